Context: an optimization exercise on an open-source flow, tuned for small area. The choices shown serve that exercise and are no tape-out recipe. Where RTL was checked, it was by simulation tests only, not by an equivalence proof against the original. The runs stand in the order in which they began. Some may have run side by side, so a run need not build on the results above it, and the first need not be the original design. The series may have gaps, and a smaller design here may also do less where the tests do not look. Only the layout flow was run in runs 6 to 8; the RTL was not checked for function there. Power figures rest on the tool's default switching activity, not on a simulated workload.

### design.v
module vmstack_core (
    input  wire        clk,
    input  wire        rst,           
    input  wire        start,         
    input  wire [8:0]  img_len,       
    output wire        mem_req,
    output wire        mem_we,
    output wire [7:0]  mem_addr,
    output wire [31:0] mem_wdata,
    input  wire        mem_ack,
    input  wire [31:0] mem_rdata,
    output wire [1:0]  run,
    output wire [2:0]  fcause,
    output wire [8:0]  pc,
    output wire [8:0]  sp,
    output wire [31:0] result,
    output wire        result_valid,
    output wire        trace_valid,
    output wire [8:0]  trace_pc,
    output wire [2:0]  trace_op,
    output wire [31:0] trace_tos,
    output wire        trace_tos_valid
);
    reg [4:0]  st;
    reg [3:0]  ph;         
    reg [2:0]  slice;      
    reg [4:0]  step;       
    reg [31:0] T;
    reg [7:0]  b0, b1, b2, b3;    
    reg        sbit;       
    reg        g;          
    reg        cy;         
    reg        qneg;       
    reg [7:0]  pco;        
    reg [7:0]  len;        
    reg [6:0]  spr;
    wire       running = (st[4:3] == 2'b00);
    wire [2:0] op      = st[2:0];
    wire       fetch   = running & (op == 3'd6);
    wire       o_halt  = (op == 3'd0);
    wire       o_sub   = (op == 3'd2);
    wire       o_as    = (op == 3'd1) | (op == 3'd2);
    wire       o_mul   = (op == 3'd3);
    wire       o_div   = (op == 3'd4);
    wire       o_push  = (op == 3'd5);
    wire [8:0] pcv = {1'b0, pco} + 9'd100;
    assign pc       = pcv;
    assign trace_pc = pcv;
    assign sp       = {2'b00, spr};
    wire   sp_ne = (spr != 7'd100);
    assign run             = st[4:3];
    assign fcause          = st[2:0];
    assign result          = T;
    assign trace_tos       = T;
    assign mem_wdata       = T;
    assign result_valid    = (st[4:3] == 2'b01) & sp_ne;
    assign trace_op        = op;
    assign trace_tos_valid = sp_ne;
    localparam A_PC = 2'd0, A_SPM = 2'd1, A_SP = 2'd2, A_SPP = 2'd3;
    localparam X_0 = 2'd0, X_T = 2'd1, X_2T = 2'd2, X_B = 2'd3;
    reg       pass, rd, wr, br, yen, sub, rev, last_step_ph;
    reg [1:0] asel, xsel;
    reg [3:0] nph;
    reg       trace;
    wire divzero = b3[7] & b2[7] & (slice == 3'd0);
    always @(*) begin
        pass = 1'b0; rd = 1'b0; wr = 1'b0; br = 1'b0; yen = 1'b1; sub = 1'b0;
        rev = 1'b0; asel = A_SP; xsel = X_0; nph = ph; trace = 1'b0;
        last_step_ph = 1'b0;
        case (ph)
            4'd0: begin
                pass = 1'b1; rd = ~o_mul; yen = ~o_mul;
                asel = o_push ? A_PC : (o_div ? A_SPP : A_SP);
                sub  = o_sub | (o_div & mem_rdata[31]);
                nph  = o_push ? 4'd8 : o_halt ? 4'd9 : o_mul ? 4'd3 : 4'd1;
            end
            4'd1: begin
                if (o_div) begin
                    wr = 1'b1; asel = A_SPP; nph = 4'd2;
                end else begin
                    pass = 1'b1; rd = 1'b1; asel = A_SPP; xsel = X_T; nph = 4'd8;
                end
            end
            4'd2: begin
                pass = 1'b1; yen = 1'b0; nph = 4'd3;
            end
            4'd3: begin
                br = 1'b1; rd = 1'b1; asel = A_SPP; nph = 4'd4;
            end
            4'd4: begin
                pass = 1'b1; rd = 1'b1; asel = A_SP; xsel = X_2T;
                yen = o_mul ? g : 1'b1;
                sub = o_div & ~(g ^ mem_rdata[31]);
                last_step_ph = 1'b1;
                nph = (step != 5'd31) ? 4'd3 : (o_div ? 4'd5 : 4'd8);
            end
            4'd5: begin
                pass = 1'b1; yen = 1'b0; xsel = X_B; nph = 4'd6;
            end
            4'd6: begin
                wr = 1'b1; asel = A_SPP; nph = 4'd7;
            end
            4'd7: begin
                pass = 1'b1; rd = 1'b1; asel = A_SPP; sub = qneg; rev = 1'b1; nph = 4'd8;
            end
            4'd8: begin
                wr = 1'b1; asel = o_push ? A_SPM : A_SPP; nph = 4'd9;
            end
            default: begin
                trace = 1'b1;
            end
        endcase
    end
    wire ex = running & ~fetch;        
    wire go_pass  = ex & pass & ~(ph == 4'd5 & divzero);
    wire       pc_ok = (pco < len);
    assign mem_req = fetch ? pc_ok : ex & (rd & (pass | br) | wr);
    assign mem_we  = ~fetch & wr;
    wire [6:0] spa = spr + {{6{asel == A_SPM}}, asel != A_SP};
    assign mem_addr = (fetch | asel == A_PC) ? pcv[7:0] : {1'b0, spa};
    assign trace_valid = ex & trace;
    wire [2:0] ysel = br ? ~step[4:2] : (rev ? ~slice : slice);
    reg  [3:0] ylane;
    always @(*) begin
        case (ysel)
            3'd0: ylane = mem_rdata[3:0];
            3'd1: ylane = mem_rdata[7:4];
            3'd2: ylane = mem_rdata[11:8];
            3'd3: ylane = mem_rdata[15:12];
            3'd4: ylane = mem_rdata[19:16];
            3'd5: ylane = mem_rdata[23:20];
            3'd6: ylane = mem_rdata[27:24];
            default: ylane = mem_rdata[31:28];
        endcase
    end
    wire       brbit = ylane[~step[1:0]];
    wire       mask  = o_push & (slice == 3'd7);
    wire [3:0] yv    = ylane & {4{yen}} & {~mask, ~mask, 2'b11};
    wire [3:0] yy    = yv ^ {4{sub}};
    reg  [3:0] xv;
    always @(*) begin
        case (xsel)
            X_0:  xv = 4'd0;
            X_T:  xv = T[3:0];
            X_2T: xv = {T[2:0], sbit};
            default: xv = {b3[7], b2[7], b1[7], b0[7]};
        endcase
    end
    wire       cin = (slice == 3'd0) ? sub : cy;
    wire [4:0] s   = {1'b0, xv} + {1'b0, yy} + {4'd0, cin};
    wire adv   = go_pass & (~rd | mem_ack);
    wire lastsl = (slice == 3'd7);
    wire pass_done = adv & lastsl;
    wire q = ~s[3];
    always @(posedge clk) begin
        if (adv) begin
            T    <= {s[3:0], T[31:4]};
            sbit <= T[3];
            cy   <= s[4];
        end
        if (ex & br & mem_ack) begin
            g    <= o_mul ? brbit : T[31];
            sbit <= o_mul ? 1'b0 : brbit;
        end
        if (ex & ph == 4'd0 & adv)
            qneg <= mem_rdata[31];
        if (ex & last_step_ph & pass_done & (step == 5'd31))
            qneg <= qneg ^ mem_rdata[31];
        if ((ex & ph == 4'd5 & adv) | (ex & o_div & last_step_ph & pass_done & (step[1:0] == 2'd3))) b0 <= {b0[6:0], q};
        if ((ex & ph == 4'd5 & adv) | (ex & o_div & last_step_ph & pass_done & (step[1:0] == 2'd2))) b1 <= {b1[6:0], q};
        if ((ex & ph == 4'd5 & adv) | (ex & o_div & last_step_ph & pass_done & (step[1:0] == 2'd1))) b2 <= {b2[6:0], q};
        if ((ex & ph == 4'd5 & adv) | (ex & o_div & last_step_ph & pass_done & (step[1:0] == 2'd0))) b3 <= {b3[6:0], q};
    end
    always @(posedge clk) begin
        if (~running) begin
            slice <= 3'd0;
            step  <= 5'd0;
        end else begin
            if (adv) slice <= slice + 3'd1;
            if (ex & last_step_ph & pass_done) step <= step + 5'd1;
        end
    end
    always @(posedge clk) begin
        if (rst) begin
            st <= 5'b11000;
        end else if (~running) begin
            if (start) begin
                if (img_len > 9'd156) begin
                    st <= 5'b11000;
                end else begin
                    st  <= 5'b00110;
                    pco <= 8'd0;
                    spr <= 7'd100;
                    len <= img_len[7:0];
                end
            end
        end else if (fetch) begin
            if (!pc_ok) begin
                st <= 5'b10110;                           
            end else if (mem_ack) begin
                ph <= 4'd0;
                if (mem_rdata[31:30] == 2'b10)
                    st <= 5'b10101;                       
                else if (mem_rdata[31] | (mem_rdata[30] &
                         ((mem_rdata[29:3] != 27'd0) | (mem_rdata[2:0] > 3'd4))))
                    st <= 5'b10001;                       
                else if (~mem_rdata[30]) begin
                    if (spr == 7'd0) st <= 5'b10011;      
                    else             st <= 5'b00101;      
                end else if (mem_rdata[2:0] == 3'd0) begin
                    st <= 5'b00000;                       
                    if (!sp_ne) ph <= 4'd9;
                end else if (spr > 7'd98)
                    st <= 5'b10010;                       
                else
                    st <= {2'b00, mem_rdata[2:0]};
            end
        end else begin
            if (trace) begin
                pco <= pco + 8'd1;
                st  <= o_halt ? 5'b01000 : 5'b00110;
            end else if (ph == 4'd5 & divzero) begin
                st <= 5'b10100;                           
            end else if ((pass & pass_done) | (br & mem_ack) | (wr & mem_ack)) begin
                ph <= nph;
                if (ph == 4'd8) spr <= spa;
            end
        end
    end
endmodule
### run.sh
#!/bin/bash
# synth_recipe.tcl (not shown) runs the flow's synth.tcl, then flattens the netlist and writes it again
# the make line also repeats each setting of config.mk as NAME=value (left out here)
make -C /OpenROAD-flow-scripts/flow DESIGN_CONFIG=/design/flow/config.mk WORK_HOME=/design/flow/orfs CLKGATE_MAP_FILE= SYNTH_SCRIPT=/design/flow/synth_recipe.tcl finish
### config.mk
export PLATFORM = sky130hd
export DESIGN_NAME = vmstack_core
export DESIGN_NICKNAME = vmstack_core
export VERILOG_FILES = /design/flow/design.v
export SDC_FILE = /design/flow/constraint.sdc
export NUM_CORES = 4
export LEC_CHECK = 0
export CAP_MARGIN = 20
export CORE_MARGIN = 2
export CORE_UTILIZATION = 40
export SLEW_MARGIN = 20
### constraint.sdc
create_clock -name core_clock -period 10.0 [get_ports {clk}]
set_input_delay 2.0000 -clock core_clock [delete_from_list [all_inputs] [get_ports {clk}]]
set_output_delay 2.0000 -clock core_clock [all_outputs]
set_load 0.01 [all_outputs]
==> results.yml, run 1 <==
detailed_routing:
  viasPerCell: 5.24
  drt_iter0_drc: 331
  vias: 5140
  wl_per_cell_um: 17.5
  first_pass_iters: 5
  ant_nets: 0
  drc: 0
  routed_wl_mm: 17.2
die:
  num_io_pins: 189
  coreArea_um2: 16500
  die_x_um: 133
  start_util_pct: 40.5
  dieArea_um2: 17700
  die_h_um: 133
  rows: 47
clock_network:
  root_buffer: "clkbuf_16"
  cts_resized: 0
  numCtsBuffers: 9
  cts_sinks: 108
  cts_tree: "built"
  cts_setup_buffers: 0
  clk_pin_slew_ns: 0.08
  insertion_delay_ns: 0.36
  postCtsHoldBufs: 0
  h-tree-depth: 3
  cts-root-to-sink-buffers: 2
finish:
  drive_gt1_share_pct: 4.34
  syn_to_final_growth_pct: 26.4
  final_common_cell: "clkdlybuf4s50_1"
  antenna_cells: 0
  final_area_um2: 8440
  layout.cells.non_filler: 980
  final_nets: 829
  final_cell_mix: "186 x clkdlybuf4s50_1, 95 x edfxtp_1, 59 x nor2_1"
  finalCoreUtilization_pct: 51.3
grt:
  grt_first_pass_wirelength_mm: 27.1
  overflow: 0
  track_usage_pct: 19.3
  grt_start_max_net_pins: 43
  grt_pass1_vias: 5014
  antenna_found_initial: 0
timing:
  fmax_ghz: 0.171
  fin_crit_sh_pct: 58.4
  setup_viol: 0
  finClkSkew_ns: 0.00713
  hold_viol: 0
  setup_tns_ns: 0
  final_max_slew_viol_count: 0
  worst_slack_ns: 4.16
  max_slew.worst_pin.slew_ns: 1.06
  relSlewSlack_pct: 28.5
  rsz0062_at_grt: "no"
  fin_crit_ns: 5.84
synth:
  synth_edf_count: 95
  synth_top_area_cell: "edfxtp_1"
  ys_seq_area_share_pct: 46.6
  syn-cell-area_um2: 6680
  syn_avg_cell_area_um2: 10.1
  syn_inst: 660
  synthArstFlopShare_pct: 0
  ys.flop_type: "edfxtp_1"
  synth_top_area_share_pct: 42.7
  synth_cell_types: 68
  synth_seq_cells: 108
  synth_area_leaders: "edfxtp_1 43%, buf_4 9.2%, ha_1 4.9%"
  yosysWarnings: 1
pwr:
  peakVddDrop_v: 0.0000782
  power_leakage_uw: 0.00304
  powerDensity_nw_per_um2: 109
outcome:
  status: "finished clean"
flow_run:
  drv_cap: 0
placement:
  finalWeightedCongestion: 0.922
  place_area_um2: 8130
  io_buffers: 186
  place_hpwl_mm: 13.2
  dp_cells: 964
  pre_cts_slack_ns: 4.55
setup_path:
  start_kind: "flop"
  crit_fanout: 25
  cp.arrival_ns: 3.84
  crit_path_end_kind: "output pin"
  critPathKind: "reg -> out"
  required_ns: 8.00
worst_hold_path:
  min_path_type: "reg -> reg"
[stage by stage]
stage	hold slack (ns)	power, uW
2_1_floorplan	0.400	535
3_3_place_gp	0.403	573
3_5_place_dp	0.405	574
4_1_cts	0.424	929
5_1_grt	0.428	952
6_report	0.426	921
[power by group]
part	total [uW]	leakage, uW	internal (uW)	switching [uW]
combinational	70.1	0.00194	37.7	32.4
sequential	493	0.000957	488	4.88
clock	358	0.000141	177	180
[worst max-delay path: stages (launching register included)]
cell	delay, ns
edfxtp_1	0.82
o21bai_1	0.15
mux2_2	0.27
o21ai_0	0.19
ha_1	0.21
inv_1	0.05
fa_1	0.40
inv_1	0.07
a21oi_1	0.06
o21bai_1	0.20
a21o_1	0.15
a21oi_1	0.07
xnor2_1	0.14
mux2i_1	0.13
clkdlybuf4s50_1	0.55
[cells in the mapped netlist (4+ instances only)]
| cell type | count |
|---|---|
| a211oi_1 | 5 |
| a21boi_0 | 4 |
| a21o_1 | 8 |
| a21oi_1 | 26 |
| a222oi_1 | 4 |
| a311oi_1 | 5 |
| and2_1 | 8 |
| and3_1 | 4 |
| buf_4 | 82 |
| clkbuf_1 | 18 |
| dfxtp_1 | 13 |
| edfxtp_1 | 95 |
| ha_1 | 26 |
| inv_1 | 35 |
| mux2i_1 | 9 |
| nand2_1 | 48 |
| nand2b_1 | 8 |
| nand3_1 | 16 |
| nand3b_1 | 5 |
| nand4_1 | 7 |
| nor2_1 | 59 |
| nor2b_1 | 10 |
| nor3_1 | 14 |
| nor4_1 | 11 |
| o21a_1 | 7 |
| o21ai_0 | 34 |
| o21bai_1 | 4 |
| or3_1 | 4 |
| xnor2_1 | 18 |
| xor2_1 | 9 |
[state kept, by name, indices dropped and copies added (netlist names)]
signal / flops
sbit: 1
cy: 1
b3: 8
T: 32
g: 1
pco: 8
len: 8
ph: 4
b1: 8
slice: 3
b2: 8
spr: 7
qneg: 1
step: 5
st: 5
b0: 8
[path summary, 6_finish.rpt]
path	startpoint	end	slack, ns	cells after the start
max	ph[3]	mem_addr[6]	4.16	14
min	b1[5]	b1[6]	0.43	0
max reg2reg	ph[2]	T[31]	5.66	12
min reg2reg	b1[5]	b1[6]	0.43	0
[per-layer routing]
| layer | part of all wire [%] | wire [um] | up-vias | GRT usage, % |
|---|---|---|---|---|
| met5 | 0 | 0 | - | 0 |
| met4 | 2.0 | 347 | 0 | 5.97 |
| met3 | 5.3 | 905 | 28 | 4.98 |
| met2 | 48 | 8310 | 156 | 31.8 |
| met1 | 44 | 7640 | 2468 | 25.2 |
| li1 | - | - | 2488 | - |
[cells by family after synthesis]
group                    Yosys count  share of synthesized area [%]
AO/OA/AOI/OAI                    126                           12.7
XOR/XNOR                          27                           3.54
adder cells (fa/ha/maj)           29                           5.77
buffers and inverters            141                           12.8
flip-flops                       108                           46.6
multiplexers                      11                           1.69
other                              1                         0.0562
AND/OR/NAND/NOR                  217                           16.7
[layout make-up]
type	instances	area, um^2
well taps	220	275
inverters	35	131
multi-input cells	412	2730
clock inverters	7	78.8
flip-flops and latches	108	3110
clock buffers	9	225
repair buffers	189	1880
fillers	1488	8030
==> run 2, diff against run 1 <==
==> flow/run.sh (new file) <==
#!/bin/bash
# The standard layout, with the port buffers that global placement inserts
# made of the smallest buffer cell. Each tool's output goes to its own log
# under orfs/logs (ORFS's own logging); the make output goes to flow.log.
set -euo pipefail
export BUFFER_PORTS_ARGS="-buffer_cell sky130_fd_sc_hd__buf_1"
bash standard.sh > flow.log 2>&1
==> standard.sh (new file) <==
#!/bin/bash
# synth_recipe.tcl (not shown) runs the flow's synth.tcl, then flattens the netlist and writes it again
# the make line also repeats each setting of config.mk as NAME=value (left out here)
make -C /OpenROAD-flow-scripts/flow DESIGN_CONFIG=/design/flow/config.mk WORK_HOME=/design/flow/orfs CLKGATE_MAP_FILE= SYNTH_SCRIPT=/design/flow/synth_recipe.tcl "${@:-finish}"
removed: run.sh
==> run 2 against run 1 <==
  * Still clean
  * Die area did not move
  * Via count fell by 1.5%
  * Sequential share of layout area rose by 5.9 points
  * First-iteration DRC count fell by 3.3%
  * Design area fell by 14%
  * Register-to-register slack improved by 0.10 ns
  * Non-clock buffer count rose by 2
  * Synthesized cell count did not move
  * Combinational power fell by 29%
  * Critical path depth did not move
  * Wire length fell by 9.7%
==> results.yml, run 2 <==
grt:
  grt_start_max_net_pins: 43
  grt_first_pass_wirelength_mm: 23.7
  track_usage_pct: 17.1
  overflow: 0
  grt.met3_usage_pct: 3.96
  met2_usage_pct: 26.7
  top_usage_layer: "met2"
  grt_pass1_vias: 4491
  met1_usage_pct: 23.4
  antenna_found_initial: 0
timing:
  max_slew.worst_pin.slew_ns: 0.872
  fmax_ghz: 0.183
  relSlewSlack_pct: 41.9
  finClkSkew_ns: 0.0108
  fin_crit_ns: 5.47
  setup_tns_ns: 0
  setup_viol: 0
  final_max_slew_viol_count: 0
  rsz0062_at_grt: "no"
  worst_slack_ns: 4.53
  fin_crit_sh_pct: 54.7
  hold_viol: 0
die:
  coreArea_um2: 16500
  die_h_um: 133
  die_x_um: 133
  rows: 47
  start_util_pct: 40.5
  dieArea_um2: 17700
  num_io_pins: 189
detailed_routing:
  routed_wl_mm: 15.5
  ant_nets: 0
  viasPerCell: 5.15
  wl_per_cell_um: 15.8
  drt_iter0_drc: 320
  drc: 0
  first_pass_iters: 5
  vias: 5062
finish:
  final_cell_mix: "186 x buf_1, 95 x edfxtp_1, 59 x nor2_1"
  drive_gt1_share_pct: 4.46
  regArea_um2: 3110
  final_nets: 831
  final_area_um2: 7270
  multi_input_area_um2: 2730
  regMostFlops: "T"
  syn_to_final_growth_pct: 8.98
  antenna_cells: 0
  fillerInstances: 1646
  largest_reg_flops: 32
  final_common_cell: "buf_1"
setup_path:
  crit_path_end_kind: "output pin"
  cp_slowest_stage_delay_ns: 0.82
  path_cells: "o21bai_1 > mux2_2 > o21ai_0 > ha_1 > inv_1 > fa_1 > inv_1 > a21oi_1 > o21bai_1 > a21o_1 > a21oi_1 > xnor2_1 > mux2i_1 > buf_1"
  cp.arrival_ns: 3.47
  required_ns: 8.00
  crit_fanout: 25
  start_kind: "flop"
  cpMaxStageDelayCell: "edfxtp_1"
  critPathKind: "reg -> out"
clock_network:
  numCtsBuffers: 9
  cts-root-to-sink-buffers: 2
  clk_pin_slew_ns: 0.08
  cts_tree: "built"
  cts_resized: 0
  root_buffer: "clkbuf_16"
  cts_setup_buffers: 0
  cts_sinks: 108
  h-tree-depth: 3
  postCtsHoldBufs: 0
  insertion_delay_ns: 0.36
synth:
  syn-cell-area_um2: 6680
  ys.flop_type: "edfxtp_1"
  synth_edf_count: 95
  yosysWarnings: 1
  synth_top_area_cell: "edfxtp_1"
  ys_seq_area_share_pct: 46.6
  synth_area_leaders: "edfxtp_1 43%, buf_4 9.2%, ha_1 4.9%"
  syn_inst: 660
  syn_avg_cell_area_um2: 10.1
  synth_seq_cells: 108
  synthArstFlopShare_pct: 0
  synth_most_common_cell: "edfxtp_1"
  synth_top_area_share_pct: 42.7
  yosys-top-cells-count: "95 x edfxtp_1, 82 x buf_4, 59 x nor2_1"
  synth_cell_types: 68
flow_run:
  drv_cap: 0
outcome:
  status: "finished clean"
placement:
  finalWeightedCongestion: 0.901
  place_hpwl_mm: 11.9
  io_buffers: 186
  pre_cts_slack_ns: 4.96
  place_area_um2: 6980
pwr:
  power_leakage_uw: 0.00254
  peakVddDrop_v: 0.000103
  powerDensity_nw_per_um2: 123
worst_hold_path:
  min_path_type: "reg -> reg"
## run 2: cell families after synthesis
family | synth area share [%]
multiplexers | 1.69
adder cells (fa/ha/maj) | 5.77
XOR/XNOR | 3.54
AND/OR/NAND/NOR | 16.7
other | 0.0562
buffers and inverters | 12.8
AO/OA/AOI/OAI | 12.7
flip-flops | 46.6
## run 2: power by group
| group | total, uW | switching (uW) | internal, uW |
|---|---|---|---|
| sequential | 493 | 4.73 | 488 |
| clock | 352 | 170 | 181 |
| combinational | 50.0 | 31.4 | 18.6 |
| total | 895 | 207 | 688 |
## run 2: final cells by class
type                       count  area share, %
tap                          220           3.78
timing repair buffer         191           10.1
clock inverter                 6          0.740
sequential                   108           42.8
clock buffer                  10           3.29
multi-input combinational    412           37.5
inverter                      35           1.81
## run 2: worst paths after layout
| path | to | slack (ns) | start | cells past startpoint |
|---|---|---|---|---|
| min reg2reg | b1[2] | 0.42 | b1[1] | 0 |
| max reg2reg | T[31] | 5.76 | ph[3] | 12 |
| max | mem_addr[6] | 4.53 | ph[3] | 14 |
| min | b1[2] | 0.42 | b1[1] | 0 |
## run 2: layer usage
metal,wire (um),part of all wire (%),up-vias
met3,1020,6.5,16
li1,-,-,2487
met5,0,0,-
met4,288,1.9,0
met2,7120,46,189
met1,7110,46,2370
## run 2: per-stage QoR
stage | std cells | total power, uW | hold slack [ns] | utilization, %
after floorplan | 661 | 535 | 0.400 | -
after global placement | 966 | 553 | 0.402 | 42.4
after detailed placement | 966 | 553 | 0.405 | 42.4
after CTS | 982 | 904 | 0.417 | 44.1
after global routing | 982 | 924 | 0.426 | 44.2
final | 982 | 895 | 0.416 | 44.2
## run 2: critical path: cells and delay by family (launching register included)
kind | cells | cell delay [ns]
AO/OA/AOI/OAI | 6 | 0.85
flip-flops | 1 | 0.82
adder cells (fa/ha/maj) | 2 | 0.60
multiplexers | 2 | 0.41
buffers and inverters | 3 | 0.30
XOR/XNOR | 1 | 0.14
==> run 3, diff against run 2 <==
--- a/config.mk
+++ b/config.mk
@@ -8,4 +8,5 @@
 export CAP_MARGIN = 20
 export CORE_MARGIN = 2
 export CORE_UTILIZATION = 40
+export CTS_BUF_LIST = sky130_fd_sc_hd__clkbuf_8
 export SLEW_MARGIN = 20
==> run 3 against run 2 <==
  * Still clean on timing, DRC and antenna
  * Worst hold slack better by 0.0065 ns
  * Sequential power barely moved
  * Synthesized area stayed put
  * Clock-buffer cell count unchanged
  * Via count is 0.24% lower
  * Global-route usage about the same
  * Synthesized cell count stayed put
  * Combinational power about the same
  * Sequential share of layout area grew 0.60 points
  * Total power is 9.9% lower
  * Die area unchanged
  * Largest cell class unchanged
==> results.yml, run 3 <==
finish:
  syn_to_final_growth_pct: 7.46
  final_nets: 831
  final_cell_mix: "186 x buf_1, 95 x edfxtp_1, 59 x nor2_1"
  antenna_cells: 0
  regArea_um2: 3110
  final_common_cell: "buf_1"
  drive_gt1_share_pct: 4.46
  layout.cells.non_filler: 982
  fillerInstances: 1664
  multi_input_area_um2: 2730
  largest_reg_flops: 32
  regMostFlops: "T"
grt:
  grt_pass1_vias: 4482
  overflow: 0
  antenna_found_initial: 0
  grt_start_max_net_pins: 43
  grt_first_pass_wirelength_mm: 23.7
  track_usage_pct: 17.1
die:
  die_x_um: 133
  num_io_pins: 189
  rows: 47
  start_util_pct: 40.5
  coreArea_um2: 16500
  dieArea_um2: 17700
  die_h_um: 133
synth:
  synth-simple-area-share_pct: 16.7
  yosys-top-cells-count: "95 x edfxtp_1, 82 x buf_4, 59 x nor2_1"
  synth_fa_ha_area_share_pct: 5.77
  syn_avg_cell_area_um2: 10.1
  synth_seq_cells: 108
  synthArstFlopShare_pct: 0
  ys.flop_type: "edfxtp_1"
  synth_edf_count: 95
  ys_seq_area_share_pct: 46.6
  synth_most_common_cell: "edfxtp_1"
  synth_top_area_cell: "edfxtp_1"
  synth_compound_area_share_pct: 12.7
  syn-cell-area_um2: 6680
  synth_cell_types: 68
  synth_area_leaders: "edfxtp_1 43%, buf_4 9.2%, ha_1 4.9%"
  syn_inst: 660
  synth_top_area_share_pct: 42.7
  synth_comb_area_leader: "simple AND/OR/NAND/NOR gates"
  yosysWarnings: 1
  synthMuxAreaShare_pct: 1.69
  synth_xor_area_share_pct: 3.54
setup_path:
  critPathKind: "reg -> out"
  required_ns: 8.00
  cp.arrival_ns: 3.52
  rr_startpoint: "ph[3]"
  crit_path_end_kind: "output pin"
  reg2regPathDepth: 12
  r2r-end: "T[31]"
  r2r_setup_slack_ns: 5.76
  start_kind: "flop"
  crit_fanout: 25
detailed_routing:
  drc: 0
  vias: 5050
  wl_per_cell_um: 15.7
  first_pass_iters: 5
  viasPerCell: 5.14
  ant_nets: 0
  drt_iter0_drc: 346
  routed_wl_mm: 15.5
pwr:
  peakVddDrop_v: 0.0000677
  finalPower_uw: 807
  powerDensity_nw_per_um2: 112
  power_leakage_uw: 0.00250
clock_network:
  insertion_delay_ns: 0.39
  numCtsBuffers: 9
  cts_setup_buffers: 0
  cts_sinks: 108
  h-tree-depth: 3
  cts_resized: 0
  cts-root-to-sink-buffers: 2
  cts_tree: "built"
  clk_pin_slew_ns: 0.11
  postCtsHoldBufs: 0
  root_buffer: "clkbuf_8"
timing:
  fin_crit_sh_pct: 55.2
  fmax_ghz: 0.181
  setup_viol: 0
  max_slew.worst_pin.slew_ns: 0.840
  setup_tns_ns: 0
  worst_slack_ns: 4.48
  hold_slack_ns: 0.422
  relSlewSlack_pct: 44.0
  rsz0062_at_grt: "no"
  finClkSkew_ns: 0.0143
  hold_viol: 0
  final_max_slew_viol_count: 0
  fin_crit_ns: 5.52
flow_run:
  drv_cap: 0
outcome:
  status: "finished clean"
placement:
  dp_cells: 966
  place_hpwl_mm: 11.9
  pre_cts_slack_ns: 4.96
  io_buffers: 186
  finalWeightedCongestion: 0.901
worst_hold_path:
  min_path_type: "reg -> reg"
  hold_path_depth: 0
  min_to: "b1[2]"
  min_from: "b1[1]"
## run 3: how the worst max path moves through the flow
stage,start,end
2_1_floorplan,ph[3],mem_addr[6]
3_3_place_gp,ph[3],mem_addr[6]
3_5_place_dp,ph[3],mem_addr[6]
4_1_cts,ph[3],mem_addr[6]
5_1_grt,ph[3],mem_addr[6]
6_report,ph[3],mem_addr[6]
## run 3: area by class of cell
cell class	count	share of cell area [%]
sequential	108	43.4
clock inverter	6	0.750
tap	220	3.84
multi-input combinational	412	38.0
timing repair buffer	191	10.3
clock buffer	10	1.92
inverter	35	1.83
## run 3: kinds of logic (layout without fill, tap and decap cells)
kind of cell | after synthesis | after routing
buffers and inverters | 141 | 242
AND/OR/NAND/NOR | 217 | 217
multiplexers | 11 | 11
AO/OA/AOI/OAI | 126 | 126
XOR/XNOR | 27 | 27
adder cells (fa/ha/maj) | 29 | 29
other | 1 | 2
flip-flops | 108 | 108
## run 3: power by group
part / internal [uW] / total, uW / leakage [uW] / switching (uW)
logic: 18.6 / 50.0 / 0.00144 / 31.4
clock network: 103 / 264 / 0.000101 / 161
registers: 488 / 493 / 0.000957 / 4.75
## run 3: per-stage QoR
stage                     util, %  cell area [um^2]
after floorplan                 -              6680
after global placement       42.4              6980
after detailed placement     42.4              6980
after CTS                    43.5              7170
after global routing         43.6              7170
final                        43.6              7170
## run 3: routing by layer
metal	vias up	part of all wire (%)	routed length [um]	track usage (%)
met3	22	6.2	965	3.08
met5	-	0	0	0
met2	182	46	7110	26.8
met4	0	2.0	311	6.50
met1	2356	46	7080	23.8
li1	2490	-	-	-
## run 3: critical path, cell delays in order, from the launching register on
cell and delay (ns):
edfxtp_1 0.83, o21bai_1 0.16, mux2_2 0.28, o21ai_0 0.19, ha_1 0.21, inv_1 0.06, fa_1 0.39, inv_1 0.07
a21oi_1 0.07, o21bai_1 0.21, a21o_1 0.15, a21oi_1 0.07, xnor2_1 0.14, mux2i_1 0.13, buf_1 0.17
==> run 4, diff against run 3 <==
==> design.v (replaced) <==
module vmstack_core (
    input  wire        clk,
    input  wire        rst,           
    input  wire        start,         
    input  wire [8:0]  img_len,       
    output wire        mem_req,
    output wire        mem_we,
    output wire [7:0]  mem_addr,
    output wire [31:0] mem_wdata,
    input  wire        mem_ack,
    input  wire [31:0] mem_rdata,
    output wire [1:0]  run,
    output wire [2:0]  fcause,
    output wire [8:0]  pc,
    output wire [8:0]  sp,
    output wire [31:0] result,
    output wire        result_valid,
    output wire        trace_valid,
    output wire [8:0]  trace_pc,
    output wire [2:0]  trace_op,
    output wire [31:0] trace_tos,
    output wire        trace_tos_valid
);
    reg [4:0]  st;
    reg [5:0]  idx;        
    reg [2:0]  slice;      
    reg [31:0] T;
    reg [7:0]  b0, b1, b2, b3;
    reg        sbit;       
    reg        g;          
    reg        cy;         
    reg        qneg;       
    reg [7:0]  pco;        
    reg [7:0]  len;        
    reg [6:0]  spr;
    wire       running = (st[4:3] == 2'b00);
    wire [2:0] op      = st[2:0];
    wire       fetch   = running & (op == 3'd6);
    wire       ex      = running & ~fetch;
    wire       o_halt  = (op == 3'd0);
    wire       o_as    = (op == 3'd1) | (op == 3'd2);
    wire       o_sub   = (op == 3'd2);
    wire       o_mul   = (op == 3'd3);
    wire       o_div   = (op == 3'd4);
    wire       o_push  = (op == 3'd5);
    wire       o_long  = o_mul | o_div;
    wire [8:0] pcv = {1'b0, pco} + 9'd100;
    assign pc       = pcv;
    assign trace_pc = pcv;
    assign sp       = {2'b00, spr};
    wire   sp_ne = (spr != 7'd100);
    assign run             = st[4:3];
    assign fcause          = st[2:0];
    assign result          = T;
    assign trace_tos       = T;
    assign mem_wdata       = T;
    assign result_valid    = (st[4:3] == 2'b01) & sp_ne;
    assign trace_op        = op;
    assign trace_tos_valid = sp_ne;
    localparam A_PC = 2'd0, A_SPM = 2'd1, A_SP = 2'd2, A_SPP = 2'd3;
    localparam X_0 = 2'd0, X_T = 2'd1, X_2T = 2'd2, X_B = 2'd3;
    wire i0 = (idx == 6'd0), i1 = (idx == 6'd1), i2 = (idx == 6'd2), i3 = (idx == 6'd3);
    wire loop  = o_long & (idx >= 6'd4) & (idx < 6'd36);
    wire lastl = o_long & (idx == 6'd35);
    wire trace = o_long ? (idx == 6'd40) : i3;
    wire wfin  = o_long ? (idx == 6'd39) : (i2 & ~o_halt);
    wire wpass = wfin | o_long & (i1 | idx == 6'd37);
    wire ldp   = o_long & i2;                        
    wire xfer  = o_long & (idx == 6'd36);
    wire sgnp  = o_long & (idx == 6'd38);
    wire wr    = wpass & (slice == 3'd0);
    reg       rd, yen, sub, rev;
    reg [1:0] asel, xsel;
    wire [1:0] ci = ~idx[1:0];                        
    wire       head = (ci == 2'd0) ? b0[7] : (ci == 2'd1) ? b1[7] :
                      (ci == 2'd2) ? b2[7] : b3[7];
    always @(*) begin
        rd = 1'b0; yen = 1'b0; sub = 1'b0; rev = 1'b0;
        asel = A_SPP; xsel = X_T;
        if (wpass) begin
            asel = (o_push) ? A_SPM : A_SPP;
        end else if (i0) begin
            rd = 1'b1; yen = 1'b1; xsel = X_0;
            asel = o_push ? A_PC : o_long ? A_SPP : A_SP;
            sub  = o_sub | (o_div & mem_rdata[31]);
        end else if (o_as & i1) begin
            rd = 1'b1; yen = 1'b1;
        end else if (ldp) begin
            rd = 1'b1; yen = 1'b1; xsel = X_0; rev = 1'b1;
        end else if (o_long & i3) begin
            xsel = X_0;
        end else if (loop) begin
            rd = 1'b1; asel = A_SP; xsel = X_2T;
            yen = o_mul ? head : 1'b1;
            sub = o_div & ~(g ^ mem_rdata[31]);
        end else if (xfer) begin
            xsel = o_div ? X_B : X_T;
        end else if (sgnp) begin
            rd = 1'b1; yen = 1'b1; xsel = X_0; rev = o_div; sub = o_div & qneg;
        end
    end
    wire divzero = o_div & xfer & (slice == 3'd0) & b3[7] & b2[7];
    wire       pc_ok = (pco < len);
    assign mem_req = fetch ? pc_ok : ex & ~trace & (rd | wr);
    assign mem_we  = ~fetch & wr;
    wire [6:0] spa = spr + {{6{asel == A_SPM}}, asel != A_SP};
    assign mem_addr = (fetch | asel == A_PC) ? pcv[7:0] : {1'b0, spa};
    assign trace_valid = ex & trace;
    wire [2:0] ysel = rev ? ~slice : slice;
    reg  [3:0] ylane;
    always @(*) begin
        case (ysel)
            3'd0: ylane = mem_rdata[3:0];
            3'd1: ylane = mem_rdata[7:4];
            3'd2: ylane = mem_rdata[11:8];
            3'd3: ylane = mem_rdata[15:12];
            3'd4: ylane = mem_rdata[19:16];
            3'd5: ylane = mem_rdata[23:20];
            3'd6: ylane = mem_rdata[27:24];
            default: ylane = mem_rdata[31:28];
        endcase
    end
    wire       mask  = o_push & (slice == 3'd7);
    wire [3:0] yv    = ylane & {4{yen}} & {~mask, ~mask, 2'b11};
    wire [3:0] yy    = yv ^ {4{sub}};
    wire       sin   = (slice == 3'd0) ? (o_div & head) : sbit;
    reg  [3:0] xv;
    always @(*) begin
        case (xsel)
            X_0:  xv = 4'd0;
            X_T:  xv = T[3:0];
            X_2T: xv = {T[2:0], sin};
            default: xv = {b3[7], b2[7], b1[7], b0[7]};
        endcase
    end
    wire       cin = (slice == 3'd0) ? sub : cy;
    wire [4:0] s   = {1'b0, xv} + {1'b0, yy} + {4'd0, cin};
    wire adv   = ex & ~trace & ~divzero & (~(rd | wr) | mem_ack);
    wire pass_done = adv & (slice == 3'd7);
    wire q = ~s[3];
    wire shall = adv & (ldp | xfer);
    wire shone = pass_done & loop;
    always @(posedge clk) begin
        if (adv) begin
            T    <= {s[3:0], T[31:4]};
            sbit <= T[3];
            cy   <= s[4];
        end
        if (pass_done)
            g    <= s[3];
        if (adv & i0)
            qneg <= mem_rdata[31];
        if (pass_done & lastl)
            qneg <= qneg ^ mem_rdata[31];
        if (shall | shone & (ci == 2'd0)) b0 <= {b0[6:0], ldp ? s[0] : q};
        if (shall | shone & (ci == 2'd1)) b1 <= {b1[6:0], ldp ? s[1] : q};
        if (shall | shone & (ci == 2'd2)) b2 <= {b2[6:0], ldp ? s[2] : q};
        if (shall | shone & (ci == 2'd3)) b3 <= {b3[6:0], ldp ? s[3] : q};
    end
    always @(posedge clk) begin
        if (~ex) begin
            slice <= 3'd0;
            idx   <= 6'd0;
        end else if (adv) begin
            {idx, slice} <= {idx, slice} + 9'd1;
        end
    end
    always @(posedge clk) begin
        if (rst) begin
            st <= 5'b11000;
        end else if (~running) begin
            if (start) begin
                if (img_len > 9'd156) begin
                    st <= 5'b11000;
                end else begin
                    st  <= 5'b00110;
                    pco <= 8'd0;
                    spr <= 7'd100;
                    len <= img_len[7:0];
                end
            end
        end else if (fetch) begin
            if (!pc_ok) begin
                st <= 5'b10110;                           
            end else if (mem_ack) begin
                if (mem_rdata[31:30] == 2'b10)
                    st <= 5'b10101;                       
                else if (mem_rdata[31] | (mem_rdata[30] &
                         ((mem_rdata[29:3] != 27'd0) | (mem_rdata[2:0] > 3'd4))))
                    st <= 5'b10001;                       
                else if (~mem_rdata[30]) begin
                    if (spr == 7'd0) st <= 5'b10011;      
                    else             st <= 5'b00101;      
                end else if (mem_rdata[2:0] == 3'd0)
                    st <= 5'b00000;                       
                else if (spr > 7'd98)
                    st <= 5'b10010;                       
                else
                    st <= {2'b00, mem_rdata[2:0]};
            end
        end else begin
            if (trace) begin
                pco <= pco + 8'd1;
                st  <= o_halt ? 5'b01000 : 5'b00110;
            end else if (divzero) begin
                st <= 5'b10100;                           
            end
            if (wfin & wr & mem_ack) spr <= spa;
        end
    end
endmodule
==> run 4 against run 3 <==
  * Largest power group unchanged
  * Total power increased by 0.87%
  * Wire length rose by 6.0%
  * Final cell count decreased by 1.0%
  * Clock skew is 0.0056 ns lower
  * Largest cell class unchanged
  * Critical endpoint is now mem_addr[5]
==> results.yml, run 4 <==
outcome:
  status: "finished clean"
detailed_routing:
  viasPerCell: 5.41
  vias: 5260
  first_pass_iters: 5
  drt_iter0_drc: 427
  drc: 0
  routed_wl_mm: 16.4
  wl_per_cell_um: 16.9
  ant_nets: 0
placement:
  finalWeightedCongestion: 0.906
  io_buffers: 186
  place_hpwl_mm: 12.6
die:
  dieArea_um2: 17800
  num_io_pins: 189
  start_util_pct: 40.6
  rows: 47
  die_h_um: 133
  die_x_um: 133
  coreArea_um2: 16500
clock_network:
  clk_pin_slew_ns: 0.10
  cts-root-to-sink-buffers: 2
  cts_resized: 0
  numCtsBuffers: 9
  cts_sinks: 105
  h-tree-depth: 3
  insertion_delay_ns: 0.38
  cts_tree: "built"
  cts_setup_buffers: 0
  root_buffer: "clkbuf_8"
  postCtsHoldBufs: 0
timing:
  setup_tns_ns: 0
  fin_crit_sh_pct: 56.0
  hold_viol: 0
  fmax_ghz: 0.179
  final_max_slew_viol_count: 0
  finClkSkew_ns: 0.00869
  fin_crit_ns: 5.60
  rsz0062_at_grt: "no"
  relSlewSlack_pct: 32.1
  max_slew.worst_pin.slew_ns: 1.02
  setup_viol: 0
finish:
  drive_gt1_share_pct: 6.38
  largest_reg_flops: 32
  regArea_um2: 3010
  multi_input_area_um2: 2850
  final_cell_mix: "186 x buf_1, 91 x edfxtp_1, 52 x nor2_1"
  syn_to_final_growth_pct: 7.18
  final_nets: 816
  regMostFlops: "T"
  antenna_cells: 0
  fillerInstances: 1593
  final_common_cell: "buf_1"
pwr:
  finalPower_uw: 814
  powerDensity_nw_per_um2: 113
  p_clk_share_pct: 32.3
  p_switching_uw: 203
  power_leakage_uw: 0.00238
  p_int_uw: 611
  p_seq_share_pct: 59.2
  pwr-share-comb_pct: 8.5
  peakVddDrop_v: 0.0000652
  p_sw_share_pct: 24.9
synth:
  synth_top_area_share_pct: 40.8
  syn-cell-area_um2: 6690
  synthArstFlopShare_pct: 0
  synth_top_area_cell: "edfxtp_1"
  synth_most_common_cell: "edfxtp_1"
  synth_area_leaders: "edfxtp_1 41%, buf_4 9.2%, dfxtp_1 4.2%"
  syn_inst: 651
  syn_avg_cell_area_um2: 10.3
  synth_edf_count: 91
  synth_cell_types: 79
  ys.flop_type: "edfxtp_1"
  synth_seq_cells: 105
  yosys-top-cells-count: "91 x edfxtp_1, 82 x buf_4, 52 x nor2_1"
  ys_seq_area_share_pct: 45.0
  yosysWarnings: 1
grt:
  antenna_found_initial: 0
  track_usage_pct: 18.2
  grt_pass1_vias: 4767
  grt_first_pass_wirelength_mm: 25.6
  overflow: 0
  grt_start_max_net_pins: 33
setup_path:
  crit_fanout: 13
  crit_path_end_kind: "output pin"
  cp.arrival_ns: 3.60
  required_ns: 8.00
  start_kind: "flop"
  critPathKind: "reg -> out"
worst_hold_path:
  min_path_type: "reg -> reg"
flow_run:
  drv_cap: 0
-- run 4: changes by cell type after synthesis, sizes merged, moves of 6 or more --
cell	before	now
mux2i	9	18
o211ai	2	10
inv	35	29
nand2	48	40
a21oi	26	39
-- run 4: area by class of cell --
type / count / share of cell area (%)
tap: 220 / 3.84
multi-input combinational: 411 / 39.7
sequential: 105 / 42.0
inverter: 29 / 1.52
timing repair buffer: 191 / 10.2
clock inverter: 5 / 0.611
clock buffer: 11 / 2.11
-- run 4: stage by stage --
step / hold WS [ns] / utilization [%] / std cells / worst slack, ns / area (um^2)
finish: 0.431 / 43.5 / 972 / 4.40 / 7170
CTS: 0.430 / 43.5 / 971 / 4.44 / 7160
global placement: 0.401 / 42.3 / 955 / 4.97 / 6970
detailed placement: 0.405 / 42.3 / 955 / 4.88 / 6970
global route: 0.435 / 43.5 / 972 / 4.12 / 7170
floorplan: 0.400 / - / 652 / 5.23 / 6690
-- run 4: worst max-delay path, stage by stage (launching register included) --
cell	delay [ns]
dfxtp_1	0.64
nor2b_1	0.48
and3_1	0.26
nand2_1	0.13
inv_1	0.19
ha_1	0.26
a21o_1	0.18
a21oi_1	0.26
o21bai_1	0.11
a21oi_1	0.19
xnor2_1	0.11
mux2_2	0.27
buf_1	0.13
-- run 4: power by group through the flow --
stage / clock [uW] / combinational [uW] / sequential, uW
floorplan: 0 / 47.6 / 490
global placement: 0 / 67.4 / 492
detailed placement: 0 / 68.6 / 492
CTS: 270 / 68.9 / 482
global route: 285 / 76.3 / 483
finish: 263 / 68.8 / 482
-- run 4: logic make-up after synthesis --
kind of cell / count (synthesis) / share of synthesized area (%)
AND/OR/NAND/NOR: 194 / 15.3
multiplexers: 27 / 5.24
buffers and inverters: 136 / 12.6
AO/OA/AOI/OAI: 138 / 13.6
flip-flops: 105 / 45.0
other: 1 / 0.0561
adder cells (fa/ha/maj): 24 / 4.83
XOR/XNOR: 26 / 3.40
-- run 4: metal layers --
metal	up-vias	global-route usage [%]	wire [um]
met5	-	0	0
met4	0	6.50	391
met3	30	3.88	1080
met2	204	27.6	7440
met1	2542	25.7	7480
li1	2484	-	-
-- run 4: final timing paths --
path / cells past startpoint / startpoint / slack, ns / end
worst min register to register: 0 / b1[4] / 0.43 / b1[5]
worst min-delay path: 0 / b1[4] / 0.43 / b1[5]
worst max register to register: 13 / st[2] / 5.66 / b1[0]
worst max-delay path: 12 / idx[1] / 4.40 / mem_addr[5]
==> run 5, diff against run 4 <==
--- a/config.mk
+++ b/config.mk
@@ -5,6 +5,7 @@
 export SDC_FILE = /design/flow/constraint.sdc
 export NUM_CORES = 4
 export LEC_CHECK = 0
+export ABC_AREA = 1
 export CAP_MARGIN = 20
 export CORE_MARGIN = 2
 export CORE_UTILIZATION = 40
==> run 5 against run 4 <==
  * Core utilization up 0.61 points
  * Synthesized area is 2.4% lower
  * Critical path type unchanged
  * Worst hold slack lost 0.015 ns
  * Still clean
  * Design area down 1.8%
  * Register-to-register slack better by 0.71 ns
  * Via count grew 0.15%
  * Sequential share of layout area increased by 0.78 points
  * Die area down 2.4%
  * Critical endpoint is now mem_addr[6]
  * Largest cell class unchanged
==> results.yml, run 5 <==
outcome:
  status: "finished clean"
synth:
  synthArstFlopShare_pct: 0
  synth_most_common_cell: "nand2_1"
  syn-cell-area_um2: 6530
  synth_seq_cells: 105
  yosysWarnings: 1
  syn_avg_cell_area_um2: 8.56
  synth_area_leaders: "edfxtp_1 42%, buf_4 9.4%, nand2_1 9.4%"
  yosys-top-cells-count: "164 x nand2_1, 91 x edfxtp_1, 82 x buf_4"
  synth_top_area_cell: "edfxtp_1"
  synth_top_area_share_pct: 41.9
  ys_seq_area_share_pct: 46.2
  synth_edf_count: 91
  syn_inst: 762
  ys.flop_type: "edfxtp_1"
  synth_cell_types: 43
timing:
  finClkSkew_ns: 0.0141
  hold_slack_ns: 0.416
  fin_crit_sh_pct: 58.6
  max_slew.worst_pin.slew_ns: 1.01
  setup_tns_ns: 0
  final_max_slew_viol_count: 0
  hold_viol: 0
  rsz0062_at_grt: "no"
  fmax_ghz: 0.171
  setup_viol: 0
  fin_crit_ns: 5.86
  relSlewSlack_pct: 32.0
setup_path:
  critPathBufInv: 4
  critPathTopFamily: "simple AND/OR/NAND/NOR gates"
  crit_fanout: 9
  critPathKind: "reg -> out"
  start_kind: "flop"
  cp.arrival_ns: 3.86
  cpMaxStageDelayCell: "fa_1"
  required_ns: 8.00
  crit_path_end_kind: "output pin"
  path_cells: "inv_1 > nand3_1 > nand2_4 > inv_2 > nand3_1 > nand2_1 > nor2_1 > nand2_1 > nand2_1 > nor2_1 > inv_1 > fa_1 > o21ai_0 > a21oi_1 > o21bai_1 > xor2_1 > or2_2 > nand3b_1 > nand2_1 > buf_1"
  cp_slowest_stage_delay_ns: 0.44
  cp_common_cell: "nand2_1"
detailed_routing:
  vias: 5268
  viasPerCell: 4.82
  dr_wl_met2_mm: 6.95
  drt-met1-wl_mm: 7.06
  first_pass_iters: 5
  routed_wl_mm: 15.1
  drt_iter0_drc: 502
  wl_per_cell_um: 13.8
  drc: 0
  dr.max_layer_used: "met4"
  ant_nets: 0
  met3_length_um: 860
finish:
  final_nets: 942
  regArea_um2: 3010
  largest_reg_flops: 32
  drive_gt1_share_pct: 6.15
  multi_input_area_um2: 2520
  final_common_cell: "buf_1"
  regMostFlops: "T"
  fillerInstances: 1626
  antenna_cells: 0
  syn_to_final_growth_pct: 7.88
  final_cell_mix: "186 x buf_1, 164 x nand2_1, 91 x edfxtp_1"
grt:
  antenna_found_initial: 0
  overflow: 0
  grt_first_pass_wirelength_mm: 24.4
  track_usage_pct: 17.4
  grt_start_max_net_pins: 42
  grt_pass1_vias: 4716
die:
  coreArea_um2: 15900
  start_util_pct: 40.9
  die_h_um: 132
  num_io_pins: 189
  die_x_um: 132
  rows: 46
  dieArea_um2: 17400
pwr:
  peakVddDrop_v: 0.0000525
  p_switching_uw: 232
  p_clk_share_pct: 31.5
  p_sw_share_pct: 27.7
  powerDensity_nw_per_um2: 119
  power_leakage_uw: 0.00280
  p_seq_share_pct: 58.0
  pwr-share-comb_pct: 10.4
  p_int_uw: 606
clock_network:
  insertion_delay_ns: 0.39
  postCtsHoldBufs: 0
  cts_resized: 0
  h-tree-depth: 3
  cts-root-to-sink-buffers: 2
  cts_sinks: 105
  cts_setup_buffers: 0
  cts_tree: "built"
  clk_pin_slew_ns: 0.12
  root_buffer: "clkbuf_8"
  numCtsBuffers: 9
placement:
  io_buffers: 186
  place_hpwl_mm: 11.9
  finalWeightedCongestion: 0.911
flow_run:
  drv_cap: 0
worst_hold_path:
  min_path_type: "reg -> reg"
==> run 5: cell count changes after synthesis, sizes merged, moves of 10 or more <==
cell,before,now
inv,29,86
nor2,55,87
nand3,20,60
clkbuf,15,3
nand2,40,174
mux2i,18,0
nand4,6,16
o211ai,10,0
xnor2,16,5
o21ai,30,45
==> run 5: layout make-up <==
type / count / share of cell area, %
clock buffer: 9 / 1.76
clock inverter: 7 / 1.07
inverter: 86 / 4.59
multi-input combinational: 483 / 35.8
sequential: 105 / 42.8
tap: 216 / 3.84
timing repair buffer: 188 / 10.1
==> run 5: path summary, 6_finish.rpt <==
kind | startpoint | cells after the start | endpoint | slack [ns]
hold / removal | b1[4] | 0 | b1[5] | 0.42
setup / recovery | st[2] | 20 | mem_addr[6] | 4.14
setup reg to reg | st[2] | 19 | b1[0] | 6.37
hold reg to reg | b1[4] | 0 | b1[5] | 0.42
==> run 5: per-layer routing <==
| metal | up-vias | global-route usage, % |
|---|---|---|
| li1 | 2683 | - |
| met1 | 2415 | 24.5 |
| met2 | 157 | 27.5 |
| met3 | 13 | 3.54 |
| met4 | 0 | 4.83 |
| met5 | - | 0 |
==> run 5: kinds of logic (layout without fill, tap and decap cells) <==
family	after synthesis	in the layout	synth area share, %
buffers and inverters	175	290	15.2
flip-flops	105	105	46.2
AO/OA/AOI/OAI	91	91	7.52
AND/OR/NAND/NOR	353	353	24.3
XOR/XNOR	13	13	1.74
adder cells (fa/ha/maj)	24	24	4.95
other	1	2	0.0575
==> run 5: power groups by stage <==
stage               Combinational [uW]  Clock (uW)  Sequential (uW)
floorplan                         60.5           0              496
global placement                  87.9           0              496
detailed placement                87.9           0              496
CTS                               88.2         274              486
global route                      99.1         290              488
finish                            87.3         264              486
==> run 5: stage by stage <==
stage	setup WS [ns]	cells	power (uW)	util, %	cell area, um^2
floorplan	4.99	763	557	-	6530
global placement	4.66	1078	584	42.9	6840
detailed placement	4.59	1078	584	42.9	6840
CTS	4.13	1094	848	44.2	7040
global route	3.79	1094	876	44.2	7040
finish	4.14	1094	838	44.2	7040
==> run 6, diff against run 5 <==
--- a/design.v
+++ b/design.v
@@ -21,7 +21,8 @@
     output wire [31:0] trace_tos,
     output wire        trace_tos_valid
 );
-    reg [4:0]  st;
+    reg [1:0]  runr;
+    reg [2:0]  low;
     reg [5:0]  idx;        
     reg [2:0]  slice;      
     reg [31:0] T;
@@ -33,8 +34,8 @@
     reg [7:0]  pco;        
     reg [7:0]  len;        
     reg [6:0]  spr;
-    wire       running = (st[4:3] == 2'b00);
-    wire [2:0] op      = st[2:0];
+    wire       running = (runr == 2'b00);
+    wire [2:0] op      = low;
     wire       fetch   = running & (op == 3'd6);
     wire       ex      = running & ~fetch;
     wire       o_halt  = (op == 3'd0);
@@ -49,12 +50,12 @@
     assign trace_pc = pcv;
     assign sp       = {2'b00, spr};
     wire   sp_ne = (spr != 7'd100);
-    assign run             = st[4:3];
-    assign fcause          = st[2:0];
+    assign run             = runr;
+    assign fcause          = low;
     assign result          = T;
     assign trace_tos       = T;
     assign mem_wdata       = T;
-    assign result_valid    = (st[4:3] == 2'b01) & sp_ne;
+    assign result_valid    = (runr == 2'b01) & sp_ne;
     assign trace_op        = op;
     assign trace_tos_valid = sp_ne;
     localparam A_PC = 2'd0, A_SPM = 2'd1, A_SP = 2'd2, A_SPP = 2'd3;
@@ -120,8 +121,7 @@
             default: ylane = mem_rdata[31:28];
         endcase
     end
-    wire       mask  = o_push & (slice == 3'd7);
-    wire [3:0] yv    = ylane & {4{yen}} & {~mask, ~mask, 2'b11};
+    wire [3:0] yv    = ylane & {4{yen}};
     wire [3:0] yy    = yv ^ {4{sub}};
     wire       sin   = (slice == 3'd0) ? (o_div & head) : sbit;
     reg  [3:0] xv;
@@ -165,47 +165,47 @@
             {idx, slice} <= {idx, slice} + 9'd1;
         end
     end
-    always @(posedge clk) begin
-        if (rst) begin
-            st <= 5'b11000;
-        end else if (~running) begin
-            if (start) begin
-                if (img_len > 9'd156) begin
-                    st <= 5'b11000;
-                end else begin
-                    st  <= 5'b00110;
-                    pco <= 8'd0;
-                    spr <= 7'd100;
-                    len <= img_len[7:0];
-                end
-            end
+    wire [1:0] tag   = mem_rdata[31:30];
+    wire [2:0] pl    = mem_rdata[2:0];
+    wire       pbig  = (mem_rdata[29:3] != 27'd0) | (pl > 3'd4);
+    wire       sp0   = (spr == 7'd0);
+    wire       spu   = (spr > 7'd98);
+    wire       dfault = tag[1] | (~tag[0] & sp0) | (tag[0] & (pbig | (pl != 3'd0) & spu));
+    reg  [2:0] dlow;
+    always @(*) begin
+        if (tag[1])        dlow = tag[0] ? 3'd1 : 3'd5;      
+        else if (~tag[0])  dlow = sp0 ? 3'd3 : 3'd5;         
+        else if (pbig)     dlow = 3'd1;                      
+        else if (pl != 3'd0 && spu) dlow = 3'd2;             
+        else               dlow = pl;                        
+    end
+    always @(posedge clk) begin
+        if (rst)
+            runr <= 2'b11;
+        else if (~running) begin
+            if (start) runr <= (img_len > 9'd156) ? 2'b11 : 2'b00;
         end else if (fetch) begin
-            if (!pc_ok) begin
-                st <= 5'b10110;                           
-            end else if (mem_ack) begin
-                if (mem_rdata[31:30] == 2'b10)
-                    st <= 5'b10101;                       
-                else if (mem_rdata[31] | (mem_rdata[30] &
-                         ((mem_rdata[29:3] != 27'd0) | (mem_rdata[2:0] > 3'd4))))
-                    st <= 5'b10001;                       
-                else if (~mem_rdata[30]) begin
-                    if (spr == 7'd0) st <= 5'b10011;      
-                    else             st <= 5'b00101;      
-                end else if (mem_rdata[2:0] == 3'd0)
-                    st <= 5'b00000;                       
-                else if (spr > 7'd98)
-                    st <= 5'b10010;                       
-                else
-                    st <= {2'b00, mem_rdata[2:0]};
-            end
-        end else begin
-            if (trace) begin
-                pco <= pco + 8'd1;
-                st  <= o_halt ? 5'b01000 : 5'b00110;
-            end else if (divzero) begin
-                st <= 5'b10100;                           
-            end
-            if (wfin & wr & mem_ack) spr <= spa;
-        end
+            if (~pc_ok | mem_ack & dfault) runr <= 2'b10;
+        end else if (trace & o_halt)
+            runr <= 2'b01;
+        else if (divzero)
+            runr <= 2'b10;
+    end
+    always @(posedge clk) begin
+        if (~running) begin
+            if (start) low <= 3'd6;
+        end else if (fetch) begin
+            if (pc_ok & mem_ack) low <= dlow;
+        end else if (trace & ~o_halt)
+            low <= 3'd6;
+    end
+    always @(posedge clk) begin
+        if (~running & start) begin
+            pco <= 8'd0;
+            spr <= 7'd100;
+            len <= img_len[7:0];
+        end
+        if (ex & trace) pco <= pco + 8'd1;
+        if (ex & wfin & wr & mem_ack) spr <= spa;
     end
 endmodule
==> run 6 against run 5 <==
  * Sequential power about the same
  * Sequential cell count unchanged
  * Via count is 5.3% lower
  * Worst hold slack improved by 0.014 ns
  * Final cell count fell by 3.4%
  * Total power fell by 1.6%
  * Critical endpoint unchanged
  * Largest cell class unchanged
  * Largest power group unchanged
==> results.yml, run 6 <==
outcome:
  status: "finished clean"
clock_network:
  cts_setup_buffers: 0
  h-tree-depth: 3
  insertion_delay_ns: 0.40
  postCtsHoldBufs: 0
  cts_resized: 0
  clk_pin_slew_ns: 0.11
  numCtsBuffers: 9
  cts-root-to-sink-buffers: 2
  cts_sinks: 105
  cts_tree: "built"
  root_buffer: "clkbuf_8"
die:
  die_h_um: 130
  rows: 46
  coreArea_um2: 15800
  num_io_pins: 189
  start_util_pct: 40.5
  dieArea_um2: 17000
  die_x_um: 130
setup_path:
  start_kind: "flop"
  critPathBufInv: 2
  critPathKind: "reg -> out"
  cp.arrival_ns: 3.98
  reg2regPathDepth: 18
  crit_fanout: 12
  required_ns: 8.00
  crit_path_end_kind: "output pin"
  cp_common_cell: "nor2_1"
  path_cells: "nor2_2 > nand2_1 > nand2_2 > nand3_1 > nand3_1 > o21ai_0 > nor2_1 > inv_1 > fa_1 > o21ai_0 > a21oi_1 > nor2_1 > nor2_1 > xor2_1 > xor2_1 > o21ai_1 > buf_1"
  cp.depth: 17
  cpMaxStageDelayCell: "edfxtp_1"
  cp_slowest_stage_delay_ns: 0.48
  critPathTopFamily: "simple AND/OR/NAND/NOR gates"
synth:
  synth_edf_count: 94
  synth_area_leaders: "edfxtp_1 44%, buf_4 9.6%, nand2_1 8.2%"
  syn-cell-area_um2: 6390
  ys.flop_type: "edfxtp_1"
  synth_top_area_share_pct: 44.2
  ys_seq_area_share_pct: 47.6
  syn_inst: 724
  syn_avg_cell_area_um2: 8.83
  synthArstFlopShare_pct: 0
  yosysWarnings: 1
  yosys-top-cells-count: "139 x nand2_1, 94 x edfxtp_1, 90 x nor2_1"
  synth_top_area_cell: "edfxtp_1"
  synth_most_common_cell: "nand2_1"
  synth_cell_types: 45
  synth_seq_cells: 105
worst_hold_path:
  min_path_type: "reg -> reg"
  hold_path_depth: 0
timing:
  setup_tns_ns: 0
  fmax_ghz: 0.167
  max_slew.worst_pin.slew_ns: 0.811
  finClkSkew_ns: 0.0186
  rsz0062_at_grt: "no"
  relSlewSlack_pct: 45.9
  final_max_slew_viol_count: 0
  fin_crit_ns: 5.98
  hold_viol: 0
  setup_viol: 0
  fin_crit_sh_pct: 59.8
finish:
  largest_reg_flops: 32
  final_cell_mix: "186 x buf_1, 139 x nand2_1, 94 x edfxtp_1"
  drive_gt1_share_pct: 5.95
  syn_to_final_growth_pct: 8.56
  final_nets: 905
  antenna_cells: 0
  regMostFlops: "T"
  final_common_cell: "buf_1"
  fillerInstances: 1608
placement:
  finalWeightedCongestion: 0.897
  io_buffers: 186
  place_hpwl_mm: 11.0
detailed_routing:
  routed_wl_mm: 14.1
  drt_iter0_drc: 326
  wl_per_cell_um: 13.4
  first_pass_iters: 5
  ant_nets: 0
  drc: 0
  vias: 4989
  viasPerCell: 4.72
pwr:
  peakVddDrop_v: 0.0000564
  p_seq_share_pct: 59.0
  pwr-share-comb_pct: 7.8
  power_leakage_uw: 0.00271
  p_sw_share_pct: 26.8
  p_switching_uw: 221
  p_clk_share_pct: 33.2
  powerDensity_nw_per_um2: 119
  p_int_uw: 604
  finalPower_uw: 825
grt:
  grt_start_max_net_pins: 39
  grt_pass1_vias: 4295
  antenna_found_initial: 0
  grt_first_pass_wirelength_mm: 21.6
  overflow: 0
  track_usage_pct: 16.6
flow_run:
  drv_cap: 0
[run 6: changes by cell type in the layout (fill, tap and decap cells not counted), sizes merged, moves of 3 or more]
cell / before / now
nand2: 174 / 147
nor2: 87 / 97
a21oi: 34 / 26
inv: 88 / 82
nand3: 60 / 54
nand4: 16 / 10
xor2: 8 / 13
a31oi: 2 / 5
dfxtp: 14 / 11
edfxtp: 91 / 94
nor3: 9 / 6
o211ai: 0 / 3
[run 6: kinds of logic after synthesis]
| logic type | count (synthesis) | share of synthesized area [%] |
|---|---|---|
| simple gates | 320 | 22.4 |
| buf+inv | 168 | 14.9 |
| flops | 105 | 47.6 |
| compound gates | 88 | 7.46 |
| fa+ha+maj | 24 | 5.05 |
| xor+xnor | 18 | 2.47 |
| other cells | 1 | 0.0587 |
[run 6: metrics by stage]
| stage | utilization [%] | cells | setup WS, ns | hold WS (ns) | instance area, um^2 |
|---|---|---|---|---|---|
| 6_report | 44.0 | 1057 | 4.02 | 0.430 | 6940 |
| 3_3_place_gp | 42.6 | 1041 | 4.55 | 0.401 | 6720 |
| 5_1_grt | 44.0 | 1057 | 3.62 | 0.444 | 6940 |
| 3_5_place_dp | 42.6 | 1041 | 4.47 | 0.405 | 6720 |
| 2_1_floorplan | - | 725 | 4.85 | 0.400 | 6390 |
| 4_1_cts | 44.0 | 1057 | 4.01 | 0.430 | 6940 |
[run 6: layer usage]
layer | wire length, um | global-route usage (%)
met5 | 0 | 0
met4 | 225 | 6.32
met3 | 765 | 2.93
met2 | 6570 | 26.1
met1 | 6560 | 23.1
[run 6: power groups by stage]
stage                     Sequential [uW]  Clock, uW  Combinational [uW]
after floorplan                       496          0                44.3
after global placement                496          0                64.5
after detailed placement              496          0                64.7
after CTS                             486        282                65.0
after global routing                  487        296                73.6
final                                 486        274                64.3
[run 6: worst paths after layout]
| path | start | to | slack [ns] |
|---|---|---|---|
| worst max-delay path | low[1] | mem_addr[6] | 4.02 |
| worst max register to register | low[1] | b1[0] | 6.14 |
| worst min register to register | b0[1] | b0[2] | 0.43 |
| worst min-delay path | b0[1] | b0[2] | 0.43 |
[run 6: cell type report]
type                       instances  area, um^2  share of cell area, %
sequential                       105        3040                   43.9
multi-input combinational        452        2400                   34.5
timing repair buffer             187         706                   10.2
inverter                          81         304                   4.38
tap                              216         270                   3.90
clock buffer                       9         124                   1.79
clock inverter                     7        93.8                   1.35
[run 6: worst register-to-register path, stage by stage (launching register included)]
cell and delay, ns:
edfxtp_1 0.48, nor2_2 0.18, nand2_1 0.14, nand2_2 0.27, nand2_2 0.25, nand2_4 0.16, nand2_1 0.07, nand2_2 0.23
inv_2 0.16, o21ai_1 0.14, nand2_1 0.06, nor2_1 0.15, nand2_1 0.10, nand3_1 0.08, nand2_1 0.09, fa_1 0.46
inv_1 0.09, fa_1 0.44, o21ai_0 0.16
==> run 7, diff against run 6 <==
==> flow/run.sh (replaced) <==
#!/bin/bash
# The standard layout (standard.sh, the standard flow's own ORFS run) with two changes:
# the port buffers that global placement inserts use the smallest buffer
# cell, and clock tree synthesis inserts no dummy loads. Each ORFS step
# writes its own log under orfs/logs; the make output goes to flow.log.
set -euo pipefail
export BUFFER_PORTS_ARGS="-buffer_cell sky130_fd_sc_hd__buf_1"
export CTS_ARGS="-sink_clustering_enable -repair_clock_nets -buf_list sky130_fd_sc_hd__clkbuf_8 -dont_use_dummy_load"
bash standard.sh > flow.log 2>&1
==> run 7 against run 6 <==
  * Still clean
  * Final cell count fell by 0.66%
  * Sequential share of layout area increased by 0.60 points
  * Die area did not move
  * Clock power down 23%
  * Non-clock buffer count did not move
==> results.yml, run 7 <==
clock_network:
  root_buffer: "clkbuf_8"
  insertion_delay_ns: 0.39
  numCtsBuffers: 9
  cts_sinks: 105
  cts-root-to-sink-buffers: 2
  cts_tree: "built"
  postCtsHoldBufs: 0
  h-tree-depth: 3
  cts_setup_buffers: 0
  cts_resized: 0
  clk_pin_slew_ns: 0.12
pwr:
  p_clk_share_pct: 27.6
  power_leakage_uw: 0.00267
  powerDensity_nw_per_um2: 111
  p_switching_uw: 177
  p_sw_share_pct: 23.3
  p_seq_share_pct: 64.0
  pwr-share-comb_pct: 8.5
  p_int_uw: 583
  peakVddDrop_v: 0.0000536
synth:
  synthArstFlopShare_pct: 0
  synth_top_area_share_pct: 44.2
  syn_inst: 724
  syn_avg_cell_area_um2: 8.83
  syn-cell-area_um2: 6390
  synth_top_area_cell: "edfxtp_1"
  synth_seq_cells: 105
  synth_cell_types: 45
  yosysWarnings: 1
  synth_area_leaders: "edfxtp_1 44%, buf_4 9.6%, nand2_1 8.2%"
  synth_edf_count: 94
  ys_seq_area_share_pct: 47.6
  synth_most_common_cell: "nand2_1"
  yosys-top-cells-count: "139 x nand2_1, 94 x edfxtp_1, 90 x nor2_1"
  ys.flop_type: "edfxtp_1"
timing:
  rsz0062_at_grt: "no"
  relSlewSlack_pct: 45.1
  fmax_ghz: 0.169
  final_max_slew_viol_count: 0
  setup_viol: 0
  fin_crit_ns: 5.92
  max_slew.worst_pin.slew_ns: 0.822
  fin_crit_sh_pct: 59.2
  setup_tns_ns: 0
  finClkSkew_ns: 0.0431
  hold_viol: 0
  worst_slack_ns: 4.08
die:
  coreArea_um2: 15800
  die_h_um: 130
  rows: 46
  start_util_pct: 40.5
  num_io_pins: 189
  die_x_um: 130
  dieArea_um2: 17000
setup_path:
  r2r_setup_slack_ns: 6.17
  start_kind: "flop"
  required_ns: 8.00
  crit_path_end_kind: "output pin"
  cp.arrival_ns: 3.92
  crit_fanout: 12
  critPathKind: "reg -> out"
detailed_routing:
  wl_per_cell_um: 13.4
  ant_nets: 0
  drc: 0
  routed_wl_mm: 14.1
  first_pass_iters: 5
  drt_iter0_drc: 325
  vias: 4984
  viasPerCell: 4.75
outcome:
  status: "finished clean"
grt:
  antenna_found_initial: 0
  grt_first_pass_wirelength_mm: 21.6
  grt_pass1_vias: 4290
  grt_start_max_net_pins: 39
  track_usage_pct: 16.5
  overflow: 0
placement:
  place_hpwl_mm: 11.0
  io_buffers: 186
  finalWeightedCongestion: 0.897
  pre_cts_slack_ns: 4.47
finish:
  syn_to_final_growth_pct: 7.09
  antenna_cells: 0
  final_cell_mix: "186 x buf_1, 139 x nand2_1, 94 x edfxtp_1"
  final_common_cell: "buf_1"
  final_nets: 905
  largest_reg_flops: 32
  drive_gt1_share_pct: 5.16
  regMostFlops: "T"
flow_run:
  drv_cap: 0
worst_hold_path:
  min_path_type: "reg -> reg"
[run 7: cell families (layout without fill, tap and decap cells)]
group                    after synthesis  in the layout  share of synthesized area (%)
AND/OR/NAND/NOR                      320            320                           22.4
buffers and inverters                168            277                           14.9
flip-flops                           105            105                           47.6
AO/OA/AOI/OAI                         88             88                           7.46
adder cells (fa/ha/maj)               24             24                           5.05
XOR/XNOR                              18             18                           2.47
other                                  1              2                         0.0587
[run 7: power by group through the flow]
stage | Clock, uW | Combinational (uW) | Sequential, uW
final | 210 | 64.4 | 486
after detailed placement | 0 | 64.7 | 496
after CTS | 217 | 65.0 | 486
after floorplan | 0 | 44.3 | 496
after global placement | 0 | 64.5 | 496
after global routing | 230 | 73.6 | 487
[run 7: layer usage]
metal	up-vias	global-route usage, %	wire length [um]
met5	-	0	0
li1	2551	-	-
met1	2280	22.9	6660
met2	132	26.2	6530
met4	0	6.13	247
met3	21	2.81	658
[run 7: cell type report]
cell class              count  area, um^2
clock buffers               9         124
fillers                  1612        8930
inverters                  81         304
multi-input cells         452        2400
flip-flops and latches    105        3040
well taps                 216         270
repair buffers            187         706
[run 7: per-stage QoR]
step | hold slack (ns) | instance area (um^2) | total power [uW] | utilization, % | cells
final | 0.416 | 6840 | 760 | 43.4 | 1050
after global routing | 0.429 | 6840 | 791 | 43.4 | 1050
after CTS | 0.420 | 6840 | 769 | 43.4 | 1050
after detailed placement | 0.405 | 6720 | 561 | 42.6 | 1041
after global placement | 0.401 | 6720 | 561 | 42.6 | 1041
after floorplan | 0.400 | 6390 | 540 | - | 725
[run 7: worst paths after layout]
path	startpoint	endpoint	cells after the start
max	low[1]	mem_addr[6]	17
min	b3[1]	b3[2]	0
max reg2reg	low[1]	b1[0]	18
min reg2reg	b3[1]	b3[2]	0
[run 7: worst max-delay path, stage by stage, from the launching register on]
cell and delay (ns):
edfxtp_1 0.47, nor2_2 0.18, nand2_1 0.14, nand2_2 0.26
nand3_1 0.12, nand3_1 0.13, o21ai_0 0.11, nor2_1 0.44
inv_1 0.12, fa_1 0.44, o21ai_0 0.29, a21oi_1 0.11
nor2_1 0.10, nor2_1 0.05, xor2_1 0.14, xor2_1 0.16
o21ai_1 0.14, buf_1 0.17
==> run 8, diff against run 7 <==
--- a/design.v
+++ b/design.v
@@ -60,13 +60,13 @@
     assign trace_tos_valid = sp_ne;
     localparam A_PC = 2'd0, A_SPM = 2'd1, A_SP = 2'd2, A_SPP = 2'd3;
     localparam X_0 = 2'd0, X_T = 2'd1, X_2T = 2'd2, X_B = 2'd3;
-    wire i0 = (idx == 6'd0), i1 = (idx == 6'd1), i2 = (idx == 6'd2), i3 = (idx == 6'd3);
+    wire i1 = (idx == 6'd1), i2 = (idx == 6'd2), i3 = (idx == 6'd3), i4 = (idx == 6'd4);
     wire loop  = o_long & (idx >= 6'd4) & (idx < 6'd36);
     wire lastl = o_long & (idx == 6'd35);
-    wire trace = o_long ? (idx == 6'd40) : i3;
-    wire wfin  = o_long ? (idx == 6'd39) : (i2 & ~o_halt);
-    wire wpass = wfin | o_long & (i1 | idx == 6'd37);
-    wire ldp   = o_long & i2;                        
+    wire trace = ex & (o_long ? (idx == 6'd40) : i4);
+    wire wfin  = o_long ? (idx == 6'd39) : (i3 & ~o_halt);
+    wire wpass = ex & (wfin | o_long & (i2 | idx == 6'd37));
+    wire ldp   = ex & o_long & i3;                   
     wire xfer  = o_long & (idx == 6'd36);
     wire sgnp  = o_long & (idx == 6'd38);
     wire wr    = wpass & (slice == 3'd0);
@@ -78,18 +78,18 @@
     always @(*) begin
         rd = 1'b0; yen = 1'b0; sub = 1'b0; rev = 1'b0;
         asel = A_SPP; xsel = X_T;
-        if (wpass) begin
+        if (fetch) begin
+            rd = 1'b1; yen = 1'b1; xsel = X_0; asel = A_PC;
+        end else if (wpass) begin
             asel = (o_push) ? A_SPM : A_SPP;
-        end else if (i0) begin
-            rd = 1'b1; yen = 1'b1; xsel = X_0;
-            asel = o_push ? A_PC : o_long ? A_SPP : A_SP;
+        end else if (i1) begin
+            rd = ~o_push; yen = ~o_push; xsel = o_push ? X_T : X_0;
+            asel = o_long ? A_SPP : A_SP;
             sub  = o_sub | (o_div & mem_rdata[31]);
-        end else if (o_as & i1) begin
+        end else if (o_as & i2) begin
             rd = 1'b1; yen = 1'b1;
         end else if (ldp) begin
-            rd = 1'b1; yen = 1'b1; xsel = X_0; rev = 1'b1;
-        end else if (o_long & i3) begin
-            xsel = X_0;
+            rd = 1'b1; xsel = X_0; rev = 1'b1;
         end else if (loop) begin
             rd = 1'b1; asel = A_SP; xsel = X_2T;
             yen = o_mul ? head : 1'b1;
@@ -100,13 +100,14 @@
             rd = 1'b1; yen = 1'b1; xsel = X_0; rev = o_div; sub = o_div & qneg;
         end
     end
-    wire divzero = o_div & xfer & (slice == 3'd0) & b3[7] & b2[7];
-    wire       pc_ok = (pco < len);
-    assign mem_req = fetch ? pc_ok : ex & ~trace & (rd | wr);
-    assign mem_we  = ~fetch & wr;
+    wire divzero = ex & o_div & xfer & (slice == 3'd0) & b3[7] & b2[7];
+    wire       pc_ok  = (pco < len);
+    wire       pcfail = fetch & (slice == 3'd0) & ~pc_ok;
+    assign mem_req = running & ~trace & ~pcfail & (rd | wr);
+    assign mem_we  = wr;
     wire [6:0] spa = spr + {{6{asel == A_SPM}}, asel != A_SP};
-    assign mem_addr = (fetch | asel == A_PC) ? pcv[7:0] : {1'b0, spa};
-    assign trace_valid = ex & trace;
+    assign mem_addr = fetch ? pcv[7:0] : {1'b0, spa};
+    assign trace_valid = trace;
     wire [2:0] ysel = rev ? ~slice : slice;
     reg  [3:0] ylane;
     always @(*) begin
@@ -135,7 +136,7 @@
     end
     wire       cin = (slice == 3'd0) ? sub : cy;
     wire [4:0] s   = {1'b0, xv} + {1'b0, yy} + {4'd0, cin};
-    wire adv   = ex & ~trace & ~divzero & (~(rd | wr) | mem_ack);
+    wire adv   = running & ~trace & ~divzero & ~pcfail & (~(rd | wr) | mem_ack);
     wire pass_done = adv & (slice == 3'd7);
     wire q = ~s[3];
     wire shall = adv & (ldp | xfer);
@@ -148,17 +149,17 @@
         end
         if (pass_done)
             g    <= s[3];
-        if (adv & i0)
+        if (adv & i1)
             qneg <= mem_rdata[31];
         if (pass_done & lastl)
             qneg <= qneg ^ mem_rdata[31];
-        if (shall | shone & (ci == 2'd0)) b0 <= {b0[6:0], ldp ? s[0] : q};
-        if (shall | shone & (ci == 2'd1)) b1 <= {b1[6:0], ldp ? s[1] : q};
-        if (shall | shone & (ci == 2'd2)) b2 <= {b2[6:0], ldp ? s[2] : q};
-        if (shall | shone & (ci == 2'd3)) b3 <= {b3[6:0], ldp ? s[3] : q};
-    end
-    always @(posedge clk) begin
-        if (~ex) begin
+        if (shall | shone & (ci == 2'd0)) b0 <= {b0[6:0], ldp ? ylane[0] : q};
+        if (shall | shone & (ci == 2'd1)) b1 <= {b1[6:0], ldp ? ylane[1] : q};
+        if (shall | shone & (ci == 2'd2)) b2 <= {b2[6:0], ldp ? ylane[2] : q};
+        if (shall | shone & (ci == 2'd3)) b3 <= {b3[6:0], ldp ? ylane[3] : q};
+    end
+    always @(posedge clk) begin
+        if (~running | trace) begin
             slice <= 3'd0;
             idx   <= 6'd0;
         end else if (adv) begin
@@ -185,7 +186,7 @@
         else if (~running) begin
             if (start) runr <= (img_len > 9'd156) ? 2'b11 : 2'b00;
         end else if (fetch) begin
-            if (~pc_ok | mem_ack & dfault) runr <= 2'b10;
+            if (pcfail | pass_done & dfault) runr <= 2'b10;
         end else if (trace & o_halt)
             runr <= 2'b01;
         else if (divzero)
@@ -195,7 +196,7 @@
         if (~running) begin
             if (start) low <= 3'd6;
         end else if (fetch) begin
-            if (pc_ok & mem_ack) low <= dlow;
+            if (pass_done) low <= dlow;
         end else if (trace & ~o_halt)
             low <= 3'd6;
     end
@@ -205,7 +206,7 @@
             spr <= 7'd100;
             len <= img_len[7:0];
         end
-        if (ex & trace) pco <= pco + 8'd1;
+        if (trace) pco <= pco + 8'd1;
         if (ex & wfin & wr & mem_ack) spr <= spa;
     end
 endmodule
==> flow/run.sh (replaced) <==
#!/bin/bash
# The standard layout (standard.sh, the standard flow's own ORFS run) with three changes:
#  - synthesis maps the combinational logic with a stronger area-oriented
#    ABC script (deepsyn, then choice computation and &nf area recovery).
#    The synthesis script is the standard flow's synth_recipe.tcl, sourced unchanged after
#    a wrapper that swaps the script abc is given; the flip-flop mapping runs
#    before abc, so the registers are the standard synthesis's;
#  - the port buffers that global placement inserts use the smallest buffer;
#  - clock tree synthesis inserts no dummy loads.
# Each ORFS step writes its own log under orfs/logs; the make output goes to
# flow.log in this folder.
set -euo pipefail
W=$(pwd)
cat > "$W/abc_area_deep.script" <<'ABC'
&get -n
&st
&deepsyn -T 30
&dch -f
&nf -R 1000
&st
&dch -f
&nf -R 1000
&put
topo
dnsize -c
ABC
cat > "$W/deep_synth.tcl" <<TCL
proc abc {args} {
  set i [lsearch \$args -script]
  if { \$i >= 0 } { set args [lreplace \$args [expr {\$i+1}] [expr {\$i+1}] $W/abc_area_deep.script] }
  yosys abc {*}\$args
}
source $W/synth_recipe.tcl
TCL
export BUFFER_PORTS_ARGS="-buffer_cell sky130_fd_sc_hd__buf_1"
export CTS_ARGS="-sink_clustering_enable -repair_clock_nets -buf_list sky130_fd_sc_hd__clkbuf_8 -dont_use_dummy_load"
bash standard.sh SYNTH_SCRIPT="$W/deep_synth.tcl" finish > flow.log 2>&1
==> run 8 against run 7 <==
  * Still clean on timing, DRC and antenna
  * Clock skew is 0.011 ns lower
  * Clock power is 2% higher
  * Register-to-register slack worse by 1.3 ns
  * Design area is 7.0% lower
  * Global-route usage is 1.8 points higher
  * Clock-buffer cell count stayed put
  * Via count is 7.5% lower
  * Core utilization is 0.71 points higher
  * Worst setup slack worse by 1.2 ns
  * Sequential share of layout area is 3.4 points higher
  * Critical path depth is 2 higher
  * Synthesized area is 8.2% lower
  * Critical endpoint unchanged
  * Highest routed layer unchanged
==> results.yml, run 8 <==
outcome:
  status: "finished clean"
synth:
  syn_avg_cell_area_um2: 10.5
  syn_inst: 559
  synth_top_area_cell: "edfxtp_1"
  synthArstFlopShare_pct: 0
  ys_seq_area_share_pct: 51.9
  yosysWarnings: 1
  synth_most_common_cell: "edfxtp_1"
  yosys-top-cells-count: "94 x edfxtp_1, 80 x buf_4, 57 x nand2_1"
  syn-cell-area_um2: 5870
  ys.flop_type: "edfxtp_1"
  synth_cell_types: 44
  synth_area_leaders: "edfxtp_1 48%, buf_4 10%, ha_1 4.5%"
  synth_edf_count: 94
  synth_seq_cells: 105
  synth_top_area_share_pct: 48.1
die:
  die_h_um: 125
  start_util_pct: 40.7
  dieArea_um2: 15600
  num_io_pins: 189
  rows: 44
  die_x_um: 125
  coreArea_um2: 14400
detailed_routing:
  routed_wl_mm: 14.5
  drt_iter0_drc: 365
  first_pass_iters: 5
  viasPerCell: 5.35
  vias: 4611
  drc: 0
  wl_per_cell_um: 16.9
  ant_nets: 0
timing:
  rsz0062_at_grt: "no"
  finClkSkew_ns: 0.0325
  max_slew.worst_pin.slew_ns: 1.01
  hold_slack_ns: 0.410
  fin_crit_sh_pct: 71.6
  hold_viol: 0
  setup_tns_ns: 0
  relSlewSlack_pct: 32.0
  fin_crit_ns: 7.16
  setup_viol: 0
  final_max_slew_viol_count: 0
  fmax_ghz: 0.140
grt:
  antenna_found_initial: 0
  grt_first_pass_wirelength_mm: 22.7
  grt_start_max_net_pins: 42
  grt_pass1_vias: 4143
  overflow: 0
  track_usage_pct: 18.4
finish:
  final_cell_mix: "186 x buf_1, 94 x edfxtp_1, 57 x nand2_1"
  final_area_um2: 6360
  syn_to_final_growth_pct: 8.45
  drive_gt1_share_pct: 2.06
  antenna_cells: 0
  final_common_cell: "buf_1"
  largest_reg_flops: 32
  final_nets: 749
  regMostFlops: "T"
setup_path:
  start_kind: "flop"
  crit_path_end_kind: "output pin"
  required_ns: 8.00
  critPathKind: "reg -> out"
  crit_fanout: 11
  cp.arrival_ns: 5.16
clock_network:
  cts-root-to-sink-buffers: 2
  insertion_delay_ns: 0.38
  postCtsHoldBufs: 0
  cts_setup_buffers: 0
  h-tree-depth: 3
  cts_resized: 0
  clk_pin_slew_ns: 0.10
  cts_tree: "built"
  cts_sinks: 105
  numCtsBuffers: 9
  root_buffer: "clkbuf_8"
placement:
  finalWeightedCongestion: 0.910
  io_buffers: 186
  place_area_um2: 6220
  place_hpwl_mm: 11.1
flow_run:
  drv_cap: 0
pwr:
  power_leakage_uw: 0.00214
  powerDensity_nw_per_um2: 128
  peakVddDrop_v: 0.0000626
worst_hold_path:
  min_path_type: "reg -> reg"
[run 8: changes by cell type in the layout (fill, tap and decap cells not counted), moves of 8 or more]
cell / previous run / this run
nor3_1: 4 / 17
a222oi_1: 0 / 8
nor2_1: 90 / 52
nor2b_1: 0 / 8
o21ai_1: 16 / 1
inv_1: 72 / 0
and3_1: 0 / 8
xnor2_1: 5 / 13
nand3_1: 50 / 12
inv_2: 8 / 0
a21oi_1: 26 / 35
clkinv_1: 1 / 28
nand2_1: 139 / 57
[run 8: cell families (layout without fill, tap and decap cells)]
kind of cell,Yosys count,count (layout),synth area share [%]
compound gates,109,109,11.8
xor+xnor,19,19,2.84
fa+ha+maj,24,24,5.50
buf+inv,108,226,12.0
flops,105,105,51.9
mux,4,4,0.683
other cells,1,2,0.0639
simple gates,189,189,15.2
[run 8: layout make-up]
cell class / instances / area, um^2
fillers: 1428 / 8060
flip-flops and latches: 105 / 3040
multi-input cells: 347 / 2140
repair buffers: 189 / 716
well taps: 184 / 230
clock buffers: 9 / 124
inverters: 28 / 105
[run 8: final timing paths]
path | slack, ns | depth (start not counted) | from | endpoint
setup / recovery | 2.84 | 19 | low[1] | mem_addr[6]
hold / removal | 0.41 | 0 | b2[4] | b2[5]
setup reg to reg | 4.91 | 17 | idx[5] | b2[0]
hold reg to reg | 0.41 | 0 | b2[4] | b2[5]
[run 8: metal layers]
metal | routed length, um | global-route usage [%]
met1 | 6620 | 25.7
met2 | 6580 | 28.5
met3 | 1090 | 4.71
met4 | 257 | 5.10
met5 | 0 | 0
[run 8: metrics by stage]
step                      std cells  total power, uW  setup slack, ns  utilization (%)
after detailed placement        851              608             3.29             43.1
final                           862              814             2.84             44.1
after floorplan                 560              572             3.23                -
after global routing            862              850             2.30             44.1
after global placement          851              607             3.53             43.1
after CTS                       860              822             2.89             44.0
[run 8: power by group]
part           switching [uW]  total, uW  internal (uW)  leakage (uW)
registers                10.3        491            481      0.000948
clock network             133        214           81.2     0.0000647
logic                    68.0        109           40.7       0.00113
[run 8: worst max-delay path: stages (launching register included)]
cell      delay [ns]
edfxtp_1        0.57
nor2b_1         0.22
nand2_1         0.11
and2_0          0.20
nor4_1          0.83
nor2b_1         0.09
nor3_1          0.29
a311oi_1        0.11
nor2_1          0.51
clkinv_1        0.20
fa_1            0.46
clkinv_1        0.06
a21oi_1         0.05
o21bai_1        0.20
a21o_1          0.16
a21oi_1         0.08
xnor2_1         0.14
xnor2_1         0.14
a21oi_1         0.20
buf_1           0.17
==> run 9, diff against run 8 <==
--- a/design.v
+++ b/design.v
@@ -49,7 +49,7 @@
     assign pc       = pcv;
     assign trace_pc = pcv;
     assign sp       = {2'b00, spr};
-    wire   sp_ne = (spr != 7'd100);
+    wire   sp_ne = ~(spr[6] & spr[5] & spr[2]);    
     assign run             = runr;
     assign fcause          = low;
     assign result          = T;
@@ -60,15 +60,17 @@
     assign trace_tos_valid = sp_ne;
     localparam A_PC = 2'd0, A_SPM = 2'd1, A_SP = 2'd2, A_SPP = 2'd3;
     localparam X_0 = 2'd0, X_T = 2'd1, X_2T = 2'd2, X_B = 2'd3;
-    wire i1 = (idx == 6'd1), i2 = (idx == 6'd2), i3 = (idx == 6'd3), i4 = (idx == 6'd4);
-    wire loop  = o_long & (idx >= 6'd4) & (idx < 6'd36);
-    wire lastl = o_long & (idx == 6'd35);
-    wire trace = ex & (o_long ? (idx == 6'd40) : i4);
-    wire wfin  = o_long ? (idx == 6'd39) : (i3 & ~o_halt);
-    wire wpass = ex & (wfin | o_long & (i2 | idx == 6'd37));
-    wire ldp   = ex & o_long & i3;                   
-    wire xfer  = o_long & (idx == 6'd36);
-    wire sgnp  = o_long & (idx == 6'd38);
+    wire i0 = (idx[1:0] == 2'd0), i1 = (idx[1:0] == 2'd1), i2 = (idx[1:0] == 2'd2), i3 = (idx[1:0] == 2'd3);
+    wire lo4   = (idx[5:2] == 4'd0);                 
+    wire hi    = idx[5] & idx[2];                    
+    wire loop  = o_long & (~idx[5] & ~lo4 | idx[5] & ~idx[3] & ~idx[2]);
+    wire lastl = o_long & idx[5] & ~idx[3] & ~idx[2] & i3;
+    wire trace = o_long ? idx[5] & idx[3] : i3;
+    wire wfin  = o_long ? hi & i3 : (i2 & ~o_halt);
+    wire wpass = wfin | o_long & (lo4 & i1 | hi & i1);
+    wire ldp   = o_long & lo4 & i2;                  
+    wire xfer  = o_long & hi & i0;
+    wire sgnp  = o_long & hi & i2;
     wire wr    = wpass & (slice == 3'd0);
     reg       rd, yen, sub, rev;
     reg [1:0] asel, xsel;
@@ -78,18 +80,18 @@
     always @(*) begin
         rd = 1'b0; yen = 1'b0; sub = 1'b0; rev = 1'b0;
         asel = A_SPP; xsel = X_T;
-        if (fetch) begin
-            rd = 1'b1; yen = 1'b1; xsel = X_0; asel = A_PC;
-        end else if (wpass) begin
+        if (wpass) begin
             asel = (o_push) ? A_SPM : A_SPP;
-        end else if (i1) begin
-            rd = ~o_push; yen = ~o_push; xsel = o_push ? X_T : X_0;
-            asel = o_long ? A_SPP : A_SP;
+        end else if (lo4 & i0) begin
+            rd = 1'b1; yen = 1'b1; xsel = X_0;
+            asel = o_push ? A_PC : o_long ? A_SPP : A_SP;
             sub  = o_sub | (o_div & mem_rdata[31]);
-        end else if (o_as & i2) begin
+        end else if (o_as & i1) begin
             rd = 1'b1; yen = 1'b1;
         end else if (ldp) begin
-            rd = 1'b1; xsel = X_0; rev = 1'b1;
+            rd = 1'b1; yen = 1'b1; xsel = X_0; rev = 1'b1;
+        end else if (o_long & lo4 & i3) begin
+            xsel = X_0;
         end else if (loop) begin
             rd = 1'b1; asel = A_SP; xsel = X_2T;
             yen = o_mul ? head : 1'b1;
@@ -100,14 +102,13 @@
             rd = 1'b1; yen = 1'b1; xsel = X_0; rev = o_div; sub = o_div & qneg;
         end
     end
-    wire divzero = ex & o_div & xfer & (slice == 3'd0) & b3[7] & b2[7];
-    wire       pc_ok  = (pco < len);
-    wire       pcfail = fetch & (slice == 3'd0) & ~pc_ok;
-    assign mem_req = running & ~trace & ~pcfail & (rd | wr);
-    assign mem_we  = wr;
+    wire divzero = o_div & xfer & (slice == 3'd0) & b3[7] & b2[7];
+    wire       pc_ok = (pco != len);    
+    assign mem_req = fetch ? pc_ok : ex & ~trace & (rd | wr);
+    assign mem_we  = ~fetch & wr;
     wire [6:0] spa = spr + {{6{asel == A_SPM}}, asel != A_SP};
-    assign mem_addr = fetch ? pcv[7:0] : {1'b0, spa};
-    assign trace_valid = trace;
+    assign mem_addr = (fetch | asel == A_PC) ? pcv[7:0] : {1'b0, spa};
+    assign trace_valid = ex & trace;
     wire [2:0] ysel = rev ? ~slice : slice;
     reg  [3:0] ylane;
     always @(*) begin
@@ -136,7 +137,7 @@
     end
     wire       cin = (slice == 3'd0) ? sub : cy;
     wire [4:0] s   = {1'b0, xv} + {1'b0, yy} + {4'd0, cin};
-    wire adv   = running & ~trace & ~divzero & ~pcfail & (~(rd | wr) | mem_ack);
+    wire adv   = ex & ~trace & ~divzero & (~(rd | wr) | mem_ack);
     wire pass_done = adv & (slice == 3'd7);
     wire q = ~s[3];
     wire shall = adv & (ldp | xfer);
@@ -149,17 +150,17 @@
         end
         if (pass_done)
             g    <= s[3];
-        if (adv & i1)
+        if (adv & lo4 & i0)
             qneg <= mem_rdata[31];
         if (pass_done & lastl)
             qneg <= qneg ^ mem_rdata[31];
-        if (shall | shone & (ci == 2'd0)) b0 <= {b0[6:0], ldp ? ylane[0] : q};
-        if (shall | shone & (ci == 2'd1)) b1 <= {b1[6:0], ldp ? ylane[1] : q};
-        if (shall | shone & (ci == 2'd2)) b2 <= {b2[6:0], ldp ? ylane[2] : q};
-        if (shall | shone & (ci == 2'd3)) b3 <= {b3[6:0], ldp ? ylane[3] : q};
-    end
-    always @(posedge clk) begin
-        if (~running | trace) begin
+        if (shall | shone & (ci == 2'd0)) b0 <= {b0[6:0], ldp ? s[0] : q};
+        if (shall | shone & (ci == 2'd1)) b1 <= {b1[6:0], ldp ? s[1] : q};
+        if (shall | shone & (ci == 2'd2)) b2 <= {b2[6:0], ldp ? s[2] : q};
+        if (shall | shone & (ci == 2'd3)) b3 <= {b3[6:0], ldp ? s[3] : q};
+    end
+    always @(posedge clk) begin
+        if (~ex) begin
             slice <= 3'd0;
             idx   <= 6'd0;
         end else if (adv) begin
@@ -170,7 +171,7 @@
     wire [2:0] pl    = mem_rdata[2:0];
     wire       pbig  = (mem_rdata[29:3] != 27'd0) | (pl > 3'd4);
     wire       sp0   = (spr == 7'd0);
-    wire       spu   = (spr > 7'd98);
+    wire       spu   = spr[6] & spr[5] & (spr[2] | spr[1] & spr[0]);    
     wire       dfault = tag[1] | (~tag[0] & sp0) | (tag[0] & (pbig | (pl != 3'd0) & spu));
     reg  [2:0] dlow;
     always @(*) begin
@@ -186,7 +187,7 @@
         else if (~running) begin
             if (start) runr <= (img_len > 9'd156) ? 2'b11 : 2'b00;
         end else if (fetch) begin
-            if (pcfail | pass_done & dfault) runr <= 2'b10;
+            if (~pc_ok | mem_ack & dfault) runr <= 2'b10;
         end else if (trace & o_halt)
             runr <= 2'b01;
         else if (divzero)
@@ -196,7 +197,7 @@
         if (~running) begin
             if (start) low <= 3'd6;
         end else if (fetch) begin
-            if (pass_done) low <= dlow;
+            if (pc_ok & mem_ack) low <= dlow;
         end else if (trace & ~o_halt)
             low <= 3'd6;
     end
@@ -206,7 +207,7 @@
             spr <= 7'd100;
             len <= img_len[7:0];
         end
-        if (trace) pco <= pco + 8'd1;
+        if (ex & trace) pco <= pco + 8'd1;
         if (ex & wfin & wr & mem_ack) spr <= spa;
     end
 endmodule
--- a/flow/run.sh
+++ b/flow/run.sh
@@ -33,5 +33,5 @@
 source $W/synth_recipe.tcl
 TCL
 export BUFFER_PORTS_ARGS="-buffer_cell sky130_fd_sc_hd__buf_1"
-export CTS_ARGS="-sink_clustering_enable -repair_clock_nets -buf_list sky130_fd_sc_hd__clkbuf_8 -dont_use_dummy_load"
+export CTS_ARGS="-sink_clustering_enable -repair_clock_nets -buf_list sky130_fd_sc_hd__clkbuf_16 -sink_clustering_size 55 -sink_clustering_max_diameter 200 -dont_use_dummy_load"
 bash standard.sh SYNTH_SCRIPT="$W/deep_synth.tcl" finish > flow.log 2>&1
==> run 9 against run 8 <==
  * Via count decreased by 3.2%
  * Sequential share of layout area increased by 0.31 points
  * Die area decreased by 2.1%
  * Clock power increased by 37%
  * Critical path type unchanged
  * Critical endpoint unchanged
  * Largest power group unchanged
==> results.yml, run 9 <==
outcome:
  status: "finished clean"
placement:
  finalWeightedCongestion: 0.951
  io_buffers: 186
  place_hpwl_mm: 10.6
finish:
  multi_input_area_um2: 2000
  largest_reg_flops: 32
  final_nets: 719
  syn_to_final_growth_pct: 10.1
  antenna_cells: 0
  final_common_cell: "buf_1"
  regArea_um2: 3040
  drive_gt1_share_pct: 1.98
  regMostFlops: "T"
  fillerInstances: 1333
  final_cell_mix: "186 x buf_1, 94 x edfxtp_1, 47 x nor2_1"
setup_path:
  cp_slowest_stage_delay_ns: 0.54
  crit_path_end_kind: "output pin"
  crit_fanout: 11
  path_cells: "nor2b_1 > nand2_1 > o21ai_0 > nand2_1 > or2_0 > nand3_1 > ha_1 > clkinv_1 > fa_1 > clkinv_1 > a21oi_1 > o21bai_1 > a21o_1 > a21oi_1 > xnor2_1 > o21ai_0 > buf_1"
  start_kind: "flop"
  critPathKind: "reg -> out"
  cp.arrival_ns: 3.62
  required_ns: 8.00
  cpMaxStageDelayCell: "edfxtp_1"
  reg2regPathDepth: 18
synth:
  synth_most_common_cell: "edfxtp_1"
  synth_edf_count: 94
  synth_seq_cells: 105
  synthArstFlopShare_pct: 0
  ys_seq_area_share_pct: 53.0
  syn-cell-area_um2: 5740
  ys.flop_type: "edfxtp_1"
  syn_inst: 536
  synth_top_area_cell: "edfxtp_1"
  yosysWarnings: 1
  synth_cell_types: 50
  synth_top_area_share_pct: 49.2
  syn_avg_cell_area_um2: 10.7
  yosys-top-cells-count: "94 x edfxtp_1, 80 x buf_4, 47 x nor2_1"
  synth_area_leaders: "edfxtp_1 49%, buf_4 10%, dfxtp_1 3.8%"
timing:
  max_slew.worst_pin.slew_ns: 0.757
  rsz0062_at_grt: "no"
  hold_slack_ns: 0.422
  relSlewSlack_pct: 48.8
  setup_viol: 0
  final_max_slew_viol_count: 0
  fin_crit_sh_pct: 56.2
  hold_viol: 0
  fin_crit_ns: 5.62
  finClkSkew_ns: 0.0275
  fmax_ghz: 0.178
  setup_tns_ns: 0
clock_network:
  cts-root-to-sink-buffers: 2
  insertion_delay_ns: 0.35
  cts_tree: "built"
  h-tree-depth: 3
  clk_pin_slew_ns: 0.06
  postCtsHoldBufs: 0
  cts_resized: 0
  cts_setup_buffers: 0
  numCtsBuffers: 9
  root_buffer: "clkbuf_16"
  cts_sinks: 105
pwr:
  p_clk_share_pct: 35.6
  powerDensity_nw_per_um2: 130
  p_switching_uw: 169
  pwr-share-comb_pct: 5.5
  p_seq_share_pct: 58.8
  power_leakage_uw: 0.00206
  peakVddDrop_v: 0.0000789
  p_sw_share_pct: 20.6
  p_int_uw: 654
die:
  num_io_pins: 189
  coreArea_um2: 13900
  rows: 43
  start_util_pct: 41.2
  dieArea_um2: 15300
  die_x_um: 124
  die_h_um: 124
detailed_routing:
  routed_wl_mm: 13.7
  drc: 0
  wl_per_cell_um: 16.4
  drt_iter0_drc: 333
  first_pass_iters: 5
  vias: 4462
  ant_nets: 0
  viasPerCell: 5.34
grt:
  grt_first_pass_wirelength_mm: 20.6
  grt_start_max_net_pins: 45
  overflow: 0
  antenna_found_initial: 0
  grt_pass1_vias: 4008
  track_usage_pct: 17.7
flow_run:
  drv_cap: 0
worst_hold_path:
  min_path_type: "reg -> reg"
  hold_path_depth: 0
run 9: changes by cell type after synthesis, sizes merged, moves of 4 or more:
cell,delta
nand2,-11
ha,-7
a222oi,-6
nor2,-5
a21oi,-4
a311oi,-4
o21ai,-4
xnor2,+4
run 9: final cells by class:
| cell class | instances | area share (%) |
|---|---|---|
| multi-input cells | 325 | 31.7 |
| well taps | 180 | 3.56 |
| inverters | 27 | 1.60 |
| flip-flops and latches | 105 | 48.1 |
| repair buffers | 189 | 11.4 |
| clock buffers | 9 | 3.56 |
run 9: layer usage:
metal	part of all wire (%)	GRT usage, %	vias to the layer above
li1	-	-	2118
met4	2.0	7.03	0
met5	0	0	-
met3	6.1	3.11	26
met2	47	28.0	173
met1	44	24.2	2145
run 9: power groups by stage:
stage               sequential, uW  combinational [uW]  clock [uW]
finish                         484                45.6         293
global route                   485                51.2         319
CTS                            484                45.8         301
detailed placement             494                45.5           0
global placement               493                44.7           0
floorplan                      492                28.2           0
run 9: cell families (layout without fill, tap and decap cells):
group	after synthesis	in the layout	synth area share (%)
muxes	7	7	1.24
DFF	105	105	53.0
other	1	2	0.0653
adders and majority gates	17	17	4.10
and+or+nand+nor	170	170	14.0
buffers and inverters	107	225	12.2
AOI/OAI and AO/OA	105	105	11.6
xor gates and xnor gates	24	24	3.66
run 9: per-stage QoR:
| step | std cells | setup WS (ns) | total power, uW | utilization (%) | cell area, um^2 |
|---|---|---|---|---|---|
| 2_1_floorplan | 537 | 2.30 | 521 | - | 5740 |
| 3_3_place_gp | 826 | 4.89 | 538 | 43.7 | 6090 |
| 3_5_place_dp | 826 | 4.75 | 539 | 43.7 | 6090 |
| 4_1_cts | 835 | 4.39 | 831 | 45.4 | 6320 |
| 5_1_grt | 835 | 4.00 | 854 | 45.4 | 6320 |
| 6_report | 835 | 4.38 | 823 | 45.4 | 6320 |
run 9: worst max-delay path, delay by kind of cell, from the launching register on:
family	cells	cell delay (ns)
simple gates	5	0.96
compound gates	6	0.77
fa+ha+maj	2	0.58
flops	1	0.54
buf+inv	3	0.31
xor+xnor	1	0.14
run 9: worst paths after layout:
| check | from | endpoint | slack, ns |
|---|---|---|---|
| setup reg to reg | low[2] | b3[0] | 5.15 |
| hold reg to reg | b2[3] | b2[4] | 0.42 |
| setup / recovery | low[2] | mem_addr[6] | 4.38 |
| hold / removal | b2[3] | b2[4] | 0.42 |
==> run 10, diff against run 9 <==
--- a/flow/run.sh
+++ b/flow/run.sh
@@ -33,5 +33,5 @@
 source $W/synth_recipe.tcl
 TCL
 export BUFFER_PORTS_ARGS="-buffer_cell sky130_fd_sc_hd__buf_1"
-export CTS_ARGS="-sink_clustering_enable -repair_clock_nets -buf_list sky130_fd_sc_hd__clkbuf_16 -sink_clustering_size 55 -sink_clustering_max_diameter 200 -dont_use_dummy_load"
+export CTS_ARGS="-sink_clustering_enable -repair_clock_nets -buf_list sky130_fd_sc_hd__clkbuf_8 -dont_use_dummy_load"
 bash standard.sh SYNTH_SCRIPT="$W/deep_synth.tcl" finish > flow.log 2>&1
==> run 10 against run 9 <==
  * Global-route usage is essentially flat
  * Critical path depth unchanged
  * Non-clock buffer count unchanged
  * Clock skew is 0.015 ns higher
  * Total power shrank 11%
  * Synthesized area stayed put
  * Sequential cell count is the same
  * Wire length decreased by 0.69%
  * Worst hold slack gained 0.0040 ns
  * Synthesized cell count unchanged
  * Die area unchanged
==> results.yml, run 10 <==
die:
  start_util_pct: 41.2
  die_h_um: 124
  dieArea_um2: 15300
  rows: 43
  num_io_pins: 189
  coreArea_um2: 13900
  die_x_um: 124
synth:
  syn_avg_cell_area_um2: 10.7
  synth_seq_cells: 105
  yosysWarnings: 1
  synth_comb_area_leader: "simple AND/OR/NAND/NOR gates"
  synth_xor_area_share_pct: 3.66
  synthMuxAreaShare_pct: 1.24
  synth-simple-area-share_pct: 14.0
  syn-cell-area_um2: 5740
  synth_edf_count: 94
  synth_top_area_cell: "edfxtp_1"
  synth_compound_area_share_pct: 11.6
  synth_top_area_share_pct: 49.2
  synth_cell_types: 50
  synth_area_leaders: "edfxtp_1 49%, buf_4 10%, dfxtp_1 3.8%"
  syn_inst: 536
  synth_fa_ha_area_share_pct: 4.10
  synth_most_common_cell: "edfxtp_1"
  ys.flop_type: "edfxtp_1"
  yosys-top-cells-count: "94 x edfxtp_1, 80 x buf_4, 47 x nor2_1"
  ys_seq_area_share_pct: 53.0
  synthArstFlopShare_pct: 0
pwr:
  peakVddDrop_v: 0.0000511
  finalPower_uw: 735
  powerDensity_nw_per_um2: 118
  p_clk_share_pct: 28.0
  p_sw_share_pct: 21.7
  p_seq_share_pct: 65.8
  pwr-share-comb_pct: 6.2
  power_leakage_uw: 0.00201
  p_switching_uw: 159
  p_int_uw: 575
grt:
  antenna_found_initial: 0
  grt_pass1_vias: 4018
  track_usage_pct: 17.7
  grt.met3_usage_pct: 3.11
  met1_usage_pct: 23.9
  grt_start_max_net_pins: 45
  grt_first_pass_wirelength_mm: 20.6
  top_usage_layer: "met2"
  met2_usage_pct: 28.3
  overflow: 0
clock_network:
  cts_setup_buffers: 0
  numCtsBuffers: 9
  cts_tree: "built"
  cts_resized: 0
  cts-root-to-sink-buffers: 2
  clk_pin_slew_ns: 0.08
  h-tree-depth: 3
  root_buffer: "clkbuf_8"
  cts_sinks: 105
  insertion_delay_ns: 0.38
  postCtsHoldBufs: 0
placement:
  place_hpwl_mm: 10.6
  finalWeightedCongestion: 0.951
  place_area_um2: 6090
  io_buffers: 186
timing:
  max_slew.worst_pin.slew_ns: 0.758
  relSlewSlack_pct: 48.8
  fmax_ghz: 0.177
  rsz0062_at_grt: "no"
  fin_crit_ns: 5.64
  final_max_slew_viol_count: 0
  setup_tns_ns: 0
  setup_viol: 0
  finClkSkew_ns: 0.0421
  hold_slack_ns: 0.426
  fin_crit_sh_pct: 56.4
  hold_viol: 0
worst_hold_path:
  min_path_type: "reg -> reg"
detailed_routing:
  viasPerCell: 5.32
  drc: 0
  routed_wl_mm: 13.6
  drt_iter0_drc: 353
  ant_nets: 0
  first_pass_iters: 5
  vias: 4439
  wl_per_cell_um: 16.3
setup_path:
  cp_slowest_stage_delay_ns: 0.54
  crit_fanout: 11
  critPathKind: "reg -> out"
  cpMaxStageDelayCell: "edfxtp_1"
  path_cells: "nor2b_1 > nand2_1 > o21ai_0 > nand2_1 > or2_0 > nand3_1 > ha_1 > clkinv_1 > fa_1 > clkinv_1 > a21oi_1 > o21bai_1 > a21o_1 > a21oi_1 > xnor2_1 > o21ai_0 > buf_1"
  required_ns: 8.00
  cp.arrival_ns: 3.64
  crit_path_end_kind: "output pin"
  start_kind: "flop"
  r2r_setup_slack_ns: 5.20
finish:
  antenna_cells: 0
  drive_gt1_share_pct: 1.98
  largest_reg_flops: 32
  final_cell_mix: "186 x buf_1, 94 x edfxtp_1, 47 x nor2_1"
  fillerInstances: 1349
  finalCoreUtilization_pct: 44.6
  final_area_um2: 6220
  regMostFlops: "T"
  final_nets: 719
  syn_to_final_growth_pct: 8.35
  final_common_cell: "buf_1"
flow_run:
  drv_cap: 0
outcome:
  status: "finished clean"
==> run 10: cell counts after synthesis <==
No cell type changed its count.
==> run 10: power groups by stage <==
stage	Clock, uW	Sequential (uW)	Combinational (uW)
after CTS	214	484	45.8
after floorplan	0	492	28.2
after global placement	0	493	44.7
after global routing	230	484	51.2
final	206	484	45.6
after detailed placement	0	494	45.5
==> run 10: logic make-up (layout without fill, tap and decap cells) <==
group	Yosys count	count (layout)
simple gates	170	170
buf+inv	107	225
compound gates	105	105
flops	105	105
xor+xnor	24	24
fa+ha+maj	17	17
mux	7	7
other cells	1	2
==> run 10: worst paths after layout <==
| path | startpoint | to | cells after the start |
|---|---|---|---|
| worst max-delay path | low[2] | mem_addr[6] | 17 |
| worst min-delay path | b1[2] | b1[3] | 0 |
| worst max register to register | low[2] | b3[0] | 18 |
| worst min register to register | b1[2] | b1[3] | 0 |
==> run 10: cell type report <==
cell class              instances  area, um^2  share of cell area, %
clock buffers                   9         124                   1.99
inverters                      27         101                   1.63
multi-input cells             325        2000                   32.2
flip-flops and latches        105        3040                   48.9
well taps                     180         225                   3.62
repair buffers                189         721                   11.6
==> run 10: layer usage <==
metal | wire length (um) | part of all wire (%)
met1 | 6070 | 45
met2 | 6540 | 48
met3 | 748 | 5.5
met4 | 248 | 1.8
met5 | 0 | 0
==> run 10: critical path, delay by kind of cell, from the launching register on <==
family	cells	cell delay (ns)
flip-flops	1	0.54
AND/OR/NAND/NOR	5	0.95
adder cells (fa/ha/maj)	2	0.58
AO/OA/AOI/OAI	6	0.77
XOR/XNOR	1	0.14
buffers and inverters	3	0.31
==> run 10: metrics by stage <==
step	instances	worst slack, ns
detailed placement	826	4.75
floorplan	537	2.30
finish	835	4.36
global route	835	3.98
global placement	826	4.89
CTS	835	4.36
==> run 11, diff against run 10 <==
--- a/config.mk
+++ b/config.mk
@@ -8,6 +8,7 @@
 export ABC_AREA = 1
 export CAP_MARGIN = 20
 export CORE_MARGIN = 2
-export CORE_UTILIZATION = 40
+export CORE_UTILIZATION = 60
 export CTS_BUF_LIST = sky130_fd_sc_hd__clkbuf_8
+export PLACE_DENSITY = 0.75
 export SLEW_MARGIN = 20
==> run 11 against run 10 <==
  * Clock-buffer cell count is the same
  * Largest power group unchanged
  * Sequential share of layout area rose by 0.51 points
  * Critical path depth stayed put
  * Core utilization rose by 22 points
  * First-iteration DRC count grew 9.6%
  * Design area down 1.0%
  * Global-route usage grew 6.6 points
  * Non-clock buffer count is the same
  * Synthesized area unchanged
  * Synthesized cell count did not move
==> results.yml, run 11 <==
outcome:
  status: "finished clean"
detailed_routing:
  drt_iter0_drc: 387
  ant_nets: 0
  drc: 0
  routed_wl_mm: 12.9
  wl_per_cell_um: 16.5
  first_pass_iters: 6
  vias: 4482
  viasPerCell: 5.72
timing:
  fin_crit_sh_pct: 57.2
  fin_crit_ns: 5.72
  hold_slack_ns: 0.411
  finClkSkew_ns: 0.0184
  final_max_slew_viol_count: 0
  rsz0062_at_grt: "no"
  relSlewSlack_pct: 48.5
  setup_viol: 0
  worst_slack_ns: 4.28
  fmax_ghz: 0.175
  max_slew.worst_pin.slew_ns: 0.761
  hold_viol: 0
  setup_tns_ns: 0
placement:
  place_hpwl_mm: 9.93
  io_buffers: 186
  finalWeightedCongestion: 0.989
  pre_cts_slack_ns: 4.75
setup_path:
  crit_path_end_kind: "output pin"
  cpMaxStageDelayCell: "edfxtp_1"
  critPathKind: "reg -> out"
  critPathBufInv: 3
  r2r-end: "b1[0]"
  path_cells: "nor2b_1 > nand2_1 > o21ai_0 > nand2_1 > or2_0 > nand3_1 > ha_1 > clkinv_1 > fa_1 > clkinv_1 > a21oi_1 > o21bai_1 > a21o_1 > a21oi_1 > xnor2_1 > o21ai_0 > buf_1"
  cp_slowest_stage_delay_ns: 0.56
  crit_fanout: 11
  reg2regPathDepth: 18
  critPathTopFamily: "simple AND/OR/NAND/NOR gates"
  r2r_setup_slack_ns: 4.96
  start_kind: "flop"
  required_ns: 8.00
  cp.arrival_ns: 3.72
  rr_startpoint: "low[2]"
synth:
  synth_area_leaders: "edfxtp_1 49%, buf_4 10%, dfxtp_1 3.8%"
  synth_top_area_share_pct: 49.2
  synth_cell_types: 50
  synth_fa_ha_area_share_pct: 4.10
  synth_seq_cells: 105
  yosys-top-cells-count: "94 x edfxtp_1, 80 x buf_4, 47 x nor2_1"
  syn_inst: 536
  synth_comb_area_leader: "simple AND/OR/NAND/NOR gates"
  ys_seq_area_share_pct: 53.0
  synth_most_common_cell: "edfxtp_1"
  synth_compound_area_share_pct: 11.6
  syn_avg_cell_area_um2: 10.7
  synthMuxAreaShare_pct: 1.24
  synth-simple-area-share_pct: 14.0
  yosysWarnings: 1
  synth_xor_area_share_pct: 3.66
  syn-cell-area_um2: 5740
  synth_top_area_cell: "edfxtp_1"
  synth_edf_count: 94
  synthArstFlopShare_pct: 0
  ys.flop_type: "edfxtp_1"
finish:
  regMostFlops: "T"
  final_cell_mix: "186 x buf_1, 94 x edfxtp_1, 47 x nor2_1"
  drive_gt1_share_pct: 1.98
  final_common_cell: "buf_1"
  largest_reg_flops: 32
  final_nets: 719
  syn_to_final_growth_pct: 7.24
  antenna_cells: 0
die:
  die_h_um: 102
  dieArea_um2: 10400
  start_util_pct: 62.1
  die_x_um: 102
  num_io_pins: 189
  coreArea_um2: 9240
  rows: 35
pwr:
  p_switching_uw: 159
  finalPower_uw: 734
  power_leakage_uw: 0.00201
  p_sw_share_pct: 21.7
  p_clk_share_pct: 28.0
  powerDensity_nw_per_um2: 119
  p_int_uw: 575
  peakVddDrop_v: 0.0000837
  p_seq_share_pct: 65.8
  pwr-share-comb_pct: 6.2
worst_hold_path:
  min_to: "b1[5]"
  hold_path_depth: 0
  min_from: "b1[4]"
  min_path_type: "reg -> reg"
grt:
  overflow: 0
  antenna_found_initial: 0
  track_usage_pct: 24.3
  grt_start_max_net_pins: 45
  grt_first_pass_wirelength_mm: 19.3
  grt_pass1_vias: 3960
clock_network:
  root_buffer: "clkbuf_8"
  cts_resized: 0
  cts-root-to-sink-buffers: 2
  insertion_delay_ns: 0.36
  cts_sinks: 105
  postCtsHoldBufs: 0
  cts_setup_buffers: 0
  cts_tree: "built"
  clk_pin_slew_ns: 0.09
  numCtsBuffers: 9
  h-tree-depth: 3
flow_run:
  drv_cap: 0
[run 11: cell counts after synthesis]
Identical to the previous run, type by type.
[run 11: layer usage]
layer / vias up / track usage, % / part of all wire (%)
met5: - / 0 / 0
met4: 0 / 8.84 / 2.8
met3: 40 / 5.11 / 7.5
met2: 202 / 39.2 / 48
met1: 2125 / 32.5 / 42
li1: 2115 / - / -
[run 11: cell type report]
| cell class | instances | area, um^2 |
|---|---|---|
| fill | 746 | 3090 |
| tap | 129 | 161 |
| sequential | 105 | 3040 |
| timing repair buffer | 189 | 721 |
| multi-input combinational | 325 | 2000 |
| inverter | 27 | 101 |
| clock buffer | 9 | 124 |
[run 11: worst max-delay path by stage]
stage,start,to,cells past startpoint
final,low[2],mem_addr[6],17
after floorplan,mem_ack,b1[0],5
after detailed placement,low[2],mem_addr[6],17
after global placement,low[2],mem_addr[6],17
after CTS,low[2],mem_addr[6],17
after global routing,low[2],mem_addr[6],17
[run 11: logic make-up (layout without fill, tap and decap cells)]
logic type	count (synthesis)	count (layout)
flops	105	105
buf+inv	107	225
other cells	1	2
simple gates	170	170
mux	7	7
fa+ha+maj	17	17
xor+xnor	24	24
compound gates	105	105
[run 11: stage by stage]
stage,util [%],instances,instance area [um^2]
2_1_floorplan,-,537,5740
3_3_place_gp,65.3,775,6030
3_5_place_dp,65.3,775,6030
4_1_cts,66.6,784,6150
5_1_grt,66.6,784,6150
6_report,66.6,784,6150
[run 11: power groups by stage]
stage / clock network [uW] / logic [uW] / registers (uW)
after floorplan: 0 / 28.2 / 492
after global placement: 0 / 43.3 / 493
after detailed placement: 0 / 44.6 / 493
after CTS: 213 / 44.8 / 483
after global routing: 229 / 49.8 / 484
final: 206 / 45.3 / 483
==> run 12, diff against run 11 <==
--- a/design.v
+++ b/design.v
@@ -72,13 +72,13 @@
     wire xfer  = o_long & hi & i0;
     wire sgnp  = o_long & hi & i2;
     wire wr    = wpass & (slice == 3'd0);
-    reg       rd, yen, sub, rev;
+    reg       rd, yen, sub, rev, cin0;
     reg [1:0] asel, xsel;
     wire [1:0] ci = ~idx[1:0];                        
     wire       head = (ci == 2'd0) ? b0[7] : (ci == 2'd1) ? b1[7] :
                       (ci == 2'd2) ? b2[7] : b3[7];
     always @(*) begin
-        rd = 1'b0; yen = 1'b0; sub = 1'b0; rev = 1'b0;
+        rd = 1'b0; yen = 1'b0; sub = 1'b0; rev = 1'b0; cin0 = 1'b0;
         asel = A_SPP; xsel = X_T;
         if (wpass) begin
             asel = (o_push) ? A_SPM : A_SPP;
@@ -86,6 +86,7 @@
             rd = 1'b1; yen = 1'b1; xsel = X_0;
             asel = o_push ? A_PC : o_long ? A_SPP : A_SP;
             sub  = o_sub | (o_div & mem_rdata[31]);
+            cin0 = sub;
         end else if (o_as & i1) begin
             rd = 1'b1; yen = 1'b1;
         end else if (ldp) begin
@@ -96,13 +97,14 @@
             rd = 1'b1; asel = A_SP; xsel = X_2T;
             yen = o_mul ? head : 1'b1;
             sub = o_div & ~(g ^ mem_rdata[31]);
+            cin0 = sub;
         end else if (xfer) begin
             xsel = o_div ? X_B : X_T;
         end else if (sgnp) begin
-            rd = 1'b1; yen = 1'b1; xsel = X_0; rev = o_div; sub = o_div & qneg;
-        end
-    end
-    wire divzero = o_div & xfer & (slice == 3'd0) & b3[7] & b2[7];
+            rd = 1'b1; yen = 1'b1; xsel = X_0; rev = o_div; sub = o_div & ~qneg; cin0 = o_div & qneg;
+        end
+    end
+    wire divzero = o_div & xfer & (slice == 3'd0) & ~b3[7] & ~b2[7];
     wire       pc_ok = (pco != len);    
     assign mem_req = fetch ? pc_ok : ex & ~trace & (rd | wr);
     assign mem_we  = ~fetch & wr;
@@ -135,11 +137,11 @@
             default: xv = {b3[7], b2[7], b1[7], b0[7]};
         endcase
     end
-    wire       cin = (slice == 3'd0) ? sub : cy;
+    wire       cin = (slice == 3'd0) ? cin0 : cy;
     wire [4:0] s   = {1'b0, xv} + {1'b0, yy} + {4'd0, cin};
     wire adv   = ex & ~trace & ~divzero & (~(rd | wr) | mem_ack);
     wire pass_done = adv & (slice == 3'd7);
-    wire q = ~s[3];
+    wire q = s[3];                     
     wire shall = adv & (ldp | xfer);
     wire shone = pass_done & loop;
     always @(posedge clk) begin
--- a/config.mk
+++ b/config.mk
@@ -8,7 +8,6 @@
 export ABC_AREA = 1
 export CAP_MARGIN = 20
 export CORE_MARGIN = 2
-export CORE_UTILIZATION = 60
+export CORE_UTILIZATION = 40
 export CTS_BUF_LIST = sky130_fd_sc_hd__clkbuf_8
-export PLACE_DENSITY = 0.75
 export SLEW_MARGIN = 20
==> run 12 against run 11 <==
  * Still clean
  * Largest cell class unchanged
  * Critical path type unchanged
  * Core utilization is 22 points lower
  * Fmax shrank 6.3%
  * Worst setup slack got worse by 0.39 ns
  * Global-route usage fell by 6.8 points
  * Via count shrank 3.0%
  * First-iteration DRC count decreased by 7.8%
  * Critical path depth grew 3
  * Clock power is essentially flat
  * Synthesized area is 0.31% lower
==> results.yml, run 12 <==
placement:
  finalWeightedCongestion: 0.887
  io_buffers: 186
  dp_cells: 821
  place_hpwl_mm: 10.1
synth:
  synth_most_common_cell: "edfxtp_1"
  syn_inst: 531
  synthArstFlopShare_pct: 0
  syn_avg_cell_area_um2: 10.8
  yosys-top-cells-count: "94 x edfxtp_1, 80 x buf_4, 55 x nand2_1"
  synth_cell_types: 44
  synth_seq_cells: 105
  synth_area_leaders: "edfxtp_1 49%, buf_4 10%, dfxtp_1 3.8%"
  synth_top_area_cell: "edfxtp_1"
  synth_edf_count: 94
  syn-cell-area_um2: 5720
  ys.flop_type: "edfxtp_1"
  ys_seq_area_share_pct: 53.2
  yosysWarnings: 1
  synth_top_area_share_pct: 49.3
die:
  num_io_pins: 189
  rows: 43
  die_x_um: 124
  dieArea_um2: 15300
  coreArea_um2: 13900
  die_h_um: 124
  start_util_pct: 41.1
setup_path:
  endpoint: "mem_addr[6]"
  crit_path_end_kind: "output pin"
  required_ns: 8.00
  r2r_setup_slack_ns: 5.18
  cp.arrival_ns: 4.11
  start_kind: "flop"
  crit_start: "low[2]"
  rr_startpoint: "low[2]"
  critPathKind: "reg -> out"
  r2r-end: "b0[0]"
  crit_fanout: 13
  reg2regPathDepth: 19
finish:
  final_cell_mix: "186 x buf_1, 94 x edfxtp_1, 55 x nand2_1"
  syn_to_final_growth_pct: 8.38
  final_common_cell: "buf_1"
  drive_gt1_share_pct: 2.15
  largest_reg_flops: 32
  regMostFlops: "T"
  finalCoreUtilization_pct: 44.5
  layout.cells.non_filler: 830
  final_nets: 714
  antenna_cells: 0
worst_hold_path:
  min_path_type: "reg -> reg"
  min_from: "b2[1]"
timing:
  relSlewSlack_pct: 42.6
  max_slew.worst_pin.slew_ns: 0.851
  setup_viol: 0
  fin_crit_sh_pct: 61.1
  fmax_ghz: 0.164
  hold_viol: 0
  rsz0062_at_grt: "no"
  final_max_slew_viol_count: 0
  finClkSkew_ns: 0.0458
  fin_crit_ns: 6.11
  setup_tns_ns: 0
grt:
  antenna_found_initial: 0
  track_usage_pct: 17.5
  grt_pass1_vias: 4040
  grt_start_max_net_pins: 44
  grt_first_pass_wirelength_mm: 20.5
  overflow: 0
pwr:
  pwr-share-comb_pct: 6.0
  p_int_uw: 575
  finalPower_uw: 738
  p_clk_share_pct: 28.4
  p_seq_share_pct: 65.6
  powerDensity_nw_per_um2: 119
  p_sw_share_pct: 22.0
  peakVddDrop_v: 0.0000594
  power_leakage_uw: 0.00206
  p_switching_uw: 162
detailed_routing:
  first_pass_iters: 6
  ant_nets: 0
  vias: 4346
  drt_iter0_drc: 357
  viasPerCell: 5.24
  wl_per_cell_um: 16.1
  drc: 0
  routed_wl_mm: 13.3
clock_network:
  h-tree-depth: 3
  cts-root-to-sink-buffers: 2
  insertion_delay_ns: 0.38
  cts_sinks: 105
  cts_setup_buffers: 0
  cts_resized: 0
  numCtsBuffers: 9
  postCtsHoldBufs: 0
  cts_tree: "built"
  root_buffer: "clkbuf_8"
  clk_pin_slew_ns: 0.08
outcome:
  status: "finished clean"
flow_run:
  drv_cap: 0
## run 12: cell count changes after synthesis, sizes merged, moves of 5 or more
cell / change
nor2b: +5
a222oi: +9
a21oi: -6
nand2: +9
## run 12: layout make-up
type	instances	area (um^2)
Multi-Input combinational cell	324	2000
Inverter	23	86.3
Tap cell	180	225
Timing Repair Buffer	189	721
Clock buffer	9	124
Fill cell	1345	7730
Sequential cell	105	3040
## run 12: cell families (layout without fill, tap and decap cells)
logic type,count (synthesis),in the layout,synth area share [%]
compound gates,95,95,11.2
xor+xnor,24,24,3.67
fa+ha+maj,17,17,4.11
buf+inv,103,221,12.0
flops,105,105,53.2
mux,7,7,1.27
other cells,1,2,0.0655
simple gates,179,179,14.5
## run 12: power groups by stage
stage / sequential, uW / clock, uW / combinational [uW]
after global placement: 493 / 0 / 43.8
after global routing: 484 / 235 / 49.9
final: 484 / 209 / 44.4
after CTS: 484 / 219 / 44.7
after floorplan: 493 / 0 / 27.2
after detailed placement: 494 / 0 / 44.2
## run 12: per-layer routing
metal | up-vias | GRT usage (%) | part of all wire (%)
met5 | - | 0 | 0
met4 | 0 | 6.89 | 1.8
met3 | 18 | 2.93 | 5.9
met2 | 165 | 28.3 | 49
met1 | 2069 | 23.5 | 43
li1 | 2094 | - | -
## run 12: how the worst min path moves through the flow
stage             to  slack, ns  cells after the start
2_1_floorplan  b0[1]       0.40                      0
3_3_place_gp   b3[6]       0.40                      0
3_5_place_dp   b1[2]       0.41                      0
4_1_cts        b2[2]       0.41                      0
5_1_grt        b1[6]       0.42                      0
6_report       b2[2]       0.41                      0
## run 12: metrics by stage
step	worst slack, ns	area, um^2	hold WS [ns]
2_1_floorplan	4.79	5730	0.400
3_3_place_gp	4.42	6070	0.400
3_5_place_dp	4.31	6070	0.406
4_1_cts	3.92	6190	0.408
5_1_grt	3.55	6200	0.421
6_report	3.89	6200	0.412
## run 12: worst max-delay path, cell delays in order, from the launching register on
cell	delay, ns
edfxtp_1	0.55
nor2b_1	0.22
nand2_1	0.07
o21ai_0	0.13
nand2_1	0.18
a21oi_1	0.23
nor2b_1	0.48
nor2_1	0.13
nor2_1	0.14
nand2_1	0.08
ha_1	0.19
clkinv_1	0.06
fa_1	0.20
clkinv_1	0.07
a21oi_1	0.15
o21bai_1	0.10
a21o_1	0.19
a21oi_1	0.18
xnor2_1	0.11
o21ai_0	0.14
buf_1	0.17

## separate check: timing with driven ports
How much do the figures lean on ideal ports? The routed layouts below were timed once more, with nothing changed but the port constraints.
Step 1, drivers: a clkbuf_16 drives clk and a buf_2 each remaining input, both assumed.
Step 2 adds t to the input delays and takes it off the output delays; t is the mean of the earliest and latest rising clock arrival at the registers after step 1. Input paths then give back, and output paths get back, about the clock's delay inside the block.
a / b / c = no drivers / after step 1 / after step 2; a / b = the first two.
| run | shift t [ns] | setup WS [ns] | worst setup path after step 2 | pins driven straight from the clock port |
|---|---|---|---|---|
| run 1 | 0.402 | 4.165 / 4.122 / 4.524 | register to output | 1 |
| run 2 | 0.395 | 4.535 / 4.489 / 4.884 | register to output | 1 |
| run 3 | 0.423 | 4.478 / 4.441 / 4.865 | register to output | 1 |
| run 4 | 0.419 | 4.401 / 4.362 / 4.782 | register to output | 1 |
| run 5 | 0.417 | 4.143 / 4.104 / 4.521 | register to output | 1 |
| run 6 | 0.426 | 4.023 / 3.985 / 4.412 | register to output | 1 |
| run 7 | 0.407 | 4.081 / 4.043 / 4.451 | register to output | 1 |
| run 8 | 0.399 | 2.844 / 2.811 / 3.210 | register to output | 1 |
| run 9 | 0.378 | 4.379 / 4.335 / 4.713 | register to output | 1 |
| run 10 | 0.398 | 4.365 / 4.326 / 4.724 | register to output | 1 |
| run 11 | 0.387 | 4.280 / 4.249 / 4.636 | register to output | 1 |
| run 12 | 0.394 | 3.894 / 3.860 / 4.254 | register to output | 1 |
After both steps setup and hold are still met in every run listed.
